What follows belongs to an exercise in optimizing a design on an open flow for small area, a short achievable clock period and few clock cycles per item; a production flow would make more cautious choices. Function was checked by simulation only, so behaviour that the tests miss may differ from the original. Order is by start time. A run may have started before the one above it ended, and the first run may already hold edits. Not every run is shown, and edits may drop behaviour that the tests do not exercise.

## flow/run.sh

```bash
#!/bin/bash
# synth_recipe.tcl (not shown) runs the flow's synth.tcl, then flattens the netlist and writes it again
# the make line also repeats each setting of config.mk as NAME=value (left out here)
make -C /OpenROAD-flow-scripts/flow DESIGN_CONFIG=/design/flow/config.mk WORK_HOME=/design/flow/orfs CLKGATE_MAP_FILE= SYNTH_SCRIPT=/design/flow/synth_recipe.tcl finish
```

## flow/config.mk

```make
export PLATFORM = sky130hd
export DESIGN_NAME = xover_core
export DESIGN_NICKNAME = xover_core
export VERILOG_FILES = /design/flow/design.v
export SDC_FILE = /design/flow/constraint.sdc
export NUM_CORES = 4
export LEC_CHECK = 0
export CAP_MARGIN = 20
export CORE_MARGIN = 2
export CORE_UTILIZATION = 40
export SLEW_MARGIN = 20
```

## flow/constraint.sdc

```tcl
create_clock -name core_clock -period 18.5 [get_ports {clk}]
set_input_delay 3.7000 -clock core_clock [delete_from_list [all_inputs] [get_ports {clk}]]
set_output_delay 3.7000 -clock core_clock [all_outputs]
set_load 0.01 [all_outputs]
```

## flow/design.v

```verilog
module xover_core (
    input  wire        clk,
    input  wire        rst,           
    input  wire        cfg_we,
    input  wire [5:0]  cfg_addr,      
    input  wire [31:0] cfg_wdata,
    input  wire        clr,           
    input  wire        in_valid,
    output wire        in_ready,
    input  wire [31:0] in_data,
    output wire        out_valid,
    input  wire        out_ready,
    output wire [31:0] out_band0,
    output wire [31:0] out_band1,
    output wire [31:0] out_band2,
    output wire [31:0] out_band3
);
    reg        rst_q;
    reg        cfg_we_q;
    reg [5:0]  cfg_addr_q;
    reg [31:0] cfg_wdata_q;
    reg        clr_q;
    always @(posedge clk) begin
        rst_q       <= rst;
        cfg_we_q    <= cfg_we;
        cfg_addr_q  <= cfg_addr;
        cfg_wdata_q <= cfg_wdata;
        clr_q       <= clr;
    end
    reg        w3, w4;       
    reg        fmt_s16;
    reg [5:0]  lr4_en;
    always @(posedge clk) begin
        if (rst_q) begin
            w3      <= 1'b0;
            w4      <= 1'b0;
            fmt_s16 <= 1'b0;
            lr4_en  <= 6'd0;
        end else if (cfg_we_q && cfg_addr_q == 6'b111_000) begin
            w3      <= (cfg_wdata_q[2:0] == 3'd3);
            w4      <= (cfg_wdata_q[2:0] == 3'd4);
            fmt_s16 <= cfg_wdata_q[8];
            lr4_en  <= cfg_wdata_q[21:16];
        end
    end
    reg [31:0] c_a2 [0:5];
    reg [31:0] c_a1 [0:5];
    reg [31:0] c_b2 [0:5];
    reg [31:0] c_b1 [0:5];
    reg [31:0] c_b0 [0:5];
    reg [31:0] c_g  [0:5];
    reg [5:0]  c_km1[0:5];
    reg        c_kbig[0:5];
    wire       w_kbig = ($signed(cfg_wdata_q) > 32'sd49);
    wire [5:0] w_km1  = cfg_wdata_q[5:0] + 6'd13;
    genvar gr;
    generate
        for (gr = 0; gr < 6; gr = gr + 1) begin : g_coef
            always @(posedge clk) begin
                if (cfg_we_q && cfg_addr_q[5:3] == gr) begin
                    case (cfg_addr_q[2:0])
                        3'd0: c_a2[gr] <= cfg_wdata_q;
                        3'd1: c_a1[gr] <= cfg_wdata_q;
                        3'd2: c_b2[gr] <= cfg_wdata_q;
                        3'd3: c_b1[gr] <= cfg_wdata_q;
                        3'd4: c_b0[gr] <= cfg_wdata_q;
                        3'd5: begin c_km1[gr] <= w_km1; c_kbig[gr] <= w_kbig; end
                        3'd6: c_g[gr]  <= cfg_wdata_q;
                        default: ;
                    endcase
                end
            end
        end
    endgenerate
    reg [3:0] slot;
    reg       d_used, d_st, d_ff, d_lf;
    reg [2:0] d_rec;
    reg [1:0] d_src;
    reg [2:0] d_dst;
    reg [1:0] d_dep;
    always @(*) begin
        d_used = 1'b1; d_st = 1'b0; d_ff = 1'b0; d_lf = 1'b0;
        d_rec = 3'd0; d_src = 2'd0; d_dst = 3'd4; d_dep = 2'd0;
        if (w4) begin
            case (slot)
                4'd0:  begin d_rec = 3'd2; d_st = 1'b0; d_src = 2'd0; d_dst = 3'd4; d_dep = 2'd0; end
                4'd1:  begin d_rec = 3'd3; d_st = 1'b0; d_src = 2'd0; d_dst = 3'd4; d_dep = 2'd0; end
                4'd2:  begin d_rec = 3'd4; d_st = 1'b0; d_src = 2'd3; d_dst = 3'd4; d_dep = 2'd1; end
                4'd3:  begin d_rec = 3'd5; d_st = 1'b0; d_src = 2'd3; d_dst = 3'd4; d_dep = 2'd1; end
                4'd4:  begin d_rec = 3'd0; d_st = 1'b1; d_src = 2'd1; d_dst = 3'd0; d_dep = 2'd1; d_ff = 1'b1; end
                4'd5:  begin d_rec = 3'd2; d_st = 1'b1; d_src = 2'd1; d_dst = 3'd5; d_dep = 2'd0; end
                4'd6:  begin d_rec = 3'd3; d_st = 1'b1; d_src = 2'd1; d_dst = 3'd6; d_dep = 2'd0; end
                4'd7:  begin d_rec = 3'd1; d_st = 1'b1; d_src = 2'd1; d_dst = 3'd1; d_dep = 2'd1; end
                4'd8:  begin d_rec = 3'd4; d_st = 1'b1; d_src = 2'd1; d_dst = 3'd2; d_dep = 2'd1; end
                4'd9:  begin d_rec = 3'd5; d_st = 1'b1; d_src = 2'd1; d_dst = 3'd3; d_dep = 2'd1; d_lf = 1'b1; end
                4'd10: begin d_rec = 3'd0; d_st = 1'b0; d_src = 2'd2; d_dst = 3'd4; d_dep = 2'd0; end
                default: begin d_rec = 3'd1; d_st = 1'b0; d_src = 2'd2; d_dst = 3'd4; d_dep = 2'd0; end
            endcase
        end else if (w3) begin
            case (slot)
                4'd0:  begin d_rec = 3'd0; d_st = 1'b0; d_src = 2'd0; d_dst = 3'd4; d_dep = 2'd0; end
                4'd1:  begin d_rec = 3'd3; d_st = 1'b1; d_src = 2'd1; d_dst = 3'd1; d_dep = 2'd2; d_lf = 1'b1; end
                4'd2:  begin d_rec = 3'd2; d_st = 1'b0; d_src = 2'd2; d_dst = 3'd4; d_dep = 2'd1; end
                4'd3:  begin d_rec = 3'd3; d_st = 1'b0; d_src = 2'd2; d_dst = 3'd4; d_dep = 2'd1; end
                4'd4:  begin d_rec = 3'd1; d_st = 1'b1; d_src = 2'd1; d_dst = 3'd2; d_dep = 2'd1; d_ff = 1'b1; end
                4'd5:  begin d_rec = 3'd0; d_st = 1'b1; d_src = 2'd1; d_dst = 3'd5; d_dep = 2'd0; end
                4'd6:  begin d_rec = 3'd1; d_st = 1'b0; d_src = 2'd0; d_dst = 3'd4; d_dep = 2'd0; end
                default: begin d_rec = 3'd2; d_st = 1'b1; d_src = 2'd1; d_dst = 3'd0; d_dep = 2'd1; end
            endcase
        end else begin
            case (slot)
                4'd0:  begin d_rec = 3'd0; d_st = 1'b0; d_src = 2'd0; d_dst = 3'd4; d_dep = 2'd0; end
                4'd1:  begin d_rec = 3'd1; d_st = 1'b0; d_src = 2'd0; d_dst = 3'd4; d_dep = 2'd0; end
                4'd2:  begin d_rec = 3'd0; d_st = 1'b1; d_src = 2'd1; d_dst = 3'd0; d_dep = 2'd1; d_ff = 1'b1; end
                4'd3:  begin d_rec = 3'd1; d_st = 1'b1; d_src = 2'd1; d_dst = 3'd1; d_dep = 2'd1; d_lf = 1'b1; end
                default: d_used = 1'b0;
            endcase
        end
    end
    wire [3:0] slot_last = w4 ? 4'd11 : w3 ? 4'd7 : 4'd4;
    wire [3:0] slot_lastx = w3 ? 4'd6 : 4'd1;    
    reg        buf_v;
    reg [31:0] buf_d;
    reg        in_rdy;
    reg [2:0]  vr;           
    reg [1:0]  stg_cnt;      
    reg        stg_done;
    reg        o_valid;
    wire [2:0] vnew   = {vr[1:0], buf_v};
    wire       work   = w3 ? (|vnew) : (|vnew[1:0]);
    wire       at0    = (slot == 4'd0);
    wire       bok    = ({1'b0, stg_cnt} + {2'b0, o_valid}) <= 3'd1;
    wire       start  = at0 & work & bok;
    wire       active = (~at0 | start) & ~rst_q;
    wire [2:0] vcur   = at0 ? vnew : vr;
    wire       op_v   = active & d_used & vcur[d_dep];
    wire       hs_in  = in_valid & in_rdy & ~rst;
    wire       buf_free = active & (slot == slot_lastx) & vcur[0];
    wire       buf_v_n  = rst_q ? 1'b0 : hs_in ? 1'b1 : buf_free ? 1'b0 : buf_v;
    wire       xfer   = stg_done & ~o_valid;
    assign in_ready = in_rdy;
    always @(posedge clk) begin
        if (hs_in) buf_d <= in_data;
        buf_v  <= buf_v_n;
        in_rdy <= ~rst & ~buf_v_n;
        if (rst_q) begin
            slot <= 4'd0;
            vr   <= 3'd0;
        end else begin
            if (active) slot <= (slot == slot_last) ? 4'd0 : slot + 4'd1;
            if (at0 && (start || !work)) vr <= vnew;
        end
    end
    reg [63:0] dl0 [0:11];
    reg [63:0] dl1 [0:11];
    reg [11:0] zf;           
    reg [31:0] mid [0:5];
    reg [31:0] z1, z2;
    reg [31:0] stg [0:3];
    wire [3:0]  s0i  = d_rec * 2 + d_st;
    wire        byp0 = ~lr4_en[d_rec];
    wire [31:0] xin  = fmt_s16 ? {buf_d[15:0], 16'd0} : buf_d;
    reg  [31:0] xs;
    always @(*) begin
        case (d_src)
            2'd0: xs = xin;
            2'd1: xs = mid[d_rec];
            2'd2: xs = z1;
            default: xs = z2;
        endcase
    end
    reg        r1_v, r1_byp, r1_st, r1_lf;
    reg [2:0]  r1_rec, r1_dst;
    reg [31:0] r1_x, r1_b0, r1_b1, r1_b2;
    reg [63:0] r1_d0, r1_d1;
    always @(posedge clk) begin
        r1_v   <= op_v;
        r1_byp <= byp0;
        r1_st  <= d_st;
        r1_lf  <= d_lf;
        r1_rec <= d_rec;
        r1_dst <= d_dst;
        r1_x   <= xs;
        r1_b0  <= byp0 ? 32'h4000_0000 : c_b0[d_rec];
        r1_b1  <= c_b1[d_rec];
        r1_b2  <= c_b2[d_rec];
        r1_d0  <= (byp0 | zf[s0i]) ? 64'd0 : dl0[s0i];
        r1_d1  <= zf[s0i] ? 64'd0 : dl1[s0i];
    end
    wire signed [65:0] accA = $signed(r1_b0) * $signed(r1_x) + $signed(r1_d0)
                              + 66'sd536870912;
    wire signed [65:0] e1   = $signed(r1_b1) * $signed(r1_x) + $signed(r1_d1);
    wire signed [63:0] e2   = $signed(r1_b2) * $signed(r1_x);
    wire        t_ok = (accA[65:61] == 5'b00000) || (accA[65:61] == 5'b11111);
    wire [31:0] t1   = t_ok ? accA[61:30] : (accA[65] ? 32'h8000_0000 : 32'h7FFF_FFFF);
    reg        r2_v, r2_byp, r2_lf, r2_kbig;
    reg [3:0]  r2_sec;
    reg [2:0]  r2_rec, r2_dst;
    reg [31:0] r2_t, r2_a1, r2_a2, r2_g;
    reg [5:0]  r2_km1;
    reg [65:0] r2_e1;
    reg [63:0] r2_e2;
    always @(posedge clk) begin
        r2_v    <= r1_v & ~rst_q;
        r2_byp  <= r1_byp;
        r2_lf   <= r1_lf;
        r2_sec  <= r1_rec * 2 + r1_st;
        r2_rec  <= r1_rec;
        r2_dst  <= r1_dst;
        r2_t    <= t1;
        r2_e1   <= e1;
        r2_e2   <= e2;
        r2_a1   <= c_a1[r1_rec];
        r2_a2   <= c_a2[r1_rec];
        r2_g    <= r1_byp ? 32'h0000_4000 : c_g[r1_rec];
        r2_km1  <= r1_byp ? 6'd13 : c_km1[r1_rec];
        r2_kbig <= r1_byp ? 1'b0 : c_kbig[r1_rec];
    end
    function [63:0] sat64;
        input [65:0] v;
        begin
            if (v[65:63] == 3'b000 || v[65:63] == 3'b111)
                sat64 = v[63:0];
            else if (v[65])
                sat64 = 64'h8000_0000_0000_0000;
            else
                sat64 = 64'h7FFF_FFFF_FFFF_FFFF;
        end
    endfunction
    wire signed [65:0] s0 = $signed(r2_a1) * $signed(r2_t) + $signed(r2_e1);
    wire signed [65:0] s1 = $signed(r2_a2) * $signed(r2_t) + $signed(r2_e2);
    wire signed [63:0] gp = $signed(r2_g) * $signed(r2_t);
    wire [63:0] d0n = sat64(s0);
    wire [63:0] d1n = sat64(s1);
    wire        dwr = r2_v & ~r2_byp & ~rst_q;
    integer i;
    always @(posedge clk) begin
        for (i = 0; i < 12; i = i + 1) begin
            if (dwr && r2_sec == i) begin
                dl0[i] <= d0n;
                dl1[i] <= d1n;
            end
        end
        if (rst_q || clr_q)
            zf <= 12'hFFF;
        else if (dwr)
            zf <= zf & ~(12'd1 << r2_sec);
    end
    reg        r3_v, r3_lf, r3_kbig;
    reg [2:0]  r3_rec, r3_dst;
    reg [5:0]  r3_km1;
    reg [63:0] r3_g;
    always @(posedge clk) begin
        r3_v    <= r2_v & ~rst_q;
        r3_lf   <= r2_lf;
        r3_rec  <= r2_rec;
        r3_dst  <= r2_dst;
        r3_km1  <= r2_km1;
        r3_kbig <= r2_kbig;
        r3_g    <= gp;
    end
    wire signed [63:0] gsh = $signed(r3_g) >>> r3_km1;
    wire signed [64:0] grn = {gsh[63], gsh} + 65'sd1;
    wire        [63:0] ghf = grn[64:1];
    wire        y_ok = (ghf[63:31] == 33'd0) || (ghf[63:31] == {33{1'b1}});
    wire [31:0] y3   = r3_kbig ? 32'd0 :
                       y_ok ? ghf[31:0] : (ghf[63] ? 32'h8000_0000 : 32'h7FFF_FFFF);
    always @(posedge clk) begin
        if (r3_v) begin
            case (r3_dst)
                3'd0: stg[0] <= y3;
                3'd1: stg[1] <= y3;
                3'd2: stg[2] <= y3;
                3'd3: stg[3] <= y3;
                3'd4: mid[r3_rec] <= y3;
                3'd5: z1 <= y3;
                default: z2 <= y3;
            endcase
        end
    end
    function [31:0] from_engine;
        input [31:0] y;
        input        s16;
        reg signed [17:0] r;
        begin
            r = $signed({y[31], y[31:15]}) + 18'sd1;
            if (!s16)
                from_engine = y;
            else if (!r[17] && r[16])
                from_engine = 32'h0000_7FFF;
            else
                from_engine = {{16{r[17]}}, r[16:1]};
        end
    endfunction
    reg [31:0] ob0, ob1, ob2, ob3;
    always @(posedge clk) begin
        if (rst_q) begin
            stg_cnt  <= 2'd0;
            stg_done <= 1'b0;
        end else begin
            stg_cnt  <= stg_cnt + (op_v & d_ff) - xfer;
            stg_done <= (r3_v & r3_lf) | (stg_done & ~xfer);
        end
        o_valid <= ~rst & ~rst_q & (o_valid ? ~out_ready : xfer);
        if (xfer) begin
            ob0 <= from_engine(stg[0], fmt_s16);
            ob1 <= from_engine(stg[1], fmt_s16);
            ob2 <= (w3 | w4) ? from_engine(stg[2], fmt_s16) : 32'd0;
            ob3 <= w4 ? from_engine(stg[3], fmt_s16) : 32'd0;
        end
    end
    assign out_valid = o_valid;
    assign out_band0 = ob0;
    assign out_band1 = ob1;
    assign out_band2 = ob2;
    assign out_band3 = ob3;
endmodule
```

==> results_dict.tcl, run 1 <==
set metrics [dict create \
    grt_pass1_vias 272700 \
    grt_pass1_wl_mm 1911 \
    fin_crit_sh 0.6986 \
    cts_max_level 5 \
    numCtsBuffers 421 \
    hold_violations 0 \
    synth-seq-area-share 0.2979 \
    cts_sinks 3980 \
    cts_resized 0 \
    gp_congestion 0.9485 \
    post-cts-setup-buffer-count 0 \
    portBuffers 205 \
    start_util 0.4014 \
    ys_async_sr_fraction 0 \
    die_area_sq_um 951400 \
    netlist_instances 34820 \
    wl_per_cell_um 27.59 \
    layout_commonest_cell "inv_1" \
    gr-total-overflow 0 \
    fp.coreArea_sq_um 940300 \
    multiInputGateArea_sq_um 231300 \
    synth.avg_cell_area_sq_um 10.84 \
    ctsHoldBuffers 0 \
    drive_above_1_share 0.05772 \
    layout_common_cells "inv_1, fa_1, nand2_1" \
    worstPathRequired_ns 19.16 \
    finish.utilization 0.4366 \
    worstMarginPinSlew_ns 1.357 \
    ys_ff_latch 3980 \
    maxCapViolCount 0 \
    finalMaxSlewViolations 0 \
    critPathSlowestCell "a2111oi_1" \
    fillCellCount 87750 \
    pin_count 206 \
    antenna_found_initial 213 \
    synth-warning-count 12 \
    fp-row-count 356 \
    ys_types 102 \
    viasPerCell 5.439 \
    cp-end-kind "flip-flop" \
    ant_nets 0 \
    clk_pin_slew_ns 0.09 \
    clk-insertion-delay-late_ns 1.18 \
    register_area_sq_um 112800 \
    slew_headroom 0.09238 \
    synth.net_count 43230 \
    path_max_fanout 45 \
    drc 0 \
    fin_nets 42650 \
    synth-edff-count 3274 \
    crit_type "reg2reg" \
    cp_common_cell "fa_1" \
    root_buffer "clkbuf_16" \
    finalClockSkew_ns 0.1792 \
    start_kind "flip-flop" \
    synth_flop_cell "edfxtp_1" \
    placed_cell_area_sq_um 394900 \
    min_period_ns 12.92 \
    grt_max_degree 153 \
    synthesis.area_sq_um 377400 \
    outcome "no timing/DRC/antenna violations" \
    area_growth_pct 8.758 \
    die_x_um 975.4 \
    die_y_um 975.4 \
    clockBufferDepth 4 \
    vias 258900 \
    rsz0062_at_grt "no" \
    cts_tree "done" \
    fmax_mhz 77.37 \
    holdWs_ns 0.3036 \
    fin_tns_setup_ns 0 \
    final_area_sq_um 410500 \
    arrival_ns 13.59 \
    wirelength_mm 1314 \
    firstDrtPassIters 8 \
    grtUsageTotal 0.2757 \
    hp-class "reg2reg" \
    first_iter_violations 27010 \
    dp_hpwl_mm 974.0 \
    cp_slowest_stage_delay_ns 0.84 \
    setup_violations 0 \
]
## cell usage after synthesis (30+ instances only)
cell | instances | area, sq um
inv_1 | 7316 | 27460
nand2_1 | 5310 | 19930
o22ai_1 | 144 | 900.9
o21bai_1 | 69 | 518.0
nand2b_1 | 202 | 1264
nor3_1 | 176 | 880.8
mux2i_1 | 159 | 1592
buf_1 | 123 | 461.7
a22o_1 | 131 | 1147
mux4_2 | 119 | 2680
nor2_1 | 915 | 3435
clkbuf_1 | 1774 | 6659
o21a_1 | 67 | 503.0
nor2b_1 | 101 | 631.9
o2111ai_1 | 34 | 297.8
a221oi_1 | 263 | 2303
o21ai_0 | 624 | 3123
a31oi_1 | 167 | 1045
mux4_1 | 30 | 788.3
xnor2_1 | 372 | 3258
and2_1 | 1697 | 10620
and3_1 | 93 | 581.8
o211ai_1 | 42 | 315.3
dfxtp_1 | 706 | 14130
mux2_2 | 73 | 822.0
a221o_1 | 38 | 380.4
nand3_1 | 245 | 1226
buf_2 | 31 | 155.2
edfxtp_1 | 3274 | 98310
xor2_1 | 136 | 1191
a211oi_1 | 96 | 720.7
a21oi_2 | 30 | 262.8
a222oi_1 | 52 | 520.5
a22oi_1 | 190 | 1426
a21oi_1 | 1004 | 5025
ha_1 | 1255 | 15700
nand4_1 | 51 | 319.1
fa_1 | 7072 | 141600
a21o_1 | 235 | 1764
## state kept, by name (all words and copies together), names as in the netlist, 36 cells and up, named ones only
register  cells
c_b1        192
r2_e2        64
dl0         768
stg         128
r1_d1        64
c_b2        192
c_g         192
c_km1        36
c_a1        192
c_b0        192
r2_e1        65
r3_g         64
mid         192
r1_d0        64
c_a2        192
dl1         768
## per-stage QoR
| step | worst slack [ns] | cells |
|---|---|---|
| after detailed placement | 5.301 | 46350 |
| final | 5.575 | 47610 |
| after floorplan | 4.786 | 34820 |
| after CTS | 5.165 | 47140 |
| after global placement | 5.353 | 46340 |
| after global routing | 5.158 | 47530 |
## critical path: cells and delay by family, from the launching register on
kind / cells / cell delay, ns
simple gates: 4 / 1.12
buf+inv: 10 / 2.28
compound gates: 11 / 3.90
flops: 1 / 0.68
fa+ha+maj: 9 / 4.43
## path summary, 6_finish.rpt
kind                   from          to  slack, ns  cells after the start
hold / removal    r2_km1[2]   r3_km1[2]       0.30                      0
setup reg to reg    r2_t[7]  dl1[3][15]       5.58                     34
hold reg to reg   r2_km1[2]   r3_km1[2]       0.30                      0
setup / recovery    r2_t[7]  dl1[3][15]       5.58                     34
## metal layers
layer / up-vias / GRT usage / wire [um]
met4: 88 / 0.1549 / 91890
li1: 106700 / - / -
met5: - / 0.002498 / 922
met1: 136800 / 0.3616 / 504200
met2: 12870 / 0.4159 / 573300
met3: 2436 / 0.07392 / 143400
## final cells by class
type,instances,share of cell area
Sequential cell,3980,0.2747
Antenna cell,462,0.002816
Clock buffer,560,0.02830
Clock inverter,234,0.006236
Multi-Input combinational cell,21580,0.5636
Inverter,7323,0.06705
Timing Repair Buffer,945,0.01910
Tap cell,12530,0.03819
## cell families after synthesis
| group | count (synthesis) | share of synthesized area |
|---|---|---|
| buf+inv | 9268 | 0.09265 |
| simple gates | 8931 | 0.1059 |
| fa+ha+maj | 8335 | 0.4169 |
| flops | 3980 | 0.2979 |
| compound gates | 3418 | 0.05914 |
| xor+xnor | 509 | 0.01183 |
| mux | 382 | 0.01562 |
Testbench counts, summed over its fixed seeds: cycles 14,672, items 1,536.
Power of run 1 is not shown: default switching activity piles up to over one toggle a cycle in this logic, so the estimate is an artifact.
==> run 2, diff against run 1 <==
==> flow/design.v (replaced) <==
module xover_core (
    input  wire        clk,
    input  wire        rst,           
    input  wire        cfg_we,
    input  wire [5:0]  cfg_addr,      
    input  wire [31:0] cfg_wdata,
    input  wire        clr,           
    input  wire        in_valid,
    output wire        in_ready,
    input  wire [31:0] in_data,
    output wire        out_valid,
    input  wire        out_ready,
    output wire [31:0] out_band0,
    output wire [31:0] out_band1,
    output wire [31:0] out_band2,
    output wire [31:0] out_band3
);
    reg        rst_q;
    reg        cfg_we_q;
    reg [5:0]  cfg_addr_q;
    reg [31:0] cfg_wdata_q;
    reg        clr_q;
    always @(posedge clk) begin
        rst_q       <= rst;
        cfg_we_q    <= cfg_we;
        cfg_addr_q  <= cfg_addr;
        cfg_wdata_q <= cfg_wdata;
        clr_q       <= clr;
    end
    reg        w3, w4;       
    reg        fmt_s16;
    reg [5:0]  lr4_en;
    always @(posedge clk) begin
        if (rst_q) begin
            w3      <= 1'b0;
            w4      <= 1'b0;
            fmt_s16 <= 1'b0;
            lr4_en  <= 6'd0;
        end else if (cfg_we_q && cfg_addr_q == 6'b111_000) begin
            w3      <= (cfg_wdata_q[2:0] == 3'd3);
            w4      <= (cfg_wdata_q[2:0] == 3'd4);
            fmt_s16 <= cfg_wdata_q[8];
            lr4_en  <= cfg_wdata_q[21:16];
        end
    end
    reg [31:0] c_a2 [0:5];
    reg [31:0] c_a1 [0:5];
    reg [31:0] c_b2 [0:5];
    reg [31:0] c_b1 [0:5];
    reg [31:0] c_b0 [0:5];
    reg [31:0] c_g  [0:5];
    reg [5:0]  c_k  [0:5];
    reg        c_kbig[0:5];
    wire       w_kbig = ($signed(cfg_wdata_q) > 32'sd49);
    wire [5:0] w_k    = cfg_wdata_q[5:0] + 6'd14;
    genvar gr;
    generate
        for (gr = 0; gr < 6; gr = gr + 1) begin : g_coef
            always @(posedge clk) begin
                if (cfg_we_q && cfg_addr_q[5:3] == gr) begin
                    case (cfg_addr_q[2:0])
                        3'd0: c_a2[gr] <= cfg_wdata_q;
                        3'd1: c_a1[gr] <= cfg_wdata_q;
                        3'd2: c_b2[gr] <= cfg_wdata_q;
                        3'd3: c_b1[gr] <= cfg_wdata_q;
                        3'd4: c_b0[gr] <= cfg_wdata_q;
                        3'd5: begin c_k[gr] <= w_k; c_kbig[gr] <= w_kbig; end
                        3'd6: c_g[gr]  <= cfg_wdata_q;
                        default: ;
                    endcase
                end
            end
        end
    endgenerate
    reg [3:0] slot;
    reg       d_used, d_st, d_ff, d_lf;
    reg [2:0] d_rec;
    reg [1:0] d_src;
    reg [2:0] d_dst;
    reg [1:0] d_dep;
    always @(*) begin
        d_used = 1'b1; d_st = 1'b0; d_ff = 1'b0; d_lf = 1'b0;
        d_rec = 3'd0; d_src = 2'd0; d_dst = 3'd4; d_dep = 2'd0;
        if (w4) begin
            case (slot)
                4'd0:  begin d_rec = 3'd2; d_st = 1'b0; d_src = 2'd0; d_dst = 3'd4; d_dep = 2'd0; end
                4'd1:  begin d_rec = 3'd3; d_st = 1'b0; d_src = 2'd0; d_dst = 3'd4; d_dep = 2'd0; end
                4'd2:  begin d_rec = 3'd0; d_st = 1'b0; d_src = 2'd2; d_dst = 3'd4; d_dep = 2'd1; end
                4'd3:  begin d_rec = 3'd1; d_st = 1'b0; d_src = 2'd2; d_dst = 3'd4; d_dep = 2'd1; end
                4'd4:  begin d_rec = 3'd4; d_st = 1'b0; d_src = 2'd3; d_dst = 3'd4; d_dep = 2'd1; end
                4'd5:  begin d_rec = 3'd5; d_st = 1'b0; d_src = 2'd3; d_dst = 3'd4; d_dep = 2'd1; end
                4'd6:  begin d_rec = 3'd2; d_st = 1'b1; d_src = 2'd1; d_dst = 3'd5; d_dep = 2'd0; end
                4'd7:  begin d_rec = 3'd3; d_st = 1'b1; d_src = 2'd1; d_dst = 3'd6; d_dep = 2'd0; end
                4'd8:  begin d_rec = 3'd0; d_st = 1'b1; d_src = 2'd1; d_dst = 3'd0; d_dep = 2'd1; d_ff = 1'b1; end
                4'd9:  begin d_rec = 3'd1; d_st = 1'b1; d_src = 2'd1; d_dst = 3'd1; d_dep = 2'd1; end
                4'd10: begin d_rec = 3'd4; d_st = 1'b1; d_src = 2'd1; d_dst = 3'd2; d_dep = 2'd1; end
                default: begin d_rec = 3'd5; d_st = 1'b1; d_src = 2'd1; d_dst = 3'd3; d_dep = 2'd1; d_lf = 1'b1; end
            endcase
        end else if (w3) begin
            case (slot)
                4'd0:  begin d_rec = 3'd0; d_st = 1'b0; d_src = 2'd0; d_dst = 3'd4; d_dep = 2'd0; end
                4'd1:  begin d_rec = 3'd1; d_st = 1'b0; d_src = 2'd0; d_dst = 3'd4; d_dep = 2'd0; end
                4'd2:  begin d_rec = 3'd2; d_st = 1'b1; d_src = 2'd1; d_dst = 3'd0; d_dep = 2'd2; end
                4'd3:  begin d_rec = 3'd3; d_st = 1'b1; d_src = 2'd1; d_dst = 3'd1; d_dep = 2'd2; d_lf = 1'b1; end
                4'd4:  begin d_rec = 3'd2; d_st = 1'b0; d_src = 2'd2; d_dst = 3'd4; d_dep = 2'd1; end
                4'd5:  begin d_rec = 3'd3; d_st = 1'b0; d_src = 2'd2; d_dst = 3'd4; d_dep = 2'd1; end
                4'd6:  begin d_rec = 3'd0; d_st = 1'b1; d_src = 2'd1; d_dst = 3'd5; d_dep = 2'd0; end
                default: begin d_rec = 3'd1; d_st = 1'b1; d_src = 2'd1; d_dst = 3'd2; d_dep = 2'd0; d_ff = 1'b1; end
            endcase
        end else begin
            case (slot)
                4'd0:  begin d_rec = 3'd0; d_st = 1'b0; d_src = 2'd0; d_dst = 3'd4; d_dep = 2'd0; end
                4'd1:  begin d_rec = 3'd1; d_st = 1'b0; d_src = 2'd0; d_dst = 3'd4; d_dep = 2'd0; end
                4'd2:  begin d_rec = 3'd0; d_st = 1'b1; d_src = 2'd1; d_dst = 3'd0; d_dep = 2'd1; d_ff = 1'b1; end
                default: begin d_rec = 3'd1; d_st = 1'b1; d_src = 2'd1; d_dst = 3'd1; d_dep = 2'd1; d_lf = 1'b1; end
            endcase
        end
    end
    wire [3:0] slot_last = w4 ? 4'd11 : w3 ? 4'd7 : 4'd3;
    wire [3:0] slot_chk  = w4 ? 4'd8 : w3 ? 4'd7 : 4'd0;
    wire [1:0] dep_chk   = w3 ? 2'd0 : 2'd1;
    reg        buf_v;
    reg [31:0] buf_d;
    reg        in_rdy;
    reg [2:0]  vr;           
    reg [2:0]  pr;           
    reg        npar;         
    reg [1:0]  stg_cnt;      
    reg [1:0]  stg_done;     
    reg        optr;         
    reg        o_valid;
    wire [2:0] vnew   = {vr[1:0], buf_v};
    wire [2:0] pnew   = {pr[1:0], npar};
    wire       work   = w3 ? (|vnew) : (|vnew[1:0]);
    wire       at0    = (slot == 4'd0);
    wire [2:0] vcur   = at0 ? vnew : vr;
    wire [2:0] pcur   = at0 ? pnew : pr;
    wire       full   = (stg_cnt == 2'd2) & o_valid;
    wire       hold   = (slot == slot_chk) & vcur[dep_chk] & full;
    wire       active = (~at0 | work) & ~hold & ~rst_q;
    wire       start  = at0 & active;
    wire       op_v   = active & d_used & vcur[d_dep];
    wire       op_par = pcur[d_dep];
    wire       hs_in  = in_valid & in_rdy & ~rst;
    wire       buf_free = active & (slot == 4'd1) & vcur[0];
    wire       buf_v_n  = rst_q ? 1'b0 : hs_in ? 1'b1 : buf_free ? 1'b0 : buf_v;
    wire       xfer   = stg_done[optr] & ~o_valid;
    assign in_ready = in_rdy;
    always @(posedge clk) begin
        if (hs_in) buf_d <= in_data;
        buf_v  <= buf_v_n;
        in_rdy <= ~rst & ~buf_v_n;
        if (rst_q) begin
            slot <= 4'd0;
            vr   <= 3'd0;
            pr   <= 3'd0;
            npar <= 1'b0;
        end else begin
            if (active) slot <= (slot == slot_last) ? 4'd0 : slot + 4'd1;
            if (at0 && (start || !work)) begin
                vr <= vnew;
                pr <= pnew;
            end
            if (start && buf_v) npar <= ~npar;
        end
    end
    reg [63:0] dl0 [0:11];
    reg [63:0] dl1 [0:11];
    reg [11:0] zf;           
    reg [31:0] mid [0:5];
    reg [31:0] z1, z2;
    reg [31:0] stg0 [0:3];
    reg [31:0] stg1 [0:3];
    function [47:0] benc;
        input [31:0] b;
        reg   [33:0] bx;
        integer j;
        begin
            bx = {b, 1'b0};
            for (j = 0; j < 16; j = j + 1) begin
                benc[j]      = bx[2*j+1] ^ bx[2*j];
                benc[16 + j] = (bx[2*j+2] & ~bx[2*j+1] & ~bx[2*j]) |
                               (~bx[2*j+2] & bx[2*j+1] & bx[2*j]);
                benc[32 + j] = bx[2*j+2];
            end
        end
    endfunction
    localparam [47:0] ENC_MAX = benc(32'h7FFF_FFFF);
    localparam [47:0] ENC_MIN = benc(32'h8000_0000);
    wire        byp0 = ~lr4_en[d_rec];
    wire [31:0] xin  = fmt_s16 ? {buf_d[15:0], 16'd0} : buf_d;
    reg  [31:0] xs;
    always @(*) begin
        case (d_src)
            2'd0: xs = xin;
            2'd1: xs = mid[d_rec];
            2'd2: xs = z1;
            default: xs = z2;
        endcase
    end
    reg        r1_v, r1_byp, r1_st, r1_lf, r1_par;
    reg [2:0]  r1_rec, r1_dst;
    reg [47:0] r1_xe;        
    reg [31:0] r1_b0, r1_b1, r1_b2;
    always @(posedge clk) begin
        r1_v   <= op_v;
        r1_byp <= byp0;
        r1_st  <= d_st;
        r1_lf  <= d_lf;
        r1_par <= op_par;
        r1_rec <= d_rec;
        r1_dst <= d_dst;
        r1_xe  <= benc(xs);
        r1_b0  <= byp0 ? 32'h4000_0000 : c_b0[d_rec];
        r1_b1  <= c_b1[d_rec];
        r1_b2  <= c_b2[d_rec];
    end
    wire [3:0]  s1i  = r1_rec * 2 + r1_st;
    wire [63:0] rd_d0 = (r1_byp | zf[s1i]) ? 64'd0 : dl0[s1i];
    wire [63:0] rd_d1 = zf[s1i] ? 64'd0 : dl1[s1i];
    wire [65:0] sa_n, ca_n, se1_n, ce1_n;
    wire [63:0] se2_n, ce2_n;
    bmul_cs66_1le u_mb0 (.a(r1_b0), .bone(r1_xe[15:0]), .btwo(r1_xe[31:16]), .bneg(r1_xe[47:32]),
                         .add0({{2{rd_d0[63]}}, rd_d0}),
                         .kadd(66'd536870912), .s(sa_n), .c(ca_n));
    bmul_cs66_1le u_mb1 (.a(r1_b1), .bone(r1_xe[15:0]), .btwo(r1_xe[31:16]), .bneg(r1_xe[47:32]),
                         .add0({{2{rd_d1[63]}}, rd_d1}),
                         .kadd(66'd0), .s(se1_n), .c(ce1_n));
    bmul_cs64_0e  u_mb2 (.a(r1_b2), .bone(r1_xe[15:0]), .btwo(r1_xe[31:16]), .bneg(r1_xe[47:32]),
                         .kadd(64'd0), .s(se2_n), .c(ce2_n));
    reg        p_v, p_byp, p_lf, p_par;
    reg [3:0]  p_sec;
    reg [2:0]  p_rec, p_dst;
    reg [65:0] p_sa, p_ca, p_se1, p_ce1;
    reg [63:0] p_se2, p_ce2;
    always @(posedge clk) begin
        p_v   <= r1_v & ~rst_q;
        p_byp <= r1_byp;
        p_lf  <= r1_lf;
        p_par <= r1_par;
        p_sec <= r1_rec * 2 + r1_st;
        p_rec <= r1_rec;
        p_dst <= r1_dst;
        p_sa  <= sa_n;
        p_ca  <= ca_n;
        p_se1 <= se1_n;
        p_ce1 <= ce1_n;
        p_se2 <= se2_n;
        p_ce2 <= ce2_n;
    end
    wire [65:0] accA = p_sa + p_ca;
    wire [65:0] e1   = p_se1 + p_ce1;
    wire [63:0] e2   = p_se2 + p_ce2;
    wire        t_ok = (accA[65:61] == 5'b00000) || (accA[65:61] == 5'b11111);
    wire [47:0] te   = t_ok ? benc(accA[61:30]) : (accA[65] ? ENC_MIN : ENC_MAX);
    reg        r2_v, r2_byp, r2_lf, r2_kbig, r2_par;
    reg [3:0]  r2_sec;
    reg [2:0]  r2_rec, r2_dst;
    reg [47:0] r2_te;
    reg [31:0] r2_a1, r2_a2, r2_g;
    reg [5:0]  r2_k;
    reg [65:0] r2_e1;
    reg [63:0] r2_e2;
    always @(posedge clk) begin
        r2_v    <= p_v & ~rst_q;
        r2_byp  <= p_byp;
        r2_lf   <= p_lf;
        r2_par  <= p_par;
        r2_sec  <= p_sec;
        r2_rec  <= p_rec;
        r2_dst  <= p_dst;
        r2_te   <= te;
        r2_e1   <= e1;
        r2_e2   <= e2;
        r2_a1   <= c_a1[p_rec];
        r2_a2   <= c_a2[p_rec];
        r2_g    <= p_byp ? 32'h0000_4000 : c_g[p_rec];
        r2_k    <= p_byp ? 6'd14 : c_k[p_rec];
        r2_kbig <= p_byp ? 1'b0 : c_kbig[p_rec];
    end
    wire [65:0] s0_n, c0_n, s1_n, c1_n;
    wire [63:0] sg_n, cg_n;
    wire [63:0] rnd = {(64'd1 << r2_k)} >> 1;
    bmul_cs66_1e  u_ma1 (.a(r2_a1), .bone(r2_te[15:0]), .btwo(r2_te[31:16]), .bneg(r2_te[47:32]),
                         .add0(r2_e1), .kadd(66'd0), .s(s0_n), .c(c0_n));
    bmul_cs66_1e  u_ma2 (.a(r2_a2), .bone(r2_te[15:0]), .btwo(r2_te[31:16]), .bneg(r2_te[47:32]),
                         .add0({{2{r2_e2[63]}}, r2_e2}), .kadd(66'd0), .s(s1_n), .c(c1_n));
    bmul_cs64_1le u_mg  (.a(r2_g), .bone(r2_te[15:0]), .btwo(r2_te[31:16]), .bneg(r2_te[47:32]),
                         .add0(rnd), .kadd(64'd0), .s(sg_n), .c(cg_n));
    reg        q_v, q_byp, q_lf, q_kbig, q_par;
    reg [3:0]  q_sec;
    reg [2:0]  q_rec, q_dst;
    reg [5:0]  q_k;
    reg [65:0] q_s0, q_c0, q_s1, q_c1;
    reg [63:0] q_sg, q_cg;
    always @(posedge clk) begin
        q_v    <= r2_v & ~rst_q;
        q_byp  <= r2_byp;
        q_lf   <= r2_lf;
        q_par  <= r2_par;
        q_kbig <= r2_kbig;
        q_k    <= r2_k;
        q_sec  <= r2_sec;
        q_rec  <= r2_rec;
        q_dst  <= r2_dst;
        q_s0   <= s0_n;
        q_c0   <= c0_n;
        q_s1   <= s1_n;
        q_c1   <= c1_n;
        q_sg   <= sg_n;
        q_cg   <= cg_n;
    end
    function [63:0] sat64;
        input [65:0] v;
        begin
            if (v[65:63] == 3'b000 || v[65:63] == 3'b111)
                sat64 = v[63:0];
            else if (v[65])
                sat64 = 64'h8000_0000_0000_0000;
            else
                sat64 = 64'h7FFF_FFFF_FFFF_FFFF;
        end
    endfunction
    wire [65:0] s0 = q_s0 + q_c0;
    wire [65:0] s1 = q_s1 + q_c1;
    wire [63:0] gp = q_sg + q_cg;
    wire [63:0] d0n = sat64(s0);
    wire [63:0] d1n = sat64(s1);
    wire        dwr = q_v & ~q_byp & ~rst_q;
    integer i;
    always @(posedge clk) begin
        for (i = 0; i < 12; i = i + 1) begin
            if (dwr && q_sec == i) begin
                dl0[i] <= d0n;
                dl1[i] <= d1n;
            end
        end
        if (rst_q || clr_q)
            zf <= 12'hFFF;
        else if (dwr)
            zf <= zf & ~(12'd1 << q_sec);
    end
    reg        r3_v, r3_lf, r3_kbig, r3_par;
    reg [2:0]  r3_rec, r3_dst;
    reg [5:0]  r3_k;
    reg [62:32] r3_mask;     
    reg [63:0] r3_g;
    always @(posedge clk) begin
        r3_v    <= q_v & ~rst_q;
        r3_lf   <= q_lf;
        r3_par  <= q_par;
        r3_rec  <= q_rec;
        r3_dst  <= q_dst;
        r3_k    <= q_k;
        for (i = 32; i < 63; i = i + 1)
            r3_mask[i] <= ({1'b0, q_k} <= i - 31);
        r3_kbig <= q_kbig;
        r3_g    <= gp;
    end
    wire signed [63:0] gsh = $signed(r3_g) >>> r3_k;
    wire        y_ovf = |((r3_g[62:32] ^ {31{r3_g[63]}}) & r3_mask);
    wire [31:0] y3   = r3_kbig ? 32'd0 :
                       y_ovf ? (r3_g[63] ? 32'h8000_0000 : 32'h7FFF_FFFF) : gsh[31:0];
    always @(posedge clk) begin
        if (r3_v) begin
            case (r3_dst)
                3'd0, 3'd1, 3'd2, 3'd3:
                    if (r3_par) stg1[r3_dst[1:0]] <= y3;
                    else        stg0[r3_dst[1:0]] <= y3;
                3'd4: mid[r3_rec] <= y3;
                3'd5: z1 <= y3;
                default: z2 <= y3;
            endcase
        end
    end
    function [31:0] from_engine;
        input [31:0] y;
        input        s16;
        reg signed [17:0] r;
        begin
            r = $signed({y[31], y[31:15]}) + 18'sd1;
            if (!s16)
                from_engine = y;
            else if (!r[17] && r[16])
                from_engine = 32'h0000_7FFF;
            else
                from_engine = {{16{r[17]}}, r[16:1]};
        end
    endfunction
    reg [31:0] ob0, ob1, ob2, ob3;
    wire [31:0] sb0 = optr ? stg1[0] : stg0[0];
    wire [31:0] sb1 = optr ? stg1[1] : stg0[1];
    wire [31:0] sb2 = optr ? stg1[2] : stg0[2];
    wire [31:0] sb3 = optr ? stg1[3] : stg0[3];
    always @(posedge clk) begin
        if (rst_q) begin
            stg_cnt  <= 2'd0;
            stg_done <= 2'd0;
            optr     <= 1'b0;
        end else begin
            stg_cnt  <= stg_cnt + (op_v & d_ff) - xfer;
            stg_done[0] <= (r3_v & r3_lf & ~r3_par) | (stg_done[0] & ~(xfer & ~optr));
            stg_done[1] <= (r3_v & r3_lf &  r3_par) | (stg_done[1] & ~(xfer &  optr));
            if (xfer) optr <= ~optr;
        end
        o_valid <= ~rst & ~rst_q & (o_valid ? ~out_ready : xfer);
        if (xfer) begin
            ob0 <= from_engine(sb0, fmt_s16);
            ob1 <= from_engine(sb1, fmt_s16);
            ob2 <= (w3 | w4) ? from_engine(sb2, fmt_s16) : 32'd0;
            ob3 <= w4 ? from_engine(sb3, fmt_s16) : 32'd0;
        end
    end
    assign out_valid = o_valid;
    assign out_band0 = ob0;
    assign out_band1 = ob1;
    assign out_band2 = ob2;
    assign out_band3 = ob3;
endmodule
module bmul_cs66_1le (
    input  wire [31:0] a,
    input  wire [15:0] bone,    
    input  wire [15:0] btwo,    
    input  wire [15:0] bneg,    
    input  wire [65:0] add0,
    input  wire [65:0] kadd,    
    output wire [65:0] s,
    output wire [65:0] c
);
    wire [32:0] ax = {a[31], a};
    wire [33:0] ax2 = {a[31], a, 1'b0};
    wire neg0 = bneg[0];
    wire one0 = bone[0];
    wire two0 = btwo[0];
    wire [32:0] pp0 = (({33{one0}} & ax) | ({33{two0}} & ax2[32:0])) ^ {33{neg0}};
    wire [65:0] row0 = {33'd0, {~pp0[32], pp0[31:0]}};
    wire neg1 = bneg[1];
    wire one1 = bone[1];
    wire two1 = btwo[1];
    wire [32:0] pp1 = (({33{one1}} & ax) | ({33{two1}} & ax2[32:0])) ^ {33{neg1}};
    wire [65:0] row1 = {31'd0, {~pp1[32], pp1[31:0]}, 1'b0, neg0};
    wire neg2 = bneg[2];
    wire one2 = bone[2];
    wire two2 = btwo[2];
    wire [32:0] pp2 = (({33{one2}} & ax) | ({33{two2}} & ax2[32:0])) ^ {33{neg2}};
    wire [65:0] row2 = {29'd0, {~pp2[32], pp2[31:0]}, 1'b0, neg1, 2'd0};
    wire neg3 = bneg[3];
    wire one3 = bone[3];
    wire two3 = btwo[3];
    wire [32:0] pp3 = (({33{one3}} & ax) | ({33{two3}} & ax2[32:0])) ^ {33{neg3}};
    wire [65:0] row3 = {27'd0, {~pp3[32], pp3[31:0]}, 1'b0, neg2, 4'd0};
    wire neg4 = bneg[4];
    wire one4 = bone[4];
    wire two4 = btwo[4];
    wire [32:0] pp4 = (({33{one4}} & ax) | ({33{two4}} & ax2[32:0])) ^ {33{neg4}};
    wire [65:0] row4 = {25'd0, {~pp4[32], pp4[31:0]}, 1'b0, neg3, 6'd0};
    wire neg5 = bneg[5];
    wire one5 = bone[5];
    wire two5 = btwo[5];
    wire [32:0] pp5 = (({33{one5}} & ax) | ({33{two5}} & ax2[32:0])) ^ {33{neg5}};
    wire [65:0] row5 = {23'd0, {~pp5[32], pp5[31:0]}, 1'b0, neg4, 8'd0};
    wire neg6 = bneg[6];
    wire one6 = bone[6];
    wire two6 = btwo[6];
    wire [32:0] pp6 = (({33{one6}} & ax) | ({33{two6}} & ax2[32:0])) ^ {33{neg6}};
    wire [65:0] row6 = {21'd0, {~pp6[32], pp6[31:0]}, 1'b0, neg5, 10'd0};
    wire neg7 = bneg[7];
    wire one7 = bone[7];
    wire two7 = btwo[7];
    wire [32:0] pp7 = (({33{one7}} & ax) | ({33{two7}} & ax2[32:0])) ^ {33{neg7}};
    wire [65:0] row7 = {19'd0, {~pp7[32], pp7[31:0]}, 1'b0, neg6, 12'd0};
    wire neg8 = bneg[8];
    wire one8 = bone[8];
    wire two8 = btwo[8];
    wire [32:0] pp8 = (({33{one8}} & ax) | ({33{two8}} & ax2[32:0])) ^ {33{neg8}};
    wire [65:0] row8 = {17'd0, {~pp8[32], pp8[31:0]}, 1'b0, neg7, 14'd0};
    wire neg9 = bneg[9];
    wire one9 = bone[9];
    wire two9 = btwo[9];
    wire [32:0] pp9 = (({33{one9}} & ax) | ({33{two9}} & ax2[32:0])) ^ {33{neg9}};
    wire [65:0] row9 = {15'd0, {~pp9[32], pp9[31:0]}, 1'b0, neg8, 16'd0};
    wire neg10 = bneg[10];
    wire one10 = bone[10];
    wire two10 = btwo[10];
    wire [32:0] pp10 = (({33{one10}} & ax) | ({33{two10}} & ax2[32:0])) ^ {33{neg10}};
    wire [65:0] row10 = {13'd0, {~pp10[32], pp10[31:0]}, 1'b0, neg9, 18'd0};
    wire neg11 = bneg[11];
    wire one11 = bone[11];
    wire two11 = btwo[11];
    wire [32:0] pp11 = (({33{one11}} & ax) | ({33{two11}} & ax2[32:0])) ^ {33{neg11}};
    wire [65:0] row11 = {11'd0, {~pp11[32], pp11[31:0]}, 1'b0, neg10, 20'd0};
    wire neg12 = bneg[12];
    wire one12 = bone[12];
    wire two12 = btwo[12];
    wire [32:0] pp12 = (({33{one12}} & ax) | ({33{two12}} & ax2[32:0])) ^ {33{neg12}};
    wire [65:0] row12 = {9'd0, {~pp12[32], pp12[31:0]}, 1'b0, neg11, 22'd0};
    wire neg13 = bneg[13];
    wire one13 = bone[13];
    wire two13 = btwo[13];
    wire [32:0] pp13 = (({33{one13}} & ax) | ({33{two13}} & ax2[32:0])) ^ {33{neg13}};
    wire [65:0] row13 = {7'd0, {~pp13[32], pp13[31:0]}, 1'b0, neg12, 24'd0};
    wire neg14 = bneg[14];
    wire one14 = bone[14];
    wire two14 = btwo[14];
    wire [32:0] pp14 = (({33{one14}} & ax) | ({33{two14}} & ax2[32:0])) ^ {33{neg14}};
    wire [65:0] row14 = {5'd0, {~pp14[32], pp14[31:0]}, 1'b0, neg13, 26'd0};
    wire neg15 = bneg[15];
    wire one15 = bone[15];
    wire two15 = btwo[15];
    wire [32:0] pp15 = (({33{one15}} & ax) | ({33{two15}} & ax2[32:0])) ^ {33{neg15}};
    wire [65:0] row15 = {3'd0, {~pp15[32], pp15[31:0]}, 1'b0, neg14, 28'd0};
    wire [65:0] rowk = kadd | 66'd67638061605033345024 | ({65'd0, neg15} << 30);
    wire [65:0] l0s0 = row0 ^ row1 ^ row2;
    wire [65:0] l0c0 = {((row0 & row1) | (row0 & row2) | (row1 & row2)), 1'b0};
    wire [65:0] l0s1 = row3 ^ row4 ^ row5;
    wire [65:0] l0c1 = {((row3 & row4) | (row3 & row5) | (row4 & row5)), 1'b0};
    wire [65:0] l0s2 = row6 ^ row7 ^ row8;
    wire [65:0] l0c2 = {((row6 & row7) | (row6 & row8) | (row7 & row8)), 1'b0};
    wire [65:0] l0s3 = row9 ^ row10 ^ row11;
    wire [65:0] l0c3 = {((row9 & row10) | (row9 & row11) | (row10 & row11)), 1'b0};
    wire [65:0] l0s4 = row12 ^ row13 ^ row14;
    wire [65:0] l0c4 = {((row12 & row13) | (row12 & row14) | (row13 & row14)), 1'b0};
    wire [65:0] l1s0 = l0s0 ^ l0c0 ^ l0s1;
    wire [65:0] l1c0 = {((l0s0 & l0c0) | (l0s0 & l0s1) | (l0c0 & l0s1)), 1'b0};
    wire [65:0] l1s1 = l0c1 ^ l0s2 ^ l0c2;
    wire [65:0] l1c1 = {((l0c1 & l0s2) | (l0c1 & l0c2) | (l0s2 & l0c2)), 1'b0};
    wire [65:0] l1s2 = l0s3 ^ l0c3 ^ l0s4;
    wire [65:0] l1c2 = {((l0s3 & l0c3) | (l0s3 & l0s4) | (l0c3 & l0s4)), 1'b0};
    wire [65:0] l1s3 = l0c4 ^ row15 ^ rowk;
    wire [65:0] l1c3 = {((l0c4 & row15) | (l0c4 & rowk) | (row15 & rowk)), 1'b0};
    wire [65:0] l2s0 = l1s0 ^ l1c0 ^ l1s1;
    wire [65:0] l2c0 = {((l1s0 & l1c0) | (l1s0 & l1s1) | (l1c0 & l1s1)), 1'b0};
    wire [65:0] l2s1 = l1c1 ^ l1s2 ^ l1c2;
    wire [65:0] l2c1 = {((l1c1 & l1s2) | (l1c1 & l1c2) | (l1s2 & l1c2)), 1'b0};
    wire [65:0] l2s2 = l1s3 ^ l1c3 ^ add0;
    wire [65:0] l2c2 = {((l1s3 & l1c3) | (l1s3 & add0) | (l1c3 & add0)), 1'b0};
    wire [65:0] l3s0 = l2s0 ^ l2c0 ^ l2s1;
    wire [65:0] l3c0 = {((l2s0 & l2c0) | (l2s0 & l2s1) | (l2c0 & l2s1)), 1'b0};
    wire [65:0] l3s1 = l2c1 ^ l2s2 ^ l2c2;
    wire [65:0] l3c1 = {((l2c1 & l2s2) | (l2c1 & l2c2) | (l2s2 & l2c2)), 1'b0};
    wire [65:0] l4s0 = l3s0 ^ l3c0 ^ l3s1;
    wire [65:0] l4c0 = {((l3s0 & l3c0) | (l3s0 & l3s1) | (l3c0 & l3s1)), 1'b0};
    wire [65:0] l5s0 = l4s0 ^ l4c0 ^ l3c1;
    wire [65:0] l5c0 = {((l4s0 & l4c0) | (l4s0 & l3c1) | (l4c0 & l3c1)), 1'b0};
    assign s = l5s0;
    assign c = l5c0;
endmodule
module bmul_cs66_1e (
    input  wire [31:0] a,
    input  wire [15:0] bone,    
    input  wire [15:0] btwo,    
    input  wire [15:0] bneg,    
    input  wire [65:0] add0,
    input  wire [65:0] kadd,    
    output wire [65:0] s,
    output wire [65:0] c
);
    wire [32:0] ax = {a[31], a};
    wire [33:0] ax2 = {a[31], a, 1'b0};
    wire neg0 = bneg[0];
    wire one0 = bone[0];
    wire two0 = btwo[0];
    wire [32:0] pp0 = (({33{one0}} & ax) | ({33{two0}} & ax2[32:0])) ^ {33{neg0}};
    wire [65:0] row0 = {33'd0, {~pp0[32], pp0[31:0]}};
    wire neg1 = bneg[1];
    wire one1 = bone[1];
    wire two1 = btwo[1];
    wire [32:0] pp1 = (({33{one1}} & ax) | ({33{two1}} & ax2[32:0])) ^ {33{neg1}};
    wire [65:0] row1 = {31'd0, {~pp1[32], pp1[31:0]}, 1'b0, neg0};
    wire neg2 = bneg[2];
    wire one2 = bone[2];
    wire two2 = btwo[2];
    wire [32:0] pp2 = (({33{one2}} & ax) | ({33{two2}} & ax2[32:0])) ^ {33{neg2}};
    wire [65:0] row2 = {29'd0, {~pp2[32], pp2[31:0]}, 1'b0, neg1, 2'd0};
    wire neg3 = bneg[3];
    wire one3 = bone[3];
    wire two3 = btwo[3];
    wire [32:0] pp3 = (({33{one3}} & ax) | ({33{two3}} & ax2[32:0])) ^ {33{neg3}};
    wire [65:0] row3 = {27'd0, {~pp3[32], pp3[31:0]}, 1'b0, neg2, 4'd0};
    wire neg4 = bneg[4];
    wire one4 = bone[4];
    wire two4 = btwo[4];
    wire [32:0] pp4 = (({33{one4}} & ax) | ({33{two4}} & ax2[32:0])) ^ {33{neg4}};
    wire [65:0] row4 = {25'd0, {~pp4[32], pp4[31:0]}, 1'b0, neg3, 6'd0};
    wire neg5 = bneg[5];
    wire one5 = bone[5];
    wire two5 = btwo[5];
    wire [32:0] pp5 = (({33{one5}} & ax) | ({33{two5}} & ax2[32:0])) ^ {33{neg5}};
    wire [65:0] row5 = {23'd0, {~pp5[32], pp5[31:0]}, 1'b0, neg4, 8'd0};
    wire neg6 = bneg[6];
    wire one6 = bone[6];
    wire two6 = btwo[6];
    wire [32:0] pp6 = (({33{one6}} & ax) | ({33{two6}} & ax2[32:0])) ^ {33{neg6}};
    wire [65:0] row6 = {21'd0, {~pp6[32], pp6[31:0]}, 1'b0, neg5, 10'd0};
    wire neg7 = bneg[7];
    wire one7 = bone[7];
    wire two7 = btwo[7];
    wire [32:0] pp7 = (({33{one7}} & ax) | ({33{two7}} & ax2[32:0])) ^ {33{neg7}};
    wire [65:0] row7 = {19'd0, {~pp7[32], pp7[31:0]}, 1'b0, neg6, 12'd0};
    wire neg8 = bneg[8];
    wire one8 = bone[8];
    wire two8 = btwo[8];
    wire [32:0] pp8 = (({33{one8}} & ax) | ({33{two8}} & ax2[32:0])) ^ {33{neg8}};
    wire [65:0] row8 = {17'd0, {~pp8[32], pp8[31:0]}, 1'b0, neg7, 14'd0};
    wire neg9 = bneg[9];
    wire one9 = bone[9];
    wire two9 = btwo[9];
    wire [32:0] pp9 = (({33{one9}} & ax) | ({33{two9}} & ax2[32:0])) ^ {33{neg9}};
    wire [65:0] row9 = {15'd0, {~pp9[32], pp9[31:0]}, 1'b0, neg8, 16'd0};
    wire neg10 = bneg[10];
    wire one10 = bone[10];
    wire two10 = btwo[10];
    wire [32:0] pp10 = (({33{one10}} & ax) | ({33{two10}} & ax2[32:0])) ^ {33{neg10}};
    wire [65:0] row10 = {13'd0, {~pp10[32], pp10[31:0]}, 1'b0, neg9, 18'd0};
    wire neg11 = bneg[11];
    wire one11 = bone[11];
    wire two11 = btwo[11];
    wire [32:0] pp11 = (({33{one11}} & ax) | ({33{two11}} & ax2[32:0])) ^ {33{neg11}};
    wire [65:0] row11 = {11'd0, {~pp11[32], pp11[31:0]}, 1'b0, neg10, 20'd0};
    wire neg12 = bneg[12];
    wire one12 = bone[12];
    wire two12 = btwo[12];
    wire [32:0] pp12 = (({33{one12}} & ax) | ({33{two12}} & ax2[32:0])) ^ {33{neg12}};
    wire [65:0] row12 = {9'd0, {~pp12[32], pp12[31:0]}, 1'b0, neg11, 22'd0};
    wire neg13 = bneg[13];
    wire one13 = bone[13];
    wire two13 = btwo[13];
    wire [32:0] pp13 = (({33{one13}} & ax) | ({33{two13}} & ax2[32:0])) ^ {33{neg13}};
    wire [65:0] row13 = {7'd0, {~pp13[32], pp13[31:0]}, 1'b0, neg12, 24'd0};
    wire neg14 = bneg[14];
    wire one14 = bone[14];
    wire two14 = btwo[14];
    wire [32:0] pp14 = (({33{one14}} & ax) | ({33{two14}} & ax2[32:0])) ^ {33{neg14}};
    wire [65:0] row14 = {5'd0, {~pp14[32], pp14[31:0]}, 1'b0, neg13, 26'd0};
    wire neg15 = bneg[15];
    wire one15 = bone[15];
    wire two15 = btwo[15];
    wire [32:0] pp15 = (({33{one15}} & ax) | ({33{two15}} & ax2[32:0])) ^ {33{neg15}};
    wire [65:0] row15 = {3'd0, {~pp15[32], pp15[31:0]}, 1'b0, neg14, 28'd0};
    wire [65:0] rowk = kadd | 66'd67638061605033345024 | ({65'd0, neg15} << 30);
    wire [65:0] l0s0 = row0 ^ row1 ^ row2;
    wire [65:0] l0c0 = {((row0 & row1) | (row0 & row2) | (row1 & row2)), 1'b0};
    wire [65:0] l0s1 = row3 ^ row4 ^ row5;
    wire [65:0] l0c1 = {((row3 & row4) | (row3 & row5) | (row4 & row5)), 1'b0};
    wire [65:0] l0s2 = row6 ^ row7 ^ row8;
    wire [65:0] l0c2 = {((row6 & row7) | (row6 & row8) | (row7 & row8)), 1'b0};
    wire [65:0] l0s3 = row9 ^ row10 ^ row11;
    wire [65:0] l0c3 = {((row9 & row10) | (row9 & row11) | (row10 & row11)), 1'b0};
    wire [65:0] l0s4 = row12 ^ row13 ^ row14;
    wire [65:0] l0c4 = {((row12 & row13) | (row12 & row14) | (row13 & row14)), 1'b0};
    wire [65:0] l0s5 = row15 ^ rowk ^ add0;
    wire [65:0] l0c5 = {((row15 & rowk) | (row15 & add0) | (rowk & add0)), 1'b0};
    wire [65:0] l1s0 = l0s0 ^ l0c0 ^ l0s1;
    wire [65:0] l1c0 = {((l0s0 & l0c0) | (l0s0 & l0s1) | (l0c0 & l0s1)), 1'b0};
    wire [65:0] l1s1 = l0c1 ^ l0s2 ^ l0c2;
    wire [65:0] l1c1 = {((l0c1 & l0s2) | (l0c1 & l0c2) | (l0s2 & l0c2)), 1'b0};
    wire [65:0] l1s2 = l0s3 ^ l0c3 ^ l0s4;
    wire [65:0] l1c2 = {((l0s3 & l0c3) | (l0s3 & l0s4) | (l0c3 & l0s4)), 1'b0};
    wire [65:0] l1s3 = l0c4 ^ l0s5 ^ l0c5;
    wire [65:0] l1c3 = {((l0c4 & l0s5) | (l0c4 & l0c5) | (l0s5 & l0c5)), 1'b0};
    wire [65:0] l2s0 = l1s0 ^ l1c0 ^ l1s1;
    wire [65:0] l2c0 = {((l1s0 & l1c0) | (l1s0 & l1s1) | (l1c0 & l1s1)), 1'b0};
    wire [65:0] l2s1 = l1c1 ^ l1s2 ^ l1c2;
    wire [65:0] l2c1 = {((l1c1 & l1s2) | (l1c1 & l1c2) | (l1s2 & l1c2)), 1'b0};
    wire [65:0] l3s0 = l2s0 ^ l2c0 ^ l2s1;
    wire [65:0] l3c0 = {((l2s0 & l2c0) | (l2s0 & l2s1) | (l2c0 & l2s1)), 1'b0};
    wire [65:0] l3s1 = l2c1 ^ l1s3 ^ l1c3;
    wire [65:0] l3c1 = {((l2c1 & l1s3) | (l2c1 & l1c3) | (l1s3 & l1c3)), 1'b0};
    wire [65:0] l4s0 = l3s0 ^ l3c0 ^ l3s1;
    wire [65:0] l4c0 = {((l3s0 & l3c0) | (l3s0 & l3s1) | (l3c0 & l3s1)), 1'b0};
    wire [65:0] l5s0 = l4s0 ^ l4c0 ^ l3c1;
    wire [65:0] l5c0 = {((l4s0 & l4c0) | (l4s0 & l3c1) | (l4c0 & l3c1)), 1'b0};
    assign s = l5s0;
    assign c = l5c0;
endmodule
module bmul_cs64_0e (
    input  wire [31:0] a,
    input  wire [15:0] bone,    
    input  wire [15:0] btwo,    
    input  wire [15:0] bneg,    
    input  wire [63:0] kadd,    
    output wire [63:0] s,
    output wire [63:0] c
);
    wire [32:0] ax = {a[31], a};
    wire [33:0] ax2 = {a[31], a, 1'b0};
    wire neg0 = bneg[0];
    wire one0 = bone[0];
    wire two0 = btwo[0];
    wire [32:0] pp0 = (({33{one0}} & ax) | ({33{two0}} & ax2[32:0])) ^ {33{neg0}};
    wire [63:0] row0 = {31'd0, {~pp0[32], pp0[31:0]}};
    wire neg1 = bneg[1];
    wire one1 = bone[1];
    wire two1 = btwo[1];
    wire [32:0] pp1 = (({33{one1}} & ax) | ({33{two1}} & ax2[32:0])) ^ {33{neg1}};
    wire [63:0] row1 = {29'd0, {~pp1[32], pp1[31:0]}, 1'b0, neg0};
    wire neg2 = bneg[2];
    wire one2 = bone[2];
    wire two2 = btwo[2];
    wire [32:0] pp2 = (({33{one2}} & ax) | ({33{two2}} & ax2[32:0])) ^ {33{neg2}};
    wire [63:0] row2 = {27'd0, {~pp2[32], pp2[31:0]}, 1'b0, neg1, 2'd0};
    wire neg3 = bneg[3];
    wire one3 = bone[3];
    wire two3 = btwo[3];
    wire [32:0] pp3 = (({33{one3}} & ax) | ({33{two3}} & ax2[32:0])) ^ {33{neg3}};
    wire [63:0] row3 = {25'd0, {~pp3[32], pp3[31:0]}, 1'b0, neg2, 4'd0};
    wire neg4 = bneg[4];
    wire one4 = bone[4];
    wire two4 = btwo[4];
    wire [32:0] pp4 = (({33{one4}} & ax) | ({33{two4}} & ax2[32:0])) ^ {33{neg4}};
    wire [63:0] row4 = {23'd0, {~pp4[32], pp4[31:0]}, 1'b0, neg3, 6'd0};
    wire neg5 = bneg[5];
    wire one5 = bone[5];
    wire two5 = btwo[5];
    wire [32:0] pp5 = (({33{one5}} & ax) | ({33{two5}} & ax2[32:0])) ^ {33{neg5}};
    wire [63:0] row5 = {21'd0, {~pp5[32], pp5[31:0]}, 1'b0, neg4, 8'd0};
    wire neg6 = bneg[6];
    wire one6 = bone[6];
    wire two6 = btwo[6];
    wire [32:0] pp6 = (({33{one6}} & ax) | ({33{two6}} & ax2[32:0])) ^ {33{neg6}};
    wire [63:0] row6 = {19'd0, {~pp6[32], pp6[31:0]}, 1'b0, neg5, 10'd0};
    wire neg7 = bneg[7];
    wire one7 = bone[7];
    wire two7 = btwo[7];
    wire [32:0] pp7 = (({33{one7}} & ax) | ({33{two7}} & ax2[32:0])) ^ {33{neg7}};
    wire [63:0] row7 = {17'd0, {~pp7[32], pp7[31:0]}, 1'b0, neg6, 12'd0};
    wire neg8 = bneg[8];
    wire one8 = bone[8];
    wire two8 = btwo[8];
    wire [32:0] pp8 = (({33{one8}} & ax) | ({33{two8}} & ax2[32:0])) ^ {33{neg8}};
    wire [63:0] row8 = {15'd0, {~pp8[32], pp8[31:0]}, 1'b0, neg7, 14'd0};
    wire neg9 = bneg[9];
    wire one9 = bone[9];
    wire two9 = btwo[9];
    wire [32:0] pp9 = (({33{one9}} & ax) | ({33{two9}} & ax2[32:0])) ^ {33{neg9}};
    wire [63:0] row9 = {13'd0, {~pp9[32], pp9[31:0]}, 1'b0, neg8, 16'd0};
    wire neg10 = bneg[10];
    wire one10 = bone[10];
    wire two10 = btwo[10];
    wire [32:0] pp10 = (({33{one10}} & ax) | ({33{two10}} & ax2[32:0])) ^ {33{neg10}};
    wire [63:0] row10 = {11'd0, {~pp10[32], pp10[31:0]}, 1'b0, neg9, 18'd0};
    wire neg11 = bneg[11];
    wire one11 = bone[11];
    wire two11 = btwo[11];
    wire [32:0] pp11 = (({33{one11}} & ax) | ({33{two11}} & ax2[32:0])) ^ {33{neg11}};
    wire [63:0] row11 = {9'd0, {~pp11[32], pp11[31:0]}, 1'b0, neg10, 20'd0};
    wire neg12 = bneg[12];
    wire one12 = bone[12];
    wire two12 = btwo[12];
    wire [32:0] pp12 = (({33{one12}} & ax) | ({33{two12}} & ax2[32:0])) ^ {33{neg12}};
    wire [63:0] row12 = {7'd0, {~pp12[32], pp12[31:0]}, 1'b0, neg11, 22'd0};
    wire neg13 = bneg[13];
    wire one13 = bone[13];
    wire two13 = btwo[13];
    wire [32:0] pp13 = (({33{one13}} & ax) | ({33{two13}} & ax2[32:0])) ^ {33{neg13}};
    wire [63:0] row13 = {5'd0, {~pp13[32], pp13[31:0]}, 1'b0, neg12, 24'd0};
    wire neg14 = bneg[14];
    wire one14 = bone[14];
    wire two14 = btwo[14];
    wire [32:0] pp14 = (({33{one14}} & ax) | ({33{two14}} & ax2[32:0])) ^ {33{neg14}};
    wire [63:0] row14 = {3'd0, {~pp14[32], pp14[31:0]}, 1'b0, neg13, 26'd0};
    wire neg15 = bneg[15];
    wire one15 = bone[15];
    wire two15 = btwo[15];
    wire [32:0] pp15 = (({33{one15}} & ax) | ({33{two15}} & ax2[32:0])) ^ {33{neg15}};
    wire [63:0] row15 = {1'd0, {~pp15[32], pp15[31:0]}, 1'b0, neg14, 28'd0};
    wire [63:0] rowk = kadd | 64'd12297829383904690176 | ({63'd0, neg15} << 30);
    wire [63:0] l0s0 = row0 ^ row1 ^ row2;
    wire [63:0] l0c0 = {((row0 & row1) | (row0 & row2) | (row1 & row2)), 1'b0};
    wire [63:0] l0s1 = row3 ^ row4 ^ row5;
    wire [63:0] l0c1 = {((row3 & row4) | (row3 & row5) | (row4 & row5)), 1'b0};
    wire [63:0] l0s2 = row6 ^ row7 ^ row8;
    wire [63:0] l0c2 = {((row6 & row7) | (row6 & row8) | (row7 & row8)), 1'b0};
    wire [63:0] l0s3 = row9 ^ row10 ^ row11;
    wire [63:0] l0c3 = {((row9 & row10) | (row9 & row11) | (row10 & row11)), 1'b0};
    wire [63:0] l0s4 = row12 ^ row13 ^ row14;
    wire [63:0] l0c4 = {((row12 & row13) | (row12 & row14) | (row13 & row14)), 1'b0};
    wire [63:0] l1s0 = l0s0 ^ l0c0 ^ l0s1;
    wire [63:0] l1c0 = {((l0s0 & l0c0) | (l0s0 & l0s1) | (l0c0 & l0s1)), 1'b0};
    wire [63:0] l1s1 = l0c1 ^ l0s2 ^ l0c2;
    wire [63:0] l1c1 = {((l0c1 & l0s2) | (l0c1 & l0c2) | (l0s2 & l0c2)), 1'b0};
    wire [63:0] l1s2 = l0s3 ^ l0c3 ^ l0s4;
    wire [63:0] l1c2 = {((l0s3 & l0c3) | (l0s3 & l0s4) | (l0c3 & l0s4)), 1'b0};
    wire [63:0] l1s3 = l0c4 ^ row15 ^ rowk;
    wire [63:0] l1c3 = {((l0c4 & row15) | (l0c4 & rowk) | (row15 & rowk)), 1'b0};
    wire [63:0] l2s0 = l1s0 ^ l1c0 ^ l1s1;
    wire [63:0] l2c0 = {((l1s0 & l1c0) | (l1s0 & l1s1) | (l1c0 & l1s1)), 1'b0};
    wire [63:0] l2s1 = l1c1 ^ l1s2 ^ l1c2;
    wire [63:0] l2c1 = {((l1c1 & l1s2) | (l1c1 & l1c2) | (l1s2 & l1c2)), 1'b0};
    wire [63:0] l3s0 = l2s0 ^ l2c0 ^ l2s1;
    wire [63:0] l3c0 = {((l2s0 & l2c0) | (l2s0 & l2s1) | (l2c0 & l2s1)), 1'b0};
    wire [63:0] l3s1 = l2c1 ^ l1s3 ^ l1c3;
    wire [63:0] l3c1 = {((l2c1 & l1s3) | (l2c1 & l1c3) | (l1s3 & l1c3)), 1'b0};
    wire [63:0] l4s0 = l3s0 ^ l3c0 ^ l3s1;
    wire [63:0] l4c0 = {((l3s0 & l3c0) | (l3s0 & l3s1) | (l3c0 & l3s1)), 1'b0};
    wire [63:0] l5s0 = l4s0 ^ l4c0 ^ l3c1;
    wire [63:0] l5c0 = {((l4s0 & l4c0) | (l4s0 & l3c1) | (l4c0 & l3c1)), 1'b0};
    assign s = l5s0;
    assign c = l5c0;
endmodule
module bmul_cs64_1le (
    input  wire [31:0] a,
    input  wire [15:0] bone,    
    input  wire [15:0] btwo,    
    input  wire [15:0] bneg,    
    input  wire [63:0] add0,
    input  wire [63:0] kadd,    
    output wire [63:0] s,
    output wire [63:0] c
);
    wire [32:0] ax = {a[31], a};
    wire [33:0] ax2 = {a[31], a, 1'b0};
    wire neg0 = bneg[0];
    wire one0 = bone[0];
    wire two0 = btwo[0];
    wire [32:0] pp0 = (({33{one0}} & ax) | ({33{two0}} & ax2[32:0])) ^ {33{neg0}};
    wire [63:0] row0 = {31'd0, {~pp0[32], pp0[31:0]}};
    wire neg1 = bneg[1];
    wire one1 = bone[1];
    wire two1 = btwo[1];
    wire [32:0] pp1 = (({33{one1}} & ax) | ({33{two1}} & ax2[32:0])) ^ {33{neg1}};
    wire [63:0] row1 = {29'd0, {~pp1[32], pp1[31:0]}, 1'b0, neg0};
    wire neg2 = bneg[2];
    wire one2 = bone[2];
    wire two2 = btwo[2];
    wire [32:0] pp2 = (({33{one2}} & ax) | ({33{two2}} & ax2[32:0])) ^ {33{neg2}};
    wire [63:0] row2 = {27'd0, {~pp2[32], pp2[31:0]}, 1'b0, neg1, 2'd0};
    wire neg3 = bneg[3];
    wire one3 = bone[3];
    wire two3 = btwo[3];
    wire [32:0] pp3 = (({33{one3}} & ax) | ({33{two3}} & ax2[32:0])) ^ {33{neg3}};
    wire [63:0] row3 = {25'd0, {~pp3[32], pp3[31:0]}, 1'b0, neg2, 4'd0};
    wire neg4 = bneg[4];
    wire one4 = bone[4];
    wire two4 = btwo[4];
    wire [32:0] pp4 = (({33{one4}} & ax) | ({33{two4}} & ax2[32:0])) ^ {33{neg4}};
    wire [63:0] row4 = {23'd0, {~pp4[32], pp4[31:0]}, 1'b0, neg3, 6'd0};
    wire neg5 = bneg[5];
    wire one5 = bone[5];
    wire two5 = btwo[5];
    wire [32:0] pp5 = (({33{one5}} & ax) | ({33{two5}} & ax2[32:0])) ^ {33{neg5}};
    wire [63:0] row5 = {21'd0, {~pp5[32], pp5[31:0]}, 1'b0, neg4, 8'd0};
    wire neg6 = bneg[6];
    wire one6 = bone[6];
    wire two6 = btwo[6];
    wire [32:0] pp6 = (({33{one6}} & ax) | ({33{two6}} & ax2[32:0])) ^ {33{neg6}};
    wire [63:0] row6 = {19'd0, {~pp6[32], pp6[31:0]}, 1'b0, neg5, 10'd0};
    wire neg7 = bneg[7];
    wire one7 = bone[7];
    wire two7 = btwo[7];
    wire [32:0] pp7 = (({33{one7}} & ax) | ({33{two7}} & ax2[32:0])) ^ {33{neg7}};
    wire [63:0] row7 = {17'd0, {~pp7[32], pp7[31:0]}, 1'b0, neg6, 12'd0};
    wire neg8 = bneg[8];
    wire one8 = bone[8];
    wire two8 = btwo[8];
    wire [32:0] pp8 = (({33{one8}} & ax) | ({33{two8}} & ax2[32:0])) ^ {33{neg8}};
    wire [63:0] row8 = {15'd0, {~pp8[32], pp8[31:0]}, 1'b0, neg7, 14'd0};
    wire neg9 = bneg[9];
    wire one9 = bone[9];
    wire two9 = btwo[9];
    wire [32:0] pp9 = (({33{one9}} & ax) | ({33{two9}} & ax2[32:0])) ^ {33{neg9}};
    wire [63:0] row9 = {13'd0, {~pp9[32], pp9[31:0]}, 1'b0, neg8, 16'd0};
    wire neg10 = bneg[10];
    wire one10 = bone[10];
    wire two10 = btwo[10];
    wire [32:0] pp10 = (({33{one10}} & ax) | ({33{two10}} & ax2[32:0])) ^ {33{neg10}};
    wire [63:0] row10 = {11'd0, {~pp10[32], pp10[31:0]}, 1'b0, neg9, 18'd0};
    wire neg11 = bneg[11];
    wire one11 = bone[11];
    wire two11 = btwo[11];
    wire [32:0] pp11 = (({33{one11}} & ax) | ({33{two11}} & ax2[32:0])) ^ {33{neg11}};
    wire [63:0] row11 = {9'd0, {~pp11[32], pp11[31:0]}, 1'b0, neg10, 20'd0};
    wire neg12 = bneg[12];
    wire one12 = bone[12];
    wire two12 = btwo[12];
    wire [32:0] pp12 = (({33{one12}} & ax) | ({33{two12}} & ax2[32:0])) ^ {33{neg12}};
    wire [63:0] row12 = {7'd0, {~pp12[32], pp12[31:0]}, 1'b0, neg11, 22'd0};
    wire neg13 = bneg[13];
    wire one13 = bone[13];
    wire two13 = btwo[13];
    wire [32:0] pp13 = (({33{one13}} & ax) | ({33{two13}} & ax2[32:0])) ^ {33{neg13}};
    wire [63:0] row13 = {5'd0, {~pp13[32], pp13[31:0]}, 1'b0, neg12, 24'd0};
    wire neg14 = bneg[14];
    wire one14 = bone[14];
    wire two14 = btwo[14];
    wire [32:0] pp14 = (({33{one14}} & ax) | ({33{two14}} & ax2[32:0])) ^ {33{neg14}};
    wire [63:0] row14 = {3'd0, {~pp14[32], pp14[31:0]}, 1'b0, neg13, 26'd0};
    wire neg15 = bneg[15];
    wire one15 = bone[15];
    wire two15 = btwo[15];
    wire [32:0] pp15 = (({33{one15}} & ax) | ({33{two15}} & ax2[32:0])) ^ {33{neg15}};
    wire [63:0] row15 = {1'd0, {~pp15[32], pp15[31:0]}, 1'b0, neg14, 28'd0};
    wire [63:0] rowk = kadd | 64'd12297829383904690176 | ({63'd0, neg15} << 30);
    wire [63:0] l0s0 = row0 ^ row1 ^ row2;
    wire [63:0] l0c0 = {((row0 & row1) | (row0 & row2) | (row1 & row2)), 1'b0};
    wire [63:0] l0s1 = row3 ^ row4 ^ row5;
    wire [63:0] l0c1 = {((row3 & row4) | (row3 & row5) | (row4 & row5)), 1'b0};
    wire [63:0] l0s2 = row6 ^ row7 ^ row8;
    wire [63:0] l0c2 = {((row6 & row7) | (row6 & row8) | (row7 & row8)), 1'b0};
    wire [63:0] l0s3 = row9 ^ row10 ^ row11;
    wire [63:0] l0c3 = {((row9 & row10) | (row9 & row11) | (row10 & row11)), 1'b0};
    wire [63:0] l0s4 = row12 ^ row13 ^ row14;
    wire [63:0] l0c4 = {((row12 & row13) | (row12 & row14) | (row13 & row14)), 1'b0};
    wire [63:0] l1s0 = l0s0 ^ l0c0 ^ l0s1;
    wire [63:0] l1c0 = {((l0s0 & l0c0) | (l0s0 & l0s1) | (l0c0 & l0s1)), 1'b0};
    wire [63:0] l1s1 = l0c1 ^ l0s2 ^ l0c2;
    wire [63:0] l1c1 = {((l0c1 & l0s2) | (l0c1 & l0c2) | (l0s2 & l0c2)), 1'b0};
    wire [63:0] l1s2 = l0s3 ^ l0c3 ^ l0s4;
    wire [63:0] l1c2 = {((l0s3 & l0c3) | (l0s3 & l0s4) | (l0c3 & l0s4)), 1'b0};
    wire [63:0] l1s3 = l0c4 ^ row15 ^ rowk;
    wire [63:0] l1c3 = {((l0c4 & row15) | (l0c4 & rowk) | (row15 & rowk)), 1'b0};
    wire [63:0] l2s0 = l1s0 ^ l1c0 ^ l1s1;
    wire [63:0] l2c0 = {((l1s0 & l1c0) | (l1s0 & l1s1) | (l1c0 & l1s1)), 1'b0};
    wire [63:0] l2s1 = l1c1 ^ l1s2 ^ l1c2;
    wire [63:0] l2c1 = {((l1c1 & l1s2) | (l1c1 & l1c2) | (l1s2 & l1c2)), 1'b0};
    wire [63:0] l2s2 = l1s3 ^ l1c3 ^ add0;
    wire [63:0] l2c2 = {((l1s3 & l1c3) | (l1s3 & add0) | (l1c3 & add0)), 1'b0};
    wire [63:0] l3s0 = l2s0 ^ l2c0 ^ l2s1;
    wire [63:0] l3c0 = {((l2s0 & l2c0) | (l2s0 & l2s1) | (l2c0 & l2s1)), 1'b0};
    wire [63:0] l3s1 = l2c1 ^ l2s2 ^ l2c2;
    wire [63:0] l3c1 = {((l2c1 & l2s2) | (l2c1 & l2c2) | (l2s2 & l2c2)), 1'b0};
    wire [63:0] l4s0 = l3s0 ^ l3c0 ^ l3s1;
    wire [63:0] l4c0 = {((l3s0 & l3c0) | (l3s0 & l3s1) | (l3c0 & l3s1)), 1'b0};
    wire [63:0] l5s0 = l4s0 ^ l4c0 ^ l3c1;
    wire [63:0] l5c0 = {((l4s0 & l4c0) | (l4s0 & l3c1) | (l4c0 & l3c1)), 1'b0};
    assign s = l5s0;
    assign c = l5c0;
endmodule
--- a/flow/config.mk
+++ b/flow/config.mk
@@ -6,6 +6,9 @@
 export NUM_CORES = 4
 export LEC_CHECK = 0
-export CAP_MARGIN = 20
+export ABC_CLOCK_PERIOD_IN_PS = 5000
+export CAP_MARGIN = 40
 export CORE_MARGIN = 2
 export CORE_UTILIZATION = 40
-export SLEW_MARGIN = 20
+export PLACE_DENSITY = 0.5
+export SETUP_SLACK_MARGIN = 5
+export SLEW_MARGIN = 65
==> run 2 against run 1 <==
Net effect:
- still clean on timing, DRC and antenna
- core utilization grew 2.4 points
- first-iteration DRC count shrank 5.9%
- clock skew shrank 0.066 ns
- critical path type is now reg2out
- highest routed layer unchanged
==> results_dict.tcl, run 2 <==
set metrics [dict create \
    fin_tns_setup_ns 0 \
    start_kind "flip-flop" \
    crit_type "reg2out" \
    clk_pin_slew_ns 0.05 \
    worstMarginPinSlew_ns 0.6279 \
    ctsHoldBuffers 0 \
    viasPerCell 5.976 \
    die_x_um 897.2 \
    cp_cell_sequence "clkdlybuf4s50_1" \
    layout_commonest_cell "edfxtp_1" \
    grt_pass1_vias 233700 \
    fp.coreArea_sq_um 796600 \
    outcome "no timing/DRC/antenna violations" \
    start_util 0.4006 \
    finalMaxSlewViolations 0 \
    gp_congestion 0.9172 \
    ant_nets 0 \
    critPathTopFamily "buffers and inverters" \
    yosysMostFrequentCell "edfxtp_1" \
    cts_sinks 4844 \
    wirelength_mm 1231 \
    r2r_end "p_se1[44]" \
    slew_headroom 0.5814 \
    drive_above_1_share 0.1101 \
    synth.avg_cell_area_sq_um 11.56 \
    ys_types 105 \
    cts_tree "done" \
    reg2reg_depth 15 \
    reg2reg_from "r1_rec[1]" \
    finalClockSkew_ns 0.1127 \
    cp-startpoint "o_valid" \
    dp_hpwl_mm 843.0 \
    ff2ff_setup_slack_ns 12.56 \
    synth_area_leaders "edfxtp_1, fa_1, dfxtp_1" \
    ys_ff_latch 4844 \
    numCtsBuffers 560 \
    hold_violations 0 \
    drc 0 \
    root_buffer "clkbuf_16" \
    synth_top_area_share 0.3201 \
    portBuffers 205 \
    die_y_um 897.2 \
    firstDrtPassIters 8 \
    vias 229500 \
    post-cts-setup-buffer-count 0 \
    first_iter_violations 25420 \
    fp-row-count 328 \
    register_area_sq_um 131500 \
    synth_top_area_cell "edfxtp_1" \
    grtUsageTotal 0.2968 \
    clk-insertion-delay-late_ns 1.20 \
    area_growth_pct 15.03 \
    netlist_instances 27600 \
    synth.net_count 31810 \
    hp-class "reg2reg" \
    fmax_mhz 167.1 \
    synth-edff-count 3402 \
    wl_per_cell_um 32.06 \
    cts_max_level 6 \
    maxCapViolCount 0 \
    worstPathRequired_ns 14.80 \
    largestRegisters "dl0 x768, dl1 x768" \
    antenna_found_initial 78 \
    critPathSlowestCell "clkdlybuf4s50_1" \
    cp-end-kind "output port" \
    synth_common_cells "edfxtp_1, a22oi_1, inv_1" \
    cp_slowest_stage_delay_ns 0.61 \
    critPathBufInv 1 \
    multiInputGateArea_sq_um 172600 \
    crit_end "out_valid" \
    path_depth 1 \
    rsz0062_at_grt "no" \
    synth-warning-count 11 \
    grt_pass1_wl_mm 1751 \
    cts_resized 0 \
    path_max_fanout 2 \
    min_period_ns 5.983 \
    layout_common_cells "edfxtp_1, a22oi_1, inv_1" \
    die_area_sq_um 805000 \
    synthesis.area_sq_um 319100 \
    setup_violations 0 \
    gr-total-overflow 0 \
    pin_count 206 \
    synth_flop_cell "edfxtp_1" \
    grt_max_degree 76 \
    synth-seq-area-share 0.4106 \
    fillCellCount 72330 \
    clockBufferDepth 4 \
    arrival_ns 2.28 \
    fin_nets 31500 \
    ys_async_sr_fraction 0 \
    fin_crit_sh 0.3234 \
]
run 2: changes by cell type after synthesis, moves of 263 or more:
cell	change
xnor2_1	+1549
inv_1	-4177
and2_1	-1660
fa_1	-4276
a21oi_1	-263
nand2_1	-4370
a22oi_1	+3021
xor2_1	+1537
dfxtp_1	+736
run 2: routing by layer:
layer,track usage,vias up,part of all wire
met5,0,-,0.00021
met1,0.3934,118900,0.40
li1,-,95870,-
met4,0.1375,38,0.056
met3,0.05892,2714,0.089
met2,0.4708,11900,0.46
run 2: layout make-up:
class                   instances  area share
multi-input cells           17300      0.4702
flip-flops and latches       4844      0.3582
repair buffers               1440     0.05195
clock buffers                 754     0.04189
well taps                   10560     0.03599
inverters                    3148     0.03231
clock inverters               282    0.008920
diodes                         72   0.0004908
run 2: logic make-up after synthesis:
logic type	synth area share
XOR/XNOR	0.09869
flip-flops	0.4106
adder cells (fa/ha/maj)	0.2279
AND/OR/NAND/NOR	0.03634
AO/OA/AOI/OAI	0.1507
buffers and inverters	0.06438
multiplexers	0.01146
run 2: per-stage QoR:
stage                     worst slack (ns)    util  cells  cell area [sq um]  hold WS, ns
after floorplan                      8.076       -  27600             319100       0.3096
after global placement               12.14  0.4184  36810             333300       0.3106
after detailed placement             12.56  0.4351  37230             346600       0.3121
after CTS                            12.42  0.4585  38260             365300       0.2602
after global routing                 12.33  0.4607  38340             367000       0.2792
final                                12.52  0.4608  38400             367100       0.2466
run 2: how the worst min path moves through the flow:
stage                     startpoint         to  slack (ns)  depth (start not counted)
after floorplan            r1_dst[0]   p_dst[0]        0.31                          0
after global placement        r1_par      p_par        0.31                          0
after detailed placement    p_dst[2]  r2_dst[2]        0.31                          0
after CTS                   p_se2[0]   r2_e2[0]        0.26                          0
after global routing        p_se2[0]   r2_e2[0]        0.28                          0
final                       p_se2[0]   r2_e2[0]        0.25                          0
Testbench counts for the RTL of run 2, summed over its fixed seeds: cycles 14,400, items 1,536.
Power of run 2 is left out for the same reason.
==> run 3, diff against run 2 <==
--- a/flow/config.mk
+++ b/flow/config.mk
@@ -9,6 +9,6 @@
 export CAP_MARGIN = 40
 export CORE_MARGIN = 2
-export CORE_UTILIZATION = 40
-export PLACE_DENSITY = 0.5
+export CORE_UTILIZATION = 32
+export PLACE_DENSITY = 0.42
 export SETUP_SLACK_MARGIN = 5
 export SLEW_MARGIN = 65
==> run 3 against run 2 <==
Net effect:
- still clean
- final cell count rose by 7.2%
- core utilization shrank 8.7 points
- global-route usage fell by 4.3 points
- final area increased by 1.2%
- critical path depth rose by 14
- maximum frequency down 2.4%
- worst setup slack got worse by 0.15 ns
- critical endpoint is now p_se1[41]
- highest routed layer unchanged
==> results_dict.tcl, run 3 <==
set metrics [dict create \
    outcome "no timing/DRC/antenna violations" \
    grt_pass1_vias 236400 \
    grt_pass1_wl_mm 1847 \
    fin_tns_setup_ns 0 \
    fin_nets 31560 \
    path_max_fanout 37 \
    maxCapViolCount 0 \
    setup_violations 0 \
    drc 0 \
    min_period_ns 6.130 \
    fin_crit_sh 0.3313 \
    ys_ff_latch 4844 \
    largestRegisters "dl0 x768, dl1 x768" \
    synthMuxAreaShare 0.01146 \
    synth_common_cells "edfxtp_1, a22oi_1, inv_1" \
    synth_area_leaders "edfxtp_1, fa_1, dfxtp_1" \
    synth_compound_area_frac 0.1507 \
    synth-edff-count 3402 \
    clockBufferDepth 5 \
    r2r_end "p_se1[41]" \
    ys_async_sr_fraction 0 \
    pin_count 206 \
    post-cts-setup-buffer-count 0 \
    vias 227300 \
    wirelength_mm 1309 \
    grt_max_degree 84 \
    yosysMostFrequentCell "edfxtp_1" \
    cts_resized 0 \
    cp_slowest_stage_delay_ns 0.55 \
    arrival_ns 7.10 \
    hold_start "q_par" \
    start_kind "flip-flop" \
    rsz0062_at_grt "no" \
    ys_types 105 \
    start_util 0.3211 \
    layout_commonest_cell "edfxtp_1" \
    synth_comb_area_leader "adder cells" \
    cp_common_cell "fa_1" \
    cts_sinks 4844 \
    synth.net_count 31810 \
    min_path_cells 0 \
    reg2reg_depth 15 \
    critPathSlowestCell "dfxtp_1" \
    numCtsBuffers 593 \
    reg2reg_from "r1_rec[1]" \
    ff2ff_setup_slack_ns 12.37 \
    synthesis.area_sq_um 319100 \
    fp-row-count 366 \
    fp.coreArea_sq_um 993700 \
    synth_top_area_share 0.3201 \
    crit_type "reg2reg" \
    drive_above_1_share 0.1127 \
    gp_congestion 0.8805 \
    ctsHoldBuffers 0 \
    synthAdderAreaFrac 0.2279 \
    synthXorXnorAreaFrac 0.09869 \
    firstDrtPassIters 6 \
    clk_pin_slew_ns 0.06 \
    die_x_mm 1.003 \
    ant_nets 0 \
    synth-warning-count 11 \
    hold_violations 0 \
    synth.avg_cell_area_sq_um 11.56 \
    dp_hpwl_mm 898.1 \
    synth-seq-area-share 0.4106 \
    hp-class "reg2reg" \
    synth_flop_cell "edfxtp_1" \
    wl_per_cell_um 31.81 \
    holdPathEnd "r3_par" \
    first_iter_violations 21920 \
    layout_common_cells "edfxtp_1, a22oi_1, inv_1" \
    synth-simple-area-share 0.03634 \
    finalMaxSlewViolations 0 \
    die_y_mm 1.003 \
    root_buffer "clkbuf_16" \
    viasPerCell 5.525 \
    antenna_found_initial 104 \
    clk-insertion-delay-late_ns 1.10 \
    synth_top_area_cell "edfxtp_1" \
    fmax_mhz 163.1 \
    cts_tree "done" \
    cp-end-kind "flip-flop" \
    slew_headroom 0.6060 \
    area_growth_pct 16.44 \
    finalClockSkew_ns 0.1130 \
    gr-total-overflow 0 \
    grtUsageTotal 0.2540 \
    worstPathRequired_ns 19.47 \
    netlist_instances 27600 \
    portBuffers 205 \
    worstMarginPinSlew_ns 0.5910 \
    cp_cell_sequence "nand2b_1, nor2_4, buf_4, buf_6, buf_4, buf_6, buf_4, a221oi_1, a31oi_1, fa_1, inv_1, fa_1, fa_1, inv_1, fa_1" \
    cts_max_level 6 \
    die_area_sq_um 1005000 \
    holdWs_ns 0.3043 \
]
==> run 3: changes by cell type in the layout (fill, tap and decap cells not counted), moves of 9 or more <==
cell,before,now
a31oi_1,143,130
buf_12,193,184
buf_16,113,141
buf_2,21,10
buf_6,356,383
clkbuf_16,571,607
clkinv_16,21,4
o21ai_4,61,72
xnor2_2,64,73
xor2_1,1618,1630
xor2_4,31,15
==> run 3: cell type report <==
class	instances	area (sq um)
clock inverters	270	2753
multi-input cells	17300	172600
well taps	13250	16580
diodes	70	175.2
flip-flops and latches	4844	131500
fillers	96280	622100
inverters	3148	11870
clock buffers	799	16310
repair buffers	1470	19780
==> run 3: through the flow <==
stage / setup slack, ns / util / cell area (sq um) / cells
2_1_floorplan: 8.076 / - / 319100 / 27600
3_3_place_gp: 11.92 / 0.3396 / 337400 / 39540
3_5_place_dp: 12.36 / 0.3532 / 351000 / 39960
4_1_cts: 12.36 / 0.3724 / 370100 / 41030
5_1_grt: 12.14 / 0.3738 / 371500 / 41100
6_report: 12.37 / 0.3740 / 371600 / 41140
==> run 3: routing by layer <==
metal	up-vias	part of all wire	global-route usage
met3	2264	0.070	0.04673
met4	50	0.054	0.1190
met2	9314	0.46	0.4073
met1	119700	0.42	0.3331
li1	96010	-	-
met5	-	0.00030	0.0004724
==> run 3: how the worst max path moves through the flow <==
stage	end	startpoint	depth (start not counted)	slack, ns
floorplan	dl0[0][0]	rst_q	5	8.08
global placement	dl1[3][49]	q_s1[3]	15	11.92
detailed placement	p_se1[41]	r1_rec[1]	15	12.36
CTS	p_se1[41]	r1_rec[1]	15	12.36
global route	p_se1[41]	r1_rec[1]	15	12.14
finish	p_se1[41]	r1_rec[1]	15	12.37
==> run 3: worst max-delay path, delay by kind of cell, from the launching register on <==
family | cells | cell delay [ns]
buffers and inverters | 7 | 2.40
adders and majority gates | 4 | 1.90
DFF | 1 | 0.55
and+or+nand+nor | 2 | 0.47
AOI/OAI and AO/OA | 2 | 0.55
==> run 3: kinds of logic (layout without fill, tap and decap cells) <==
| family | count (synthesis) | count (layout) |
|---|---|---|
| simple gates | 2589 | 2589 |
| compound gates | 6695 | 6695 |
| flops | 4844 | 4844 |
| buf+inv | 5456 | 5687 |
| fa+ha+maj | 4134 | 4134 |
| mux | 282 | 282 |
| xor+xnor | 3595 | 3595 |
| other cells | 0 | 70 |
Power of run 3 is left out for the same reason.

## separate check: timing with driven ports
The results above use ideal ports. As a check the final layouts listed here were re-extracted and re-timed, cells and wires unchanged. Step 1: set_driving_cell puts a clkbuf_16 on clk and a buf_2 on each other input, an assumption about the parent block. Step 2, shift: input delay + t, output delay - t, t = (earliest + latest rising clock arrival at the registers) / 2. This alone moves slack from input paths to output paths. Three values: no drivers, after step 1, after step 2; two values: the first two.
run	t, ns	slack for setup (ns)	worst hold slack (ns)	latest minus earliest clock arrival (ns)
run 1	1.243	5.575 / 5.575 / 5.575	0.304 / 0.304 / 0.304	0.188 / 0.188
run 2	1.285	12.517 / 12.369 / 12.559	0.247 / 0.247 / 0.247	0.117 / 0.118
run 3	1.206	12.370 / 12.370 / 12.370	0.304 / 0.304 / 0.304	0.121 / 0.121
After both steps setup and hold are still met in every run listed.
